Context: an optimization exercise on an open-source flow, tuned for small area and few clock cycles per item. The choices shown serve that exercise and are no tape-out recipe.
Only simulation tests tie the RTL to the original design; equivalence was not proved.
Runs are listed by start time; runs that overlapped did not see each other's results, and the first one shown may already differ from the original design.
The series may have gaps, and a smaller design here may also do less where the tests do not look.
Power figures rest on the tool's default switching activity, not on a simulated workload.

$ cat flow/design.v
module kl200_fcr (
    input  wire        clk,
    input  wire        rst,           
    input  wire        op_valid,
    output wire        op_ready,
    input  wire [63:0] op_word,
    output wire        res_valid,
    output wire [3:0]  res_kind,
    output wire [31:0] res_data,
    output wire        tx_valid,
    output wire [71:0] tx_frame,
    output wire        xd_valid,
    output wire [3:0]  xd_code,
    output wire [15:0] xd_addr,
    output wire [15:0] xd_data,
    output wire [7:0]  xd_status,
    input  wire [7:0]  rd_idx,
    output reg  [31:0] rd_data
);
    localparam DEPTH = 32;
    localparam AW    = 5;
    localparam K_DONE      = 4'd0;
    localparam K_OVERRUN   = 4'd1;
    localparam K_ILLEGAL   = 4'd2;
    localparam K_IGNORED   = 4'd3;
    localparam K_POLLBUSY  = 4'd4;
    localparam K_POLLNAUTO = 4'd5;
    localparam K_POLLNONE  = 4'd6;
    localparam K_SAMPLE    = 4'd7;
    localparam K_DISCARD   = 4'd8;
    localparam K_STARTED   = 4'd9;
    localparam K_REJECTED  = 4'd10;
    localparam K_EXCHDONE  = 4'd11;
    localparam O_NONE     = 4'd0;
    localparam O_SUCCESS  = 4'd1;
    localparam O_TIMEOUT  = 4'd2;
    localparam O_CSUM     = 4'd3;
    localparam O_RESP     = 4'd4;
    localparam O_REJECTED = 4'd5;
    localparam O_TRANSPORT= 4'd6;
    localparam O_PARAM    = 4'd7;
    localparam O_MODE     = 4'd8;
    localparam O_BUSY     = 4'd9;
    reg        exst;           
    reg [7:0]  exp_sync;
    reg [7:0]  exp_cmd;
    reg [1:0]  exp_mreq;
    reg        exp_kind;       
    reg        mode;           
    reg [15:0] last_dist;
    reg [15:0] last_addr;
    reg        last_valid;
    reg [15:0] resp_addr;
    reg [15:0] resp_data;
    reg [7:0]  resp_status;
    reg [3:0]  outcome;
    reg        ovr;
    reg        ill;
    reg [7:0]    qmem [0:DEPTH-1];
    reg [AW-1:0] head;
    reg [AW:0]   count;
    wire [63:0] w = op_word;
    wire d_nop     = (w == 64'h0000000000000000);
    wire d_rxb     = (w[63:8] == 56'h10000000000000);
    wire d_poll    = (w == 64'h2000000000000000);
    wire d_start   = (w[63:58] == 6'b001100) && (w[57:56] != 2'b11);
    wire d_timeout = (w == 64'h4000000000000000);
    wire d_txfail  = (w == 64'h5000000000000000);
    wire d_flush   = (w == 64'h6000000000000000);
    wire d_brst    = (w == 64'h7000000000000000);
    wire d_illegal = !(d_nop | d_rxb | d_poll | d_start | d_timeout |
                       d_txfail | d_flush | d_brst);
    wire [7:0]  rx_byte = w[7:0];
    wire [1:0]  s_mreq  = w[57:56];
    wire [7:0]  s_sync  = w[55:48];
    wire [7:0]  s_cmd   = w[47:40];
    wire [15:0] s_addr  = w[39:24];
    wire [7:0]  s_p0    = w[23:16];
    wire [7:0]  s_p1    = w[15:8];
    wire [7:0]  s_p2    = w[7:0];
    wire step = op_valid && !rst;
    wire [7:0] win [0:8];
    genvar gi;
    generate
        for (gi = 0; gi < 9; gi = gi + 1) begin : g_win
            wire [AW-1:0] idx = head + gi;
            assign win[gi] = qmem[idx];
        end
    endgenerate
    wire q_full   = (count == DEPTH);
    wire q_has9   = (count >= 9);
    wire [7:0] poll_csum = win[0] ^ win[1] ^ win[2] ^ win[3] ^
                           win[4] ^ win[5] ^ win[6] ^ win[7];
    wire poll_ok = (poll_csum == win[8]) && (win[0] == 8'h62) && (win[1] == 8'h33);
    wire s_is_dist = (s_sync == 8'h62) && (s_cmd == 8'h33);
    wire s_is_addr = (s_sync == 8'h62) && (s_cmd == 8'h32);
    wire s_busy    = exst;
    wire s_mconf   = !s_busy && s_is_dist && mode;
    wire s_param   = !s_busy && !s_mconf && s_is_addr && ({s_p0, s_p1} > 16'hFFFE);
    wire s_accept  = !s_busy && !s_mconf && !s_param;
    wire [7:0] tx_csum = s_sync ^ s_cmd ^ 8'h09 ^ s_addr[15:8] ^ s_addr[7:0] ^
                         s_p0 ^ s_p1 ^ s_p2;
    wire rxb_append   = d_rxb && !q_full;
    wire settle_rxb   = d_rxb && exst && !q_full && (count == 8);
    wire settle_start = d_start && s_accept && q_has9;
    wire settle       = settle_rxb || settle_start;
    wire [7:0] cw [0:8];
    generate
        for (gi = 0; gi < 8; gi = gi + 1) begin : g_cw
            assign cw[gi] = win[gi];
        end
    endgenerate
    assign cw[8] = settle_rxb ? rx_byte : win[8];
    wire [7:0] c_sync = settle_start ? s_sync    : exp_sync;
    wire [7:0] c_cmd  = settle_start ? s_cmd     : exp_cmd;
    wire [1:0] c_mreq = settle_start ? s_mreq    : exp_mreq;
    wire       c_kind = settle_start ? s_is_dist : exp_kind;
    wire [7:0] c_csum = cw[0] ^ cw[1] ^ cw[2] ^ cw[3] ^ cw[4] ^ cw[5] ^ cw[6] ^ cw[7];
    wire c_csum_ok = (c_csum == cw[8]);
    wire c_pair_ok = (cw[0] == c_sync) && (cw[1] == c_cmd);
    wire c_valid   = c_csum_ok && c_pair_ok;
    reg [3:0] c_outcome;
    always @(*) begin
        if (!c_csum_ok)                          c_outcome = O_CSUM;
        else if (!c_pair_ok)                     c_outcome = O_RESP;
        else if (c_kind || cw[7] == 8'h66)       c_outcome = O_SUCCESS;
        else                                     c_outcome = O_REJECTED;
    end
    wire [15:0] c_addr   = {cw[3], cw[4]};
    wire [15:0] c_data   = {cw[5], cw[6]};
    wire [7:0]  c_status = cw[7];
    wire c_success = c_valid && (c_outcome == O_SUCCESS);
    wire c_is_mode = (c_sync == 8'h62) && (c_cmd == 8'h34) && (c_mreq != 2'b00);
    reg [3:0]  r_kind;
    reg [31:0] r_data;
    always @(*) begin
        r_kind = K_DONE;
        r_data = 32'd0;
        if (d_illegal) begin
            r_kind = K_ILLEGAL;
        end else if (d_rxb) begin
            if (q_full) begin
                r_kind = K_OVERRUN;
                r_data = {24'd0, rx_byte};
            end
        end else if (d_poll) begin
            if (exst)            r_kind = K_POLLBUSY;
            else if (!mode)      r_kind = K_POLLNAUTO;
            else if (!q_has9)    r_kind = K_POLLNONE;
            else if (poll_ok) begin
                r_kind = K_SAMPLE;
                r_data = {win[3], win[4], win[5], win[6]};
            end else begin
                r_kind = K_DISCARD;
                r_data = {24'd0, win[0]};
            end
        end else if (d_start) begin
            if (s_busy) begin
                r_kind = K_REJECTED;
                r_data = {28'd0, O_BUSY};
            end else if (s_mconf) begin
                r_kind = K_REJECTED;
                r_data = {28'd0, O_MODE};
            end else if (s_param) begin
                r_kind = K_REJECTED;
                r_data = {28'd0, O_PARAM};
            end else begin
                r_kind = K_STARTED;
            end
        end else if (d_timeout) begin
            if (exst) begin
                r_kind = K_EXCHDONE;
                r_data = {28'd0, O_TIMEOUT};
            end else begin
                r_kind = K_IGNORED;
            end
        end else if (d_txfail) begin
            if (exst) begin
                r_kind = K_EXCHDONE;
                r_data = {28'd0, O_TRANSPORT};
            end else begin
                r_kind = K_IGNORED;
            end
        end
    end
    assign op_ready  = !rst;
    assign res_valid = step;
    assign res_kind  = r_kind;
    assign res_data  = r_data;
    assign tx_valid = step && d_start && s_accept;
    assign tx_frame = {s_sync, s_cmd, 8'h09, s_addr, s_p0, s_p1, s_p2, tx_csum};
    assign xd_valid  = step && settle;
    assign xd_code   = c_outcome;
    assign xd_addr   = c_valid ? c_addr   : 16'd0;
    assign xd_data   = c_valid ? c_data   : 16'd0;
    assign xd_status = c_valid ? c_status : 8'd0;
    wire poll_scan = d_poll && !exst && mode && q_has9;
    always @(posedge clk) begin
        if (rst || (step && d_brst)) begin
            exst        <= 1'b0;
            exp_sync    <= 8'd0;
            exp_cmd     <= 8'd0;
            exp_mreq    <= 2'd0;
            exp_kind    <= 1'b0;
            mode        <= 1'b0;
            last_dist   <= 16'd0;
            last_addr   <= 16'd0;
            last_valid  <= 1'b0;
            resp_addr   <= 16'd0;
            resp_data   <= 16'd0;
            resp_status <= 8'd0;
            outcome     <= O_NONE;
            ovr         <= 1'b0;
            ill         <= 1'b0;
            head        <= {AW{1'b0}};
            count       <= {(AW+1){1'b0}};
        end else if (step) begin
            if (d_illegal)
                ill <= 1'b1;
            if (d_rxb) begin
                if (q_full)
                    ovr <= 1'b1;
            end
            if (d_flush) begin
                count <= {(AW+1){1'b0}};
                ovr   <= 1'b0;
            end
            if (poll_scan) begin
                if (poll_ok) begin
                    head       <= head + 5'd9;
                    count      <= count - 6'd9;
                    last_addr  <= {win[3], win[4]};
                    last_dist  <= {win[5], win[6]};
                    last_valid <= 1'b1;
                end else begin
                    head  <= head + 5'd1;
                    count <= count - 6'd1;
                end
            end
            if (d_start) begin
                if (s_mconf)
                    outcome <= O_MODE;
                else if (s_param)
                    outcome <= O_PARAM;
                else if (s_accept) begin
                    exp_sync <= s_sync;
                    exp_cmd  <= s_cmd;
                    exp_mreq <= s_mreq;
                    exp_kind <= s_is_dist;
                    outcome  <= O_NONE;
                    exst     <= 1'b1;
                end
            end
            if (d_timeout && exst) begin
                outcome <= O_TIMEOUT;
                exst    <= 1'b0;
            end
            if (d_txfail && exst) begin
                outcome <= O_TRANSPORT;
                exst    <= 1'b0;
            end
            if (rxb_append && !settle_rxb)
                count <= count + 6'd1;
            if (settle) begin
                head    <= head + 5'd9;
                count   <= settle_rxb ? {(AW+1){1'b0}} : count - 6'd9;
                outcome <= c_outcome;
                exst    <= 1'b0;
                if (c_valid) begin
                    resp_addr   <= c_addr;
                    resp_data   <= c_data;
                    resp_status <= c_status;
                end
                if (c_success && c_kind) begin
                    last_addr  <= c_addr;
                    last_dist  <= c_data;
                    last_valid <= 1'b1;
                end
                if (c_success && c_is_mode)
                    mode <= (c_mreq == 2'b10);
            end
        end
    end
    wire [AW-1:0] tail = head + count[AW-1:0];
    always @(posedge clk) begin
        if (!rst && step && rxb_append)
            qmem[tail] <= rx_byte;
    end
    always @(*) begin
        case (rd_idx)
            8'd0: rd_data = {20'd0, outcome, 3'd0, ill, ovr, last_valid, mode, exst};
            8'd1: rd_data = {last_addr, last_dist};
            8'd2: rd_data = {resp_addr, resp_data};
            8'd3: rd_data = {24'd0, resp_status};
            8'd4: rd_data = {13'd0, exp_kind, exp_mreq, exp_cmd, exp_sync};
            8'd5: rd_data = {26'd0, count};
            default: rd_data = 32'd0;
        endcase
    end
endmodule
$ cat flow/run.sh
#!/bin/bash
# synth_recipe.tcl (not shown) runs the flow's synth.tcl, then flattens the netlist and writes it again
# the make line also repeats each setting of config.mk as NAME=value (left out here)
make -C /OpenROAD-flow-scripts/flow DESIGN_CONFIG=/design/flow/config.mk WORK_HOME=/design/flow/orfs CLKGATE_MAP_FILE= SYNTH_SCRIPT=/design/flow/synth_recipe.tcl finish
$ cat flow/config.mk
export PLATFORM = sky130hd
export DESIGN_NAME = kl200_fcr
export DESIGN_NICKNAME = kl200_fcr
export VERILOG_FILES = /design/flow/design.v
export SDC_FILE = /design/flow/constraint.sdc
export NUM_CORES = 4
export LEC_CHECK = 0
export CAP_MARGIN = 20
export CORE_MARGIN = 2
export CORE_UTILIZATION = 40
export PLACE_DENSITY = 0.6
export SLEW_MARGIN = 20
$ cat flow/constraint.sdc
create_clock -name core_clock -period 12.0 [get_ports {clk}]
set_input_delay 2.4000 -clock core_clock [delete_from_list [all_inputs] [get_ports {clk}]]
set_output_delay 2.4000 -clock core_clock [all_outputs]
set_load 0.01 [all_outputs]
==> results of run 1 <==
[power groups by stage]
stage	combinational [mW]	clock [mW]	sequential (mW)
5_1_grt	0.683	1.49	1.38
3_3_place_gp	0.640	0	1.41
6_report	0.666	1.43	1.38
3_5_place_dp	0.646	0	1.41
4_1_cts	0.648	1.44	1.38
2_1_floorplan	0.373	0	1.40
[worst paths after layout]
kind / slack, ns / endpoint / from
worst max register to register: 4.69 / last_addr[6]$_SDFFE_PP0P_ / head[2]$_SDFFE_PP0P_
worst max-delay path: 1.25 / xd_status[3] / op_word[40]
worst min-delay path: 0.46 / last_dist[3]$_SDFFE_PP0P_ / last_dist[3]$_SDFFE_PP0P_
worst min register to register: 0.46 / last_dist[3]$_SDFFE_PP0P_ / last_dist[3]$_SDFFE_PP0P_
[stage by stage]
step           power, mW  util (%)  instance area, um2  instances
2_1_floorplan       1.77         -               33500       2839
3_3_place_gp        2.05      43.9               36500       3983
3_5_place_dp        2.05      44.0               36600       3986
4_1_cts             3.47      45.8               38100       4069
5_1_grt             3.55      45.8               38100       4070
6_report            3.48      45.8               38100       4070
[sequential cells by signal, indices dropped and copies added (netlist names), 2 cells and up, named ones only]
signal,count
qmem,256
last_addr,16
last_dist,16
resp_addr,16
resp_data,16
exp_cmd,8
exp_sync,8
resp_status,8
count,6
head,5
outcome,4
exp_mreq,2
[cell families after synthesis]
| family | Yosys count |
|---|---|
| muxes | 865 |
| and+or+nand+nor | 668 |
| AOI/OAI and AO/OA | 382 |
| buffers and inverters | 376 |
| DFF | 372 |
| xor gates and xnor gates | 148 |
| adders and majority gates | 19 |
| other | 2 |
[synthesized netlist by cell type (15+ instances only)]
cell / count
sky130_fd_sc_hd__edfxtp_1: 256
sky130_fd_sc_hd__mux4_2: 389
sky130_fd_sc_hd__mux2i_1: 434
sky130_fd_sc_hd__nand3_1: 58
sky130_fd_sc_hd__buf_2: 57
sky130_fd_sc_hd__buf_4: 106
sky130_fd_sc_hd__nor2b_1: 20
sky130_fd_sc_hd__mux2_2: 23
sky130_fd_sc_hd__clkbuf_1: 65
sky130_fd_sc_hd__a21oi_1: 74
sky130_fd_sc_hd__a211oi_1: 96
sky130_fd_sc_hd__a22o_1: 23
sky130_fd_sc_hd__dfxtp_1: 116
sky130_fd_sc_hd__xnor2_1: 105
sky130_fd_sc_hd__o211ai_1: 24
sky130_fd_sc_hd__xor2_1: 26
sky130_fd_sc_hd__o21ai_0: 35
sky130_fd_sc_hd__and2_1: 15
sky130_fd_sc_hd__nor4_1: 19
sky130_fd_sc_hd__nand2_1: 192
sky130_fd_sc_hd__buf_6: 38
sky130_fd_sc_hd__buf_1: 24
sky130_fd_sc_hd__a22oi_1: 24
sky130_fd_sc_hd__nor3_1: 22
sky130_fd_sc_hd__ha_1: 18
sky130_fd_sc_hd__nor2_1: 228
sky130_fd_sc_hd__nand4_1: 39
sky130_fd_sc_hd__inv_1: 77
[layout make-up]
| class | count | area [um2] |
|---|---|---|
| tap | 1080 | 1350 |
| multi-input combinational | 2091 | 21500 |
| timing repair buffer | 361 | 3410 |
| sequential | 372 | 10000 |
| inverter | 83 | 314 |
| fill | 7401 | 45100 |
| clock buffer | 61 | 1260 |
| clock inverter | 22 | 245 |
[routing by layer]
metal | global-route usage, % | up-vias | share of wire [%]
li1 | - | 11400 | -
met1 | 40.4 | 14000 | 36
met2 | 49.6 | 2164 | 44
met3 | 8.78 | 460 | 12
met4 | 20.4 | 0 | 7.4
met5 | 0 | - | 0
[critical path, cell delays in order]
cell and delay (ns):
sky130_fd_sc_hd__clkdlybuf4s50_1 0.62, sky130_fd_sc_hd__nor4_1 0.70, sky130_fd_sc_hd__nand3_1 0.20, sky130_fd_sc_hd__nor4_1 0.75, sky130_fd_sc_hd__nand3_1 0.79, sky130_fd_sc_hd__mux2i_1 0.35, sky130_fd_sc_hd__xnor3_1 0.42, sky130_fd_sc_hd__nor2_1 0.13
sky130_fd_sc_hd__and4_1 0.32, sky130_fd_sc_hd__nand3_2 0.68, sky130_fd_sc_hd__nor2_1 0.35, sky130_fd_sc_hd__clkdlybuf4s50_1 0.60
==> out/metrics.yaml, run 1 <==
outcome:
  run_status: "timing/DRC/antenna clean"
power:
  power.sequential.fraction_pct: 39.7
  power_frac_clock_pct: 41.2
  cell_internal_pwr_mw: 2.45
  switching_power_mw: 1.03
  pwr_dens_nw_per_um2: 91.3
  sw_frac_of_total_pct: 29.5
  power.static_leakage_nw: 12.0
  irDropWorstVdd_v: 0.0000953
  p_comb_share_pct: 19.1
synth:
  synthXorXnorAreaFrac_pct: 4.50
  synth.cell_area_um2: 33400
  synthesis.area_per_instance_um2: 11.8
  synthesis.instances: 2832
  ys.flop_type: "sky130_fd_sc_hd__edfxtp_1"
  synth_seq_area_share_pct: 29.9
  synthAdderAreaFrac_pct: 0.733
  synthDominantAreaCellType: "sky130_fd_sc_hd__mux4_2"
  compound_gate_portion_of_the_synthesized_area_pct: 8.07
  async_flop_share_pct: 0
  yosys_register_bits: 372
  ys.warnings.count: 1
  synth_top_area_share_pct: 26.2
  yosys-top-cells-area: "sky130_fd_sc_hd__mux4_2, sky130_fd_sc_hd__edfxtp_1, sky130_fd_sc_hd__mux2i_1"
  synth.area.mux_share_pct: 40.7
  synth_edf_count: 256
  synth_simple_gate_area_share_pct: 9.45
  combinational_family_with_the_most_area_after_synthesis: "multiplexers"
  ys_types: 95
clock_tree:
  cts_root_buffer: "sky130_fd_sc_hd__clkbuf_16"
  clock_tree.buffer_depth: 3
  cts-buffers-inserted: 45
  cts_hold_buf: 0
  cts-resized-gates: 0
  cts_sinks: 372
  clk_latency_ns: 0.62
  worst_setup_hold_path_clk_slew_ns: 0.06
  postCtsSetupRepairBufs: 0
  h-tree-depth: 2
  cts_tree: "built"
detailed_routing:
  routed_wire_length_per_instance_um: 34.7
  drc_errors: 0
  routed_wl_mm: 141
  drt_pass1_iterations: 8
  route.antenna.remaining_nets: 0
  vias: 28000
  via_per_inst: 6.88
  drtIter0Drc: 3901
timing:
  layout_worst_path_cycle_share_pct: 89.6
  rsz0062_at_grt: "false"
  whs_ns: 0.457
  report.final.hold_viol_count: 0
  setup_ws_ns: 1.25
  tns_ns: 0
  period_needed_ns: 10.75
  maxSlewViolCount: 0
  setup_skew_after_layout_ns: 0.0287
  setup_viols_final: 0
  timing.fmax_ghz: 0.0930
  relSlewSlack_pct: 15.9
  max_slew.worst_pin.slew_ns: 1.26
floorplanning:
  die_height_um: 293
  die_x_um: 293
  die-area_um2: 85900
  top_level_ports: 263
  fp-row-count: 106
  initial_core_util_pct: 40.2
  core_area_um2: 83200
grt:
  globalRoute.totalOverflow: 0
  first_global_vias: 26900
  grt_first_pass_wirelength_mm: 200
  pin_count_of_the_biggest_net_entering_global_routing: 165
  antenna_violations_before_repair: 1
  grt_usage_pct: 32.3
critical_path:
  setup.worst_path.class: "in2out"
  worst-r2r-cell-count: 15
  worstPathMaxFanout: 39
  critical_path_arrival_ns: 8.35
  setup.worst_path.end_class: "output pin"
  critPathLaunchType: "input pin"
  crit_required_ns: 9.60
placed_design:
  dp_hpwl_mm: 101
  place.port_buffers: 253
  gp_congestion: 0.974
  preCtsSetupSlack_ns: 1.39
finish:
  area_added_between_synthesis_and_finish_pct: 13.9
  mostFrequentLayoutCells: "sky130_fd_sc_hd__mux2i_1, sky130_fd_sc_hd__mux4_2, sky130_fd_sc_hd__edfxtp_1"
  layout.cells.most_common: "sky130_fd_sc_hd__mux2i_1"
  n_antenna_cell: 0
  finish.net_count: 3048
  final_layout_size_suffix_gt1_share_pct: 22.5
hold_path:
  hp-class: "reg2reg"
  hold-path-cell-count: 2
job:
  cap_violations: 0
Testbench counts, summed over its fixed seeds: cycles 24,000, ops 24,000.
==> run 2, diff against run 1 <==
--- a/flow/design.v
+++ b/flow/design.v
@@ -20,3 +20,2 @@
     localparam DEPTH = 32;
-    localparam AW    = 5;
     localparam K_DONE      = 4'd0;
@@ -58,5 +57,4 @@
     reg        ill;
-    reg [7:0]    qmem [0:DEPTH-1];
-    reg [AW-1:0] head;
-    reg [AW:0]   count;
+    reg [8*DEPTH-1:0] q;       
+    reg [5:0]         count;
     wire [63:0] w = op_word;
@@ -85,11 +83,10 @@
         for (gi = 0; gi < 9; gi = gi + 1) begin : g_win
-            wire [AW-1:0] idx = head + gi;
-            assign win[gi] = qmem[idx];
+            assign win[gi] = q[8*gi +: 8];
         end
     endgenerate
-    wire q_full   = (count == DEPTH);
+    wire q_full   = count[5];
     wire q_has9   = (count >= 9);
-    wire [7:0] poll_csum = win[0] ^ win[1] ^ win[2] ^ win[3] ^
-                           win[4] ^ win[5] ^ win[6] ^ win[7];
-    wire poll_ok = (poll_csum == win[8]) && (win[0] == 8'h62) && (win[1] == 8'h33);
+    wire [7:0] x8 = win[0] ^ win[1] ^ win[2] ^ win[3] ^
+                    win[4] ^ win[5] ^ win[6] ^ win[7];
+    wire poll_ok = (x8 == win[8]) && (win[0] == 8'h62) && (win[1] == 8'h33);
     wire s_is_dist = (s_sync == 8'h62) && (s_cmd == 8'h33);
@@ -98,3 +95,3 @@
     wire s_mconf   = !s_busy && s_is_dist && mode;
-    wire s_param   = !s_busy && !s_mconf && s_is_addr && ({s_p0, s_p1} > 16'hFFFE);
+    wire s_param   = !s_busy && !s_mconf && s_is_addr && ({s_p0, s_p1} == 16'hFFFF);
     wire s_accept  = !s_busy && !s_mconf && !s_param;
@@ -103,12 +100,6 @@
     wire rxb_append   = d_rxb && !q_full;
-    wire settle_rxb   = d_rxb && exst && !q_full && (count == 8);
+    wire settle_rxb   = d_rxb && exst && (count == 6'd8);
     wire settle_start = d_start && s_accept && q_has9;
     wire settle       = settle_rxb || settle_start;
-    wire [7:0] cw [0:8];
-    generate
-        for (gi = 0; gi < 8; gi = gi + 1) begin : g_cw
-            assign cw[gi] = win[gi];
-        end
-    endgenerate
-    assign cw[8] = settle_rxb ? rx_byte : win[8];
+    wire [7:0] c8 = settle_rxb ? rx_byte : win[8];
     wire [7:0] c_sync = settle_start ? s_sync    : exp_sync;
@@ -117,5 +108,4 @@
     wire       c_kind = settle_start ? s_is_dist : exp_kind;
-    wire [7:0] c_csum = cw[0] ^ cw[1] ^ cw[2] ^ cw[3] ^ cw[4] ^ cw[5] ^ cw[6] ^ cw[7];
-    wire c_csum_ok = (c_csum == cw[8]);
-    wire c_pair_ok = (cw[0] == c_sync) && (cw[1] == c_cmd);
+    wire c_csum_ok = (x8 == c8);
+    wire c_pair_ok = (win[0] == c_sync) && (win[1] == c_cmd);
     wire c_valid   = c_csum_ok && c_pair_ok;
@@ -125,9 +115,9 @@
         else if (!c_pair_ok)                     c_outcome = O_RESP;
-        else if (c_kind || cw[7] == 8'h66)       c_outcome = O_SUCCESS;
+        else if (c_kind || win[7] == 8'h66)      c_outcome = O_SUCCESS;
         else                                     c_outcome = O_REJECTED;
     end
-    wire [15:0] c_addr   = {cw[3], cw[4]};
-    wire [15:0] c_data   = {cw[5], cw[6]};
-    wire [7:0]  c_status = cw[7];
-    wire c_success = c_valid && (c_outcome == O_SUCCESS);
+    wire [15:0] c_addr   = {win[3], win[4]};
+    wire [15:0] c_data   = {win[5], win[6]};
+    wire [7:0]  c_status = win[7];
+    wire c_success = c_valid && (c_kind || win[7] == 8'h66);
     wire c_is_mode = (c_sync == 8'h62) && (c_cmd == 8'h34) && (c_mreq != 2'b00);
@@ -193,5 +183,5 @@
     assign xd_code   = c_outcome;
-    assign xd_addr   = c_valid ? c_addr   : 16'd0;
-    assign xd_data   = c_valid ? c_data   : 16'd0;
-    assign xd_status = c_valid ? c_status : 8'd0;
+    assign xd_addr   = c_addr;
+    assign xd_data   = c_data;
+    assign xd_status = c_status;
     wire poll_scan = d_poll && !exst && mode && q_has9;
@@ -214,4 +204,3 @@
             ill         <= 1'b0;
-            head        <= {AW{1'b0}};
-            count       <= {(AW+1){1'b0}};
+            count       <= 6'd0;
         end else if (step) begin
@@ -222,5 +211,7 @@
                     ovr <= 1'b1;
+                else
+                    count <= settle_rxb ? 6'd0 : count + 6'd1;
             end
             if (d_flush) begin
-                count <= {(AW+1){1'b0}};
+                count <= 6'd0;
                 ovr   <= 1'b0;
@@ -229,3 +220,2 @@
                 if (poll_ok) begin
-                    head       <= head + 5'd9;
                     count      <= count - 6'd9;
@@ -235,3 +225,2 @@
                 end else begin
-                    head  <= head + 5'd1;
                     count <= count - 6'd1;
@@ -261,7 +250,5 @@
             end
-            if (rxb_append && !settle_rxb)
-                count <= count + 6'd1;
             if (settle) begin
-                head    <= head + 5'd9;
-                count   <= settle_rxb ? {(AW+1){1'b0}} : count - 6'd9;
+                if (settle_start)
+                    count <= count - 6'd9;
                 outcome <= c_outcome;
@@ -283,7 +270,18 @@
     end
-    wire [AW-1:0] tail = head + count[AW-1:0];
-    always @(posedge clk) begin
-        if (!rst && step && rxb_append)
-            qmem[tail] <= rx_byte;
-    end
+    wire q_wr   = step && rxb_append;
+    wire q_pop1 = step && poll_scan && !poll_ok;
+    wire q_pop9 = step && ((poll_scan && poll_ok) || settle_start);
+    generate
+        for (gi = 0; gi < DEPTH; gi = gi + 1) begin : g_q
+            wire       sw = q_wr && (count[4:0] == gi);
+            wire       sh = !(sw || q_pop1 || q_pop9);
+            wire [7:0] n1 = (gi + 1 < DEPTH) ? q[8*((gi+1)%DEPTH) +: 8] : 8'd0;
+            wire [7:0] n9 = (gi + 9 < DEPTH) ? q[8*((gi+9)%DEPTH) +: 8] : 8'd0;
+            always @(posedge clk)
+                q[8*gi +: 8] <= ({8{sh}}     & q[8*gi +: 8]) |
+                                ({8{sw}}     & rx_byte) |
+                                ({8{q_pop1}} & n1) |
+                                ({8{q_pop9}} & n9);
+        end
+    endgenerate
     always @(*) begin
==> run 2 against run 1 <==
Against the previous run: via count fell by 25%; routed wire length down 40%; first-iteration DRC count fell by 38%; hold slack got worse by 0.0025 ns; die area decreased by 38%; global-route usage down 1.6 points; clock skew shrank 0.0090 ns; critical path depth fell by 1; clock power decreased by about 10%; critical path type unchanged; critical endpoint is now xd_code[2]; largest cell class unchanged.
==> out/metrics.yaml, run 2 <==
detailed_routing:
  routed_wl_mm: 84.3
  drt_pass1_iterations: 8
  via_per_inst: 5.80
  routed_wire_length_per_instance_um: 23.3
  route.antenna.remaining_nets: 0
  drc_errors: 0
  drtIter0Drc: 2435
  vias: 20900
timing:
  tns_ns: 0
  layout_worst_path_cycle_share_pct: 81.6
  report.final.hold_viol_count: 0
  maxSlewViolCount: 0
  setup_viols_final: 0
  max_slew.worst_pin.slew_ns: 1.20
  relSlewSlack_pct: 19.9
  period_needed_ns: 9.80
  rsz0062_at_grt: "false"
  setup_skew_after_layout_ns: 0.0197
  timing.fmax_ghz: 0.102
synth:
  yosysMostFrequentCell: "sky130_fd_sc_hd__nand2_1"
  synthXorXnorAreaFrac_pct: 6.61
  synth_simple_gate_area_share_pct: 26.1
  synth_seq_area_share_pct: 35.2
  synthDominantAreaCellType: "sky130_fd_sc_hd__dfxtp_1"
  synth.area.mux_share_pct: 3.10
  synth_top_area_share_pct: 35.2
  yosys_register_bits: 362
  synthAdderAreaFrac_pct: 0.474
  ys.flop_type: "sky130_fd_sc_hd__dfxtp_1"
  synthesis.area_per_instance_um2: 7.17
  compound_gate_portion_of_the_synthesized_area_pct: 20.0
  synth_edf_count: 0
  combinational_family_with_the_most_area_after_synthesis: "simple AND/OR/NAND/NOR gates"
  synthTopCellsByCount: "sky130_fd_sc_hd__nand2_1, sky130_fd_sc_hd__dfxtp_1, sky130_fd_sc_hd__a21oi_1, sky130_fd_sc_hd__clkbuf_1, sky130_fd_sc_hd__nor2_1"
  synthesis.instances: 2868
  async_flop_share_pct: 0
  yosys-top-cells-area: "sky130_fd_sc_hd__dfxtp_1, sky130_fd_sc_hd__nand2_1, sky130_fd_sc_hd__a21oi_1"
  ys_types: 75
  synth.cell_area_um2: 20600
  ys.warnings.count: 1
finish:
  largest_register_ffs: 256
  area_added_between_synthesis_and_finish_pct: 17.2
  design_area_um2: 24100
  final-instance-count-excl-fill: 3614
  final_layout_size_suffix_gt1_share_pct: 4.74
  largest_register_by_flop_count: "q"
  mostFrequentLayoutCells: "sky130_fd_sc_hd__nand2_1, sky130_fd_sc_hd__dfxtp_1, sky130_fd_sc_hd__a21oi_1"
  finish.net_count: 2983
  layout.cells.most_common: "sky130_fd_sc_hd__nand2_1"
  final_util_pct: 47.2
critical_path:
  critical_path_arrival_ns: 7.40
  critPathMaxStageDelay_ns: 0.84
  worstPathMaxFanout: 41
  cpLargestDelayFamily: "compound AO/OA/AOI/OAI gates"
  setup.worst_path.end_class: "output pin"
  setup.worst_path.class: "in2out"
  crit_required_ns: 9.60
  slowest_stage: "sky130_fd_sc_hd__nor4_1"
  critPathLaunchType: "input pin"
  critical_path.cell_chain: "clkdlybuf4s50_1 -> nand4b_1 -> nor4_1 -> a22oi_1 -> o21ai_1 -> mux2_2 -> a2111oi_0 -> and2_1 -> buf_4 -> a21oi_1 -> clkdlybuf4s50_1"
  path_buf_inv: 3
  critical-path-top-cell-by-count: "sky130_fd_sc_hd__clkdlybuf4s50_1"
clock_tree:
  cts-resized-gates: 0
  worst_setup_hold_path_clk_slew_ns: 0.06
  clk_latency_ns: 0.58
  cts_hold_buf: 0
  cts_tree: "built"
  h-tree-depth: 2
  cts_root_buffer: "sky130_fd_sc_hd__clkbuf_16"
  postCtsSetupRepairBufs: 0
  cts-buffers-inserted: 42
  cts_sinks: 362
  clock_tree.buffer_depth: 3
power:
  pwr_dens_nw_per_um2: 111
  power.static_leakage_nw: 9.27
  report.power.total_mw: 2.68
  irDropWorstVdd_v: 0.000114
job:
  cap_violations: 0
floorplanning:
  fp-row-count: 83
  top_level_ports: 263
  initial_core_util_pct: 40.3
  die_height_um: 231
  die_x_um: 231
  die-area_um2: 53300
  core_area_um2: 51100
placed_design:
  post_dp_cell_area_um2: 22700
  gp_congestion: 0.973
  post-place-cells: 3536
  place.port_buffers: 253
  dp_hpwl_mm: 59.0
outcome:
  run_status: "timing/DRC/antenna clean"
grt:
  grt_usage_pct: 30.7
  grt_first_pass_wirelength_mm: 125
  globalRoute.totalOverflow: 0
  first_global_vias: 19400
  antenna_violations_before_repair: 4
  pin_count_of_the_biggest_net_entering_global_routing: 249
hold_path:
  hp-class: "reg2reg"
-- run 2: cell types whose count changed after synthesis, sizes merged, moves of 100 or more --
cell / before / now
a21oi: 74 / 356
nand2: 192 / 767
edfxtp: 256 / 0
mux4: 389 / 2
buf: 228 / 128
mux2i: 439 / 57
clkbuf: 65 / 186
dfxtp: 116 / 362
o21ai: 37 / 172
-- run 2: per-layer routing --
layer  GRT usage [%]  vias up  wire length (um)
met5               0        -                29
met4            15.2        4              4300
met3            4.17      194              6260
met2            49.1     1037             38300
met1            40.5     9920             35500
li1                -     9793                 -
-- run 2: cells by family (layout without fill, tap and decap cells) --
kind of cell / count (synthesis) / in the layout
fa+ha+maj: 8 / 8
mux: 61 / 61
simple gates: 1240 / 1240
compound gates: 707 / 707
xor+xnor: 141 / 141
flops: 362 / 362
other cells: 2 / 12
buf+inv: 347 / 403
-- run 2: final timing paths --
kind	from	to	slack [ns]	cells past startpoint
setup / recovery	op_word[40]	xd_code[2]	2.20	11
hold / removal	last_dist[5]$_SDFFE_PP0P_	last_dist[5]$_SDFFE_PP0P_	0.45	2
setup reg to reg	count[0]$_SDFFE_PP0P_	last_dist[3]$_SDFFE_PP0P_	6.45	14
hold reg to reg	last_dist[5]$_SDFFE_PP0P_	last_dist[5]$_SDFFE_PP0P_	0.45	2
-- run 2: cell type report --
class                      instances  area [um2]
antenna                            3        7.51
tap                              680         851
clock buffer                      67        1280
multi-input combinational       2166       11700
sequential                       362        7250
clock inverter                     7        78.8
fill                            5223       27000
timing repair buffer             296        2840
inverter                          33         124
-- run 2: power by group --
| part | total [mW] | switching, mW | leakage [nW] | internal [mW] |
|---|---|---|---|---|
| clock | 1.28 | 0.534 | 0.668 | 0.750 |
| combinational | 0.191 | 0.108 | 5.69 | 0.0829 |
| sequential | 1.20 | 0.000735 | 2.91 | 1.20 |
-- run 2: worst register-to-register path: cells and delay by family (launching register included) --
kind            cells  cell delay (ns)
mux                 1             0.27
buf+inv             4             1.42
simple gates        5             2.22
fa+ha+maj           1             0.43
compound gates      3             0.69
flops               1             0.43
-- run 2: through the flow --
step / setup WS [ns] / hold slack (ns)
detailed placement: 2.30 / 0.448
finish: 2.20 / 0.454
floorplan: 4.23 / 0.432
global placement: 2.30 / 0.440
global route: 1.94 / 0.481
CTS: 2.28 / 0.456
Testbench counts for the RTL of run 2, summed over its fixed seeds: cycles 24,000, ops 24,000.
==> run 3, diff against run 2 <==
--- a/flow/design.v
+++ b/flow/design.v
@@ -280,6 +280,3 @@
             always @(posedge clk)
-                q[8*gi +: 8] <= ({8{sh}}     & q[8*gi +: 8]) |
-                                ({8{sw}}     & rx_byte) |
-                                ({8{q_pop1}} & n1) |
-                                ({8{q_pop9}} & n9);
+                q[8*gi +: 8] <= ~(~(({8{sh}} & q[8*gi +: 8]) | ({8{q_pop1}} & n1) | ({8{q_pop9}} & n9)) & ~({8{sw}} & rx_byte));
         end
==> flow/flow/run.sh (new file) <==
#!/bin/bash
set -o pipefail
export BUFFER_PORTS_ARGS="-buffer_cell sky130_fd_sc_hd__buf_1"
export CTS_ARGS="-sink_clustering_enable -repair_clock_nets -dont_use_dummy_load -buf_list sky130_fd_sc_hd__clkbuf_2"
bash standard.sh > standard.log 2>&1
==> flow/standard.sh (new file) <==
#!/bin/bash
# synth_recipe.tcl (not shown) runs the flow's synth.tcl, then flattens the netlist and writes it again
# the make line also repeats each setting of config.mk as NAME=value (left out here)
make -C /OpenROAD-flow-scripts/flow DESIGN_CONFIG=/design/flow/config.mk WORK_HOME=/design/flow/orfs CLKGATE_MAP_FILE= SYNTH_SCRIPT=/design/flow/synth_recipe.tcl "${@:-finish}"
removed: flow/run.sh
==> run 3 against run 2 <==
Against the previous run: global-route usage shrank 0.58 points; still clean on timing, DRC and antenna; area after synthesis down 3.2%; critical endpoint is now res_data[1]; fmax rose by 14%.
==> out/metrics.yaml, run 3 <==
outcome:
  run_status: "timing/DRC/antenna clean"
floorplanning:
  top_level_ports: 263
  initial_core_util_pct: 40.6
  die-area_um2: 51600
  fp-row-count: 81
  die_height_um: 227
  die_x_um: 227
  core_area_um2: 49100
detailed_routing:
  wl_met3_mm: 7.54
  via_per_inst: 5.93
  m1WireLength_mm: 34.9
  routed_wl_mm: 79.8
  route.antenna.remaining_nets: 0
  vias: 19800
  routed_wire_length_per_instance_um: 23.9
  drtIter0Drc: 2494
  dr.max_layer_used: "met4"
  drc_errors: 0
  routed-wl-met2_mm: 34.9
  drt_pass1_iterations: 9
timing:
  setup_viols_final: 0
  tns_ns: 0
  setup_skew_after_layout_ns: 0.154
  setup_ws_ns: 3.41
  rsz0062_at_grt: "false"
  layout_worst_path_cycle_share_pct: 71.6
  report.final.hold_viol_count: 0
  timing.fmax_ghz: 0.116
  max_slew.worst_pin.slew_ns: 1.20
  relSlewSlack_pct: 19.7
  maxSlewViolCount: 0
  period_needed_ns: 8.59
  whs_ns: 0.369
critical_path:
  setup.worst_path.end_class: "output pin"
  setup.worst_path.class: "in2out"
  critPathLaunchType: "input pin"
  crit_required_ns: 9.60
  critical_path_arrival_ns: 6.19
  worstPathMaxFanout: 33
job:
  cap_violations: 0
power:
  power_frac_clock_pct: 33.5
  report.power.total_mw: 2.04
  switching_power_mw: 0.583
  cell_internal_pwr_mw: 1.45
  power.sequential.fraction_pct: 59.0
  p_comb_share_pct: 7.5
  pwr_dens_nw_per_um2: 96.8
  power.static_leakage_nw: 8.11
  sw_frac_of_total_pct: 28.6
  irDropWorstVdd_v: 0.0000550
synth:
  yosys_register_bits: 362
  synthDominantAreaCellType: "sky130_fd_sc_hd__dfxtp_1"
  async_flop_share_pct: 0
  yosys-top-cells-area: "sky130_fd_sc_hd__dfxtp_1, sky130_fd_sc_hd__nand2_1, sky130_fd_sc_hd__a22oi_1"
  synth.cell_area_um2: 19900
  ys_types: 77
  synth_top_area_share_pct: 36.4
  yosysMostFrequentCell: "sky130_fd_sc_hd__nand2_1"
  synthTopCellsByCount: "sky130_fd_sc_hd__nand2_1, sky130_fd_sc_hd__dfxtp_1, sky130_fd_sc_hd__nand3_1, sky130_fd_sc_hd__a22oi_1, sky130_fd_sc_hd__clkbuf_1"
  ys.flop_type: "sky130_fd_sc_hd__dfxtp_1"
  synthesis.area_per_instance_um2: 7.77
  synth_seq_area_share_pct: 36.4
  synth_edf_count: 0
  synthesis.instances: 2565
  ys.warnings.count: 1
placed_design:
  post-place-cells: 3239
  place.port_buffers: 253
  dp_hpwl_mm: 55.7
  gp_congestion: 0.927
  preCtsSetupSlack_ns: 3.21
  post_dp_cell_area_um2: 20500
clock_tree:
  cts-resized-gates: 0
  cts_tree: "built"
  worst_setup_hold_path_clk_slew_ns: 0.08
  h-tree-depth: 3
  clk_latency_ns: 1.14
  clock_tree.buffer_depth: 3
  cts_hold_buf: 0
  cts_root_buffer: "sky130_fd_sc_hd__clkbuf_2"
  cts_sinks: 362
  postCtsSetupRepairBufs: 0
  cts-buffers-inserted: 97
grt:
  pin_count_of_the_biggest_net_entering_global_routing: 249
  grt_first_pass_wirelength_mm: 117
  first_global_vias: 18200
  antenna_violations_before_repair: 3
  grt_usage_pct: 30.1
  globalRoute.totalOverflow: 0
finish:
  final_layout_size_suffix_gt1_share_pct: 8.60
  largest_register_ffs: 256
  multi_input_area_um2: 11100
  mostFrequentLayoutCells: "sky130_fd_sc_hd__nand2_1, sky130_fd_sc_hd__dfxtp_1, sky130_fd_sc_hd__buf_1"
  area_added_between_synthesis_and_finish_pct: 5.68
  final-instance-count-excl-fill: 3340
  finish.net_count: 2758
  design_area_um2: 21100
  layout.cells.most_common: "sky130_fd_sc_hd__nand2_1"
  final_util_pct: 42.9
  seq_area_um2: 7250
  nFillCells: 5165
  largest_register_by_flop_count: "q"
hold_path:
  hp-class: "reg2reg"
[run 3: cell count changes in the layout (fill, tap and decap cells not counted), sizes merged, moves of 37 or more]
cell,previous run,this run
a22oi,61,200
clkbuf,68,105
buf,48,280
o21ai,172,84
a21oi,356,94
nand2,767,634
nor2,183,127
clkdlybuf4s50,247,0
nand3,74,237
nand4,65,21
[run 3: final cells by class]
class                      count  share of cell area (%)
tap                          664                    3.95
timing repair buffer         288                    5.99
clock buffer                  97                    2.31
sequential                   362                    34.4
antenna                        2                  0.0238
inverter                      26                   0.464
multi-input combinational   1901                    52.9
[run 3: critical path, stage by stage]
cell and delay, ns:
sky130_fd_sc_hd__buf_1 0.13, sky130_fd_sc_hd__nor4_1 0.61, sky130_fd_sc_hd__nand4_2 0.26, sky130_fd_sc_hd__nor4_1 0.97, sky130_fd_sc_hd__and3_2 0.78, sky130_fd_sc_hd__and2_1 0.34
sky130_fd_sc_hd__nand2_1 0.09, sky130_fd_sc_hd__and4_2 0.26, sky130_fd_sc_hd__a21oi_1 0.12, sky130_fd_sc_hd__buf_1 0.21
[run 3: power by group through the flow]
| stage | Combinational, mW | Clock [mW] | Sequential (mW) |
|---|---|---|---|
| floorplan | 0.0962 | 0 | 1.23 |
| global placement | 0.150 | 0 | 1.23 |
| detailed placement | 0.148 | 0 | 1.23 |
| CTS | 0.149 | 0.695 | 1.20 |
| global route | 0.159 | 0.743 | 1.20 |
| finish | 0.153 | 0.682 | 1.20 |
[run 3: cell families after synthesis]
group / count (synthesis) / synth area share, %
fa+ha+maj: 8 / 0.490
mux: 80 / 4.05
xor+xnor: 143 / 7.12
simple gates: 1214 / 28.6
flops: 362 / 36.4
other cells: 2 / 0.0377
buf+inv: 309 / 8.35
compound gates: 447 / 14.9
[run 3: path summary, 6_finish.rpt]
path,from,endpoint,slack (ns),cells past startpoint
setup / recovery,op_word[35],res_data[1],3.41,10
hold / removal,q[109]$_DFF_P_,q[101]$_DFF_P_,0.37,2
hold reg to reg,q[109]$_DFF_P_,q[101]$_DFF_P_,0.37,2
setup reg to reg,count[1]$_SDFFE_PP0P_,mode$_SDFFE_PP0P_,6.79,12
[run 3: routing by layer]
metal	track usage, %	vias up
li1	-	9039
met1	42.1	9468
met2	45.5	1134
met3	6.54	177
met4	10.7	0
met5	0	-
Testbench counts for the RTL of run 3, summed over its fixed seeds: cycles 24,000, ops 24,000.
==> run 4, diff against run 3 <==
--- a/flow/config.mk
+++ b/flow/config.mk
@@ -9,4 +9,4 @@
 export CORE_MARGIN = 2
-export CORE_UTILIZATION = 40
-export PLACE_DENSITY = 0.6
+export CORE_UTILIZATION = 65
+export PLACE_DENSITY = 0.75
 export SLEW_MARGIN = 20
==> run 4 against run 3 <==
Against the previous run: total power fell by 2.1%; critical path depth unchanged; area after synthesis did not move; non-clock buffer count fell by 1; register-to-register slack gained 0.24 ns; final area is 1.8% lower; combinational power shrank 8%; clock power down 4.8%; global-route usage grew 12 points; clock skew is 0.026 ns higher; final cell count is 8.2% lower; first-iteration DRC count is 13% higher; largest cell class unchanged.
==> out/metrics.yaml, run 4 <==
floorplanning:
  die-area_um2: 32100
  initial_core_util_pct: 65.6
  top_level_ports: 263
  core_area_um2: 30300
  die_height_um: 179
  die_x_um: 179
  fp-row-count: 64
finish:
  largest_register_ffs: 256
  layout.cells.most_common: "sky130_fd_sc_hd__nand2_1"
  area_added_between_synthesis_and_finish_pct: 3.81
  final_layout_size_suffix_gt1_share_pct: 8.40
  final-instance-count-excl-fill: 3065
  design_area_um2: 20700
  largest_register_by_flop_count: "q"
  finish.net_count: 2752
  mostFrequentLayoutCells: "sky130_fd_sc_hd__nand2_1, sky130_fd_sc_hd__dfxtp_1, sky130_fd_sc_hd__buf_1"
grt:
  grt_first_pass_wirelength_mm: 104
  antenna_violations_before_repair: 1
  first_global_vias: 17900
  grt_usage_pct: 42.6
  globalRoute.totalOverflow: 0
  pin_count_of_the_biggest_net_entering_global_routing: 249
outcome:
  run_status: "timing/DRC/antenna clean"
synth:
  synth_simple_gate_area_share_pct: 28.6
  yosys_register_bits: 362
  ys.flop_type: "sky130_fd_sc_hd__dfxtp_1"
  synth_top_area_share_pct: 36.4
  synthDominantAreaCellType: "sky130_fd_sc_hd__dfxtp_1"
  synth.area.mux_share_pct: 4.05
  compound_gate_portion_of_the_synthesized_area_pct: 14.9
  synthAdderAreaFrac_pct: 0.490
  ys.warnings.count: 1
  synth.cell_area_um2: 19900
  yosys-top-cells-area: "sky130_fd_sc_hd__dfxtp_1, sky130_fd_sc_hd__nand2_1, sky130_fd_sc_hd__a22oi_1"
  synth_edf_count: 0
  async_flop_share_pct: 0
  ys_types: 77
  synth_seq_area_share_pct: 36.4
  synthesis.instances: 2565
  yosysMostFrequentCell: "sky130_fd_sc_hd__nand2_1"
  synthesis.area_per_instance_um2: 7.77
  combinational_family_with_the_most_area_after_synthesis: "simple AND/OR/NAND/NOR gates"
  synthTopCellsByCount: "sky130_fd_sc_hd__nand2_1, sky130_fd_sc_hd__dfxtp_1, sky130_fd_sc_hd__nand3_1, sky130_fd_sc_hd__a22oi_1, sky130_fd_sc_hd__clkbuf_1"
  synthXorXnorAreaFrac_pct: 7.12
clock_tree:
  cts-resized-gates: 0
  postCtsSetupRepairBufs: 0
  clock_tree.buffer_depth: 3
  cts-buffers-inserted: 92
  clk_latency_ns: 0.98
  worst_setup_hold_path_clk_slew_ns: 0.10
  h-tree-depth: 3
  cts_hold_buf: 0
  cts_root_buffer: "sky130_fd_sc_hd__clkbuf_2"
  cts_tree: "built"
  cts_sinks: 362
critical_path:
  critPathLaunchType: "input pin"
  setup.worst_path.end_class: "output pin"
  critical_path_arrival_ns: 5.66
  setup.worst_path.class: "in2out"
  crit_required_ns: 9.60
  worstPathMaxFanout: 7
placed_design:
  place.port_buffers: 253
  post_dp_cell_area_um2: 20200
  gp_congestion: 0.989
  dp_hpwl_mm: 48.3
  post-place-cells: 2971
power:
  power.static_leakage_nw: 8.08
  pwr_dens_nw_per_um2: 96.4
  irDropWorstVdd_v: 0.0000884
job:
  cap_violations: 0
detailed_routing:
  drt_pass1_iterations: 7
  routed_wl_mm: 70.8
  drtIter0Drc: 2826
  routed_wire_length_per_instance_um: 23.1
  via_per_inst: 6.54
  route.antenna.remaining_nets: 0
  vias: 20000
  drc_errors: 0
timing:
  period_needed_ns: 8.06
  timing.fmax_ghz: 0.124
  tns_ns: 0
  max_slew.worst_pin.slew_ns: 1.18
  maxSlewViolCount: 0
  rsz0062_at_grt: "false"
  relSlewSlack_pct: 21.1
  setup_viols_final: 0
  setup_skew_after_layout_ns: 0.180
  report.final.hold_viol_count: 0
  layout_worst_path_cycle_share_pct: 67.2
hold_path:
  hp-class: "reg2reg"
## run 4: cell counts after synthesis
No cell type changed its count.
## run 4: final cells by class
| type | instances | area, um2 |
|---|---|---|
| clock buffers | 92 | 460 |
| repair buffers | 287 | 1240 |
| diodes | 1 | 2.50 |
| fillers | 2752 | 9670 |
| well taps | 396 | 495 |
| inverters | 26 | 97.6 |
| flip-flops and latches | 362 | 7250 |
| multi-input cells | 1901 | 11100 |
## run 4: logic make-up after synthesis
logic type | after synthesis
compound gates | 447
xor+xnor | 143
fa+ha+maj | 8
buf+inv | 309
flops | 362
mux | 80
other cells | 2
simple gates | 1214
## run 4: critical path, cell delays in order
cell and delay [ns]:
sky130_fd_sc_hd__buf_1 0.11, sky130_fd_sc_hd__nor4_1 0.54, sky130_fd_sc_hd__nand4_2 0.26, sky130_fd_sc_hd__or4_1 0.75
sky130_fd_sc_hd__o21ai_0 0.29, sky130_fd_sc_hd__a21oi_1 0.10, sky130_fd_sc_hd__or4_4 0.47, sky130_fd_sc_hd__nor2_1 0.40
sky130_fd_sc_hd__o21a_1 0.19, sky130_fd_sc_hd__buf_1 0.15
## run 4: per-layer routing
layer / track usage (%) / vias up / routed length, um
li1: - / 9055 / -
met1: 55.4 / 9282 / 26900
met2: 66.2 / 1383 / 31800
met3: 8.06 / 312 / 7840
met4: 24.1 / 0 / 4260
met5: 0 / - / 0
## run 4: path summary, 6_finish.rpt
kind | from | to | slack (ns) | cells after the start
setup reg to reg | count[1]$_SDFFE_PP0P_ | resp_data[5]$_SDFFE_PP0P_ | 7.03 | 12
hold reg to reg | q[21]$_DFF_P_ | q[13]$_DFF_P_ | 0.42 | 2
hold / removal | q[21]$_DFF_P_ | q[13]$_DFF_P_ | 0.42 | 2
setup / recovery | op_word[35] | xd_code[2] | 3.94 | 10
## run 4: power by group
group	switching (mW)	internal (mW)
Sequential	0.00216	1.20
Clock	0.451	0.198
Combinational	0.0978	0.0436
## run 4: stage by stage
step | util (%) | setup slack, ns | power (mW) | hold slack [ns]
4_1_cts | 68.0 | 4.00 | 1.99 | 0.408
3_5_place_dp | 66.5 | 4.01 | 1.37 | 0.450
3_3_place_gp | 66.4 | 4.04 | 1.37 | 0.452
2_1_floorplan | - | 4.79 | 1.33 | 0.433
6_report | 68.1 | 3.94 | 1.99 | 0.416
5_1_grt | 68.1 | 3.77 | 2.06 | 0.412
==> run 5, diff against run 4 <==
--- a/flow/design.v
+++ b/flow/design.v
@@ -273,12 +273,15 @@
     wire q_pop9 = step && ((poll_scan && poll_ok) || settle_start);
+    wire [DEPTH-1:0] q_sw, q_hold;
     generate
         for (gi = 0; gi < DEPTH; gi = gi + 1) begin : g_q
-            wire       sw = q_wr && (count[4:0] == gi);
-            wire       sh = !(sw || q_pop1 || q_pop9);
-            wire [7:0] n1 = (gi + 1 < DEPTH) ? q[8*((gi+1)%DEPTH) +: 8] : 8'd0;
-            wire [7:0] n9 = (gi + 9 < DEPTH) ? q[8*((gi+9)%DEPTH) +: 8] : 8'd0;
-            always @(posedge clk)
-                q[8*gi +: 8] <= ~(~(({8{sh}} & q[8*gi +: 8]) | ({8{q_pop1}} & n1) | ({8{q_pop9}} & n9)) & ~({8{sw}} & rx_byte));
+            assign q_sw[gi]   = q_wr && (count[4:0] == gi);
+            assign q_hold[gi] = !(q_sw[gi] || q_pop1 || q_pop9);
         end
     endgenerate
+    wire [8*DEPTH-1:0] q_next;
+    kl200_fcr_qnext u_qnext (
+        .q(q), .b(rx_byte), .hold(q_hold), .wr(q_sw), .pop1(q_pop1), .pop9(q_pop9),
+        .q_next(q_next));
+    always @(posedge clk)
+        q <= q_next;
     always @(*) begin
@@ -295 +298,22 @@
 endmodule
+module kl200_fcr_qnext (
+    input  wire [255:0] q,
+    input  wire [7:0]   b,
+    input  wire [31:0]  hold,
+    input  wire [31:0]  wr,
+    input  wire         pop1,
+    input  wire         pop9,
+    output wire [255:0] q_next
+);
+    genvar gi;
+    generate
+        for (gi = 0; gi < 32; gi = gi + 1) begin : g_s
+            wire [7:0] n1 = (gi + 1 < 32) ? q[8*((gi+1)%32) +: 8] : 8'd0;
+            wire [7:0] n9 = (gi + 9 < 32) ? q[8*((gi+9)%32) +: 8] : 8'd0;
+            assign q_next[8*gi +: 8] = ({8{hold[gi]}} & q[8*gi +: 8]) |
+                                       ({8{wr[gi]}}   & b) |
+                                       ({8{pop1}}     & n1) |
+                                       ({8{pop9}}     & n9);
+        end
+    endgenerate
+endmodule
--- a/flow/config.mk
+++ b/flow/config.mk
@@ -9,4 +9,6 @@
 export CORE_MARGIN = 2
-export CORE_UTILIZATION = 65
-export PLACE_DENSITY = 0.75
+export CORE_UTILIZATION = 40
+export PLACE_DENSITY = 0.6
 export SLEW_MARGIN = 20
+export SYNTH_HIERARCHICAL = 1
+export SYNTH_MINIMUM_KEEP_SIZE = 0
==> run 5 against run 4 <==
Against the previous run: clock skew is 0.051 ns lower; setup slack got worse by 0.24 ns; synthesized cell count down 13%.
==> out/metrics.yaml, run 5 <==
power:
  power.sequential.fraction_pct: 59.7
  p_comb_share_pct: 7.4
  sw_frac_of_total_pct: 28.1
  power.static_leakage_nw: 7.98
  switching_power_mw: 0.566
  cell_internal_pwr_mw: 1.45
  power_frac_clock_pct: 32.9
  report.power.total_mw: 2.01
  irDropWorstVdd_v: 0.0000571
  pwr_dens_nw_per_um2: 101
grt:
  grt_first_pass_wirelength_mm: 112
  globalRoute.totalOverflow: 0
  pin_count_of_the_biggest_net_entering_global_routing: 249
  antenna_violations_before_repair: 3
  grt_usage_pct: 29.7
  first_global_vias: 17100
timing:
  timing.fmax_ghz: 0.120
  setup_viols_final: 0
  max_slew.worst_pin.slew_ns: 1.36
  layout_worst_path_cycle_share_pct: 69.2
  report.final.hold_viol_count: 0
  setup_ws_ns: 3.69
  setup_skew_after_layout_ns: 0.129
  whs_ns: 0.443
  maxSlewViolCount: 0
  period_needed_ns: 8.31
  tns_ns: 0
  relSlewSlack_pct: 9.23
  rsz0062_at_grt: "false"
finish:
  area_added_between_synthesis_and_finish_pct: 4.21
  layout.cells.most_common: "sky130_fd_sc_hd__a22oi_1"
  finish.net_count: 2385
  largest_register_ffs: 256
  largest_register_by_flop_count: "q"
  final_layout_size_suffix_gt1_share_pct: 6.95
  mostFrequentLayoutCells: "sky130_fd_sc_hd__a22oi_1, sky130_fd_sc_hd__dfxtp_1, sky130_fd_sc_hd__nand2_1"
  nFillCells: 4738
  design_area_um2: 19900
detailed_routing:
  drc_errors: 0
  drtIter0Drc: 2876
  routed_wire_length_per_instance_um: 26.3
  route.antenna.remaining_nets: 0
  via_per_inst: 6.30
  drt_pass1_iterations: 10
  routed_wl_mm: 76.5
  vias: 18300
synth:
  synth_simple_gate_area_share_pct: 14.7
  yosysMostFrequentCell: "sky130_fd_sc_hd__a22oi_1"
  synth_seq_area_share_pct: 38.0
  yosys-top-cells-area: "sky130_fd_sc_hd__dfxtp_1, sky130_fd_sc_hd__a22oi_1, sky130_fd_sc_hd__xnor2_1"
  synth_top_area_share_pct: 38.0
  synth.cell_area_um2: 19100
  yosys_register_bits: 362
  synthAdderAreaFrac_pct: 0.512
  ys_types: 70
  synthesis.instances: 2232
  synth_edf_count: 0
  ys.warnings.count: 7
  synth.area.mux_share_pct: 3.37
  synthesis.area_per_instance_um2: 8.54
  compound_gate_portion_of_the_synthesized_area_pct: 25.3
  async_flop_share_pct: 0
  synthDominantAreaCellType: "sky130_fd_sc_hd__dfxtp_1"
  combinational_family_with_the_most_area_after_synthesis: "compound AO/OA/AOI/OAI gates"
  synthTopCellsByCount: "sky130_fd_sc_hd__a22oi_1, sky130_fd_sc_hd__dfxtp_1, sky130_fd_sc_hd__nand2_1, sky130_fd_sc_hd__nor2_1, sky130_fd_sc_hd__xnor2_1"
  synthXorXnorAreaFrac_pct: 7.45
  ys.flop_type: "sky130_fd_sc_hd__dfxtp_1"
floorplanning:
  top_level_ports: 263
  fp-row-count: 79
  die_height_um: 222
  initial_core_util_pct: 40.8
  die_x_um: 222
  die-area_um2: 49400
  core_area_um2: 46800
clock_tree:
  cts_root_buffer: "sky130_fd_sc_hd__clkbuf_2"
  h-tree-depth: 3
  cts_tree: "built"
  clock_tree.buffer_depth: 3
  cts_hold_buf: 0
  cts-buffers-inserted: 94
  postCtsSetupRepairBufs: 0
  worst_setup_hold_path_clk_slew_ns: 0.10
  clk_latency_ns: 1.10
  cts_sinks: 362
  cts-resized-gates: 0
placed_design:
  post_dp_cell_area_um2: 19400
  gp_congestion: 0.963
  place.port_buffers: 253
  preCtsSetupSlack_ns: 3.82
  dp_hpwl_mm: 52.9
critical_path:
  critical_path_arrival_ns: 5.91
  setup.worst_path.end_class: "output pin"
  crit_required_ns: 9.60
  critPathLaunchType: "input pin"
  setup.worst_path.class: "in2out"
  worstPathMaxFanout: 18
outcome:
  run_status: "timing/DRC/antenna clean"
job:
  cap_violations: 0
hold_path:
  hp-class: "reg2reg"
-- run 5: layout make-up --
class | instances | area [um2] | area share (%)
Inverter | 86 | 323 | 1.63
Clock buffer | 94 | 470 | 2.37
Sequential cell | 362 | 7250 | 36.5
Timing Repair Buffer | 280 | 1180 | 5.94
Tap cell | 607 | 759 | 3.82
Antenna cell | 5 | 12.5 | 0.0630
Multi-Input combinational cell | 1479 | 9870 | 49.7
-- run 5: cells by family after synthesis --
| group | count (synthesis) |
|---|---|
| fa+ha+maj | 8 |
| mux | 58 |
| flops | 362 |
| other cells | 2 |
| simple gates | 611 |
| xor+xnor | 143 |
| compound gates | 650 |
| buf+inv | 398 |
-- run 5: critical path, stage by stage --
cell and delay, ns:
sky130_fd_sc_hd__clkbuf_2 0.36, sky130_fd_sc_hd__or4_1 0.67, sky130_fd_sc_hd__nor4_1 0.50, sky130_fd_sc_hd__nand3b_1 0.14, sky130_fd_sc_hd__or3_1 0.44, sky130_fd_sc_hd__or3_1 0.55, sky130_fd_sc_hd__nor2_2 0.26, sky130_fd_sc_hd__a221oi_1 0.13
sky130_fd_sc_hd__nor3_1 0.26, sky130_fd_sc_hd__buf_1 0.18
-- run 5: layer usage --
metal  share of wire [%]  GRT usage (%)  vias to the layer above
met4                 4.0           12.3                        0
met2                  45           46.3                     1073
met1                  42           40.4                     8916
met5                   0              0                        -
li1                    -              -                     8181
met3                 8.9           5.55                      171
-- run 5: path summary, 6_finish.rpt --
kind	startpoint	endpoint	slack [ns]	cells after the start
worst max-delay path	op_word[0]	res_data[1]	3.69	10
worst min-delay path	q[215]$_DFF_P_	q[207]$_DFF_P_	0.44	2
worst max register to register	count[1]$_SDFFE_PP0P_	mode$_SDFFE_PP0P_	6.90	12
worst min register to register	q[215]$_DFF_P_	q[207]$_DFF_P_	0.44	2
-- run 5: metrics by stage --
step / util, % / cells
3_5_place_dp: 41.4 / 2814
5_1_grt: 42.5 / 2912
4_1_cts: 42.4 / 2908
6_report: 42.5 / 2913
2_1_floorplan: - / 2239
3_3_place_gp: 41.4 / 2814
-- run 5: modules after synthesis (local to each module, per instance) --
| module | flip-flops and latches | area [um2] | copies in the design | cells |
|---|---|---|---|---|
| kl200_fcr | 362 | 14100 | 1 | 1408 |
| kl200_fcr_qnext | 0 | 4990 | 1 | 824 |
-- run 5: power by group through the flow --
stage	Sequential [mW]	Clock (mW)	Combinational, mW
after floorplan	1.23	0	0.0944
after global placement	1.23	0	0.146
after detailed placement	1.23	0	0.145
after CTS	1.20	0.679	0.146
after global routing	1.20	0.735	0.156
final	1.20	0.663	0.148
Testbench counts for the RTL of run 5, summed over its fixed seeds: cycles 24,000, ops 24,000.
==> run 6, diff against run 5 <==
--- a/flow/design.v
+++ b/flow/design.v
@@ -90,3 +90,2 @@
                     win[4] ^ win[5] ^ win[6] ^ win[7];
-    wire poll_ok = (x8 == win[8]) && (win[0] == 8'h62) && (win[1] == 8'h33);
     wire s_is_dist = (s_sync == 8'h62) && (s_cmd == 8'h33);
@@ -109,2 +108,3 @@
     wire c_csum_ok = (x8 == c8);
+    wire poll_ok = c_csum_ok && (win[0] == 8'h62) && (win[1] == 8'h33);
     wire c_pair_ok = (win[0] == c_sync) && (win[1] == c_cmd);
@@ -183,5 +183,5 @@
     assign xd_code   = c_outcome;
-    assign xd_addr   = c_addr;
-    assign xd_data   = c_data;
-    assign xd_status = c_status;
+    assign xd_addr   = c_valid ? c_addr   : 16'd0;
+    assign xd_data   = c_valid ? c_data   : 16'd0;
+    assign xd_status = c_valid ? c_status : 8'd0;
     wire poll_scan = d_poll && !exst && mode && q_has9;
==> run 6 against run 5 <==
Against the previous run: final cell count grew 3.7%; first-iteration DRC count shrank 2.0%; area after synthesis grew 1.0%; register-to-register slack got worse by 0.99 ns; synthesized cell count grew 3.7%; critical endpoint is now xd_code[2]; fmax down 14%; final area is 2.2% higher.
==> out/metrics.yaml, run 6 <==
detailed_routing:
  drtIter0Drc: 2818
  drt_pass1_iterations: 14
  via_per_inst: 6.35
  vias: 19200
  routed_wire_length_per_instance_um: 26.0
  routed_wl_mm: 78.4
  route.antenna.remaining_nets: 0
  drc_errors: 0
synth:
  combinational_family_with_the_most_area_after_synthesis: "compound AO/OA/AOI/OAI gates"
  ys.warnings.count: 7
  yosysMostFrequentCell: "sky130_fd_sc_hd__a22oi_1"
  ys.flop_type: "sky130_fd_sc_hd__dfxtp_1"
  async_flop_share_pct: 0
  synth_top_area_share_pct: 37.6
  synthXorXnorAreaFrac_pct: 6.50
  synth.area.mux_share_pct: 3.15
  synthesis.instances: 2314
  compound_gate_portion_of_the_synthesized_area_pct: 25.8
  synth_seq_area_share_pct: 37.6
  synthDominantAreaCellType: "sky130_fd_sc_hd__dfxtp_1"
  yosys_register_bits: 362
  synth.cell_area_um2: 19300
  synthesis.area_per_instance_um2: 8.32
  synth_simple_gate_area_share_pct: 16.9
  synth_edf_count: 0
  yosys-top-cells-area: "sky130_fd_sc_hd__dfxtp_1, sky130_fd_sc_hd__a22oi_1, sky130_fd_sc_hd__nand2_1"
  synthTopCellsByCount: "sky130_fd_sc_hd__a22oi_1, sky130_fd_sc_hd__dfxtp_1, sky130_fd_sc_hd__nand2_1, sky130_fd_sc_hd__clkbuf_1, sky130_fd_sc_hd__xnor2_1"
  synthAdderAreaFrac_pct: 0.455
  ys_types: 72
timing:
  setup_skew_after_layout_ns: 0.121
  timing.fmax_ghz: 0.103
  report.final.hold_viol_count: 0
  layout_worst_path_cycle_share_pct: 80.6
  max_slew.worst_pin.slew_ns: 1.42
  maxSlewViolCount: 0
  setup_viols_final: 0
  tns_ns: 0
  relSlewSlack_pct: 5.02
  whs_ns: 0.459
  rsz0062_at_grt: "false"
  period_needed_ns: 9.67
clock_tree:
  cts-resized-gates: 0
  h-tree-depth: 3
  clk_latency_ns: 1.06
  cts_root_buffer: "sky130_fd_sc_hd__clkbuf_2"
  clock_tree.buffer_depth: 3
  cts-buffers-inserted: 94
  cts_sinks: 362
  cts_hold_buf: 0
  postCtsSetupRepairBufs: 0
  worst_setup_hold_path_clk_slew_ns: 0.09
  cts_tree: "built"
floorplanning:
  die-area_um2: 49900
  die_x_um: 223
  core_area_um2: 47600
  initial_core_util_pct: 40.4
  die_height_um: 223
  top_level_ports: 263
  fp-row-count: 80
hold_path:
  hold-path-cell-count: 2
  worst_hold_path.endpoint: "last_valid$_SDFFE_PP0P_"
  hold_path.startpoint: "last_valid$_SDFFE_PP0P_"
  hp-class: "reg2reg"
critical_path:
  critical_path_arrival_ns: 7.27
  setup.worst_path.end_class: "output pin"
  setup.worst_path.class: "in2out"
  worstPathMaxFanout: 56
  worst-r2r-cell-count: 14
  timing.critical_path.from: "op_word[60]"
  r2r_setup_slack_ns: 5.91
  crit_required_ns: 9.60
  timing.rr.end: "q[54]$_DFF_P_"
  critPathMaxStageDelay_ns: 0.92
  regToRegStartpoint: "count[3]$_SDFFE_PP0P_"
  critPathLaunchType: "input pin"
  slowest_stage: "sky130_fd_sc_hd__nor2_4"
  critical_path.cell_chain: "buf_1 -> or4b_1 -> nor4b_1 -> nand4_1 -> mux2i_1 -> xnor2_1 -> nand4_1 -> nor2_4 -> inv_1 -> buf_4 -> a21oi_1 -> buf_1"
power:
  power.static_leakage_nw: 8.32
  sw_frac_of_total_pct: 29.0
  pwr_dens_nw_per_um2: 101
  irDropWorstVdd_v: 0.0000545
  cell_internal_pwr_mw: 1.46
  p_comb_share_pct: 8.2
  power_frac_clock_pct: 32.8
  switching_power_mw: 0.594
  power.sequential.fraction_pct: 59.1
finish:
  layout.cells.most_common: "sky130_fd_sc_hd__a22oi_1"
  final_layout_size_suffix_gt1_share_pct: 6.71
  finish.net_count: 2485
  largest_register_by_flop_count: "q"
  largest_register_ffs: 256
  area_added_between_synthesis_and_finish_pct: 5.43
  final_util_pct: 42.6
  nFillCells: 4921
  mostFrequentLayoutCells: "sky130_fd_sc_hd__a22oi_1, sky130_fd_sc_hd__dfxtp_1, sky130_fd_sc_hd__nand2_1"
placed_design:
  place.port_buffers: 253
  dp_hpwl_mm: 53.5
  gp_congestion: 1.00
grt:
  antenna_violations_before_repair: 4
  globalRoute.totalOverflow: 0
  first_global_vias: 18000
  grt_usage_pct: 30.1
  grt_first_pass_wirelength_mm: 115
  pin_count_of_the_biggest_net_entering_global_routing: 249
job:
  cap_violations: 0
outcome:
  run_status: "timing/DRC/antenna clean"
[run 6: changes by cell type in the layout (fill, tap and decap cells not counted), sizes merged, moves of 31 or more]
cell,before,now
nand4,15,56
nand3,43,12
nor2,146,105
nand2,267,322
and2,6,41
[run 6: routing by layer]
layer / global-route usage (%) / up-vias / wire (um)
met5: 0 / - / 27
met4: 15.0 / 4 / 3630
met3: 6.26 / 209 / 7150
met2: 47.2 / 1123 / 35700
met1: 39.4 / 9277 / 31900
li1: - / 8574 / -
[run 6: cells by family after synthesis]
family                     count (synthesis)
and+or+nand+nor                          679
AOI/OAI and AO/OA                        670
buffers and inverters                    391
DFF                                      362
xor gates and xnor gates                 143
muxes                                     60
adders and majority gates                  7
other                                      2
[run 6: worst max-delay path: cells and delay by family]
kind | cells | cell delay [ns]
buf+inv | 4 | 1.14
mux | 1 | 0.42
xor+xnor | 1 | 0.16
compound gates | 1 | 0.19
simple gates | 5 | 2.90
[run 6: worst max-delay path by stage]
| stage | endpoint | depth (start not counted) |
|---|---|---|
| 4_1_cts | xd_code[2] | 12 |
| 2_1_floorplan | xd_status[7] | 11 |
| 3_5_place_dp | res_data[6] | 12 |
| 6_report | xd_code[2] | 12 |
| 5_1_grt | xd_code[2] | 12 |
| 3_3_place_gp | xd_code[2] | 12 |
[run 6: cell type report]
class,instances,area (um2),area share (%)
multi-input cells,1568,10300,50.5
flip-flops and latches,362,7250,35.7
repair buffers,280,1180,5.81
well taps,615,769,3.79
clock buffers,94,470,2.32
inverters,97,364,1.79
diodes,4,10.0,0.0493
[run 6: power by group through the flow]
stage	clock network [mW]	registers [mW]	logic, mW
finish	0.672	1.21	0.167
global route	0.741	1.21	0.177
global placement	0	1.24	0.163
detailed placement	0	1.24	0.163
CTS	0.683	1.21	0.164
floorplan	0	1.23	0.111
[run 6: stage by stage]
stage,std cells,instance area (um2),setup slack [ns],power [mW]
finish,3020,20300,2.33,2.05
detailed placement,2922,19800,2.43,1.40
CTS,3016,20300,2.43,2.06
floorplan,2321,19300,4.03,1.34
global placement,2922,19800,2.69,1.40
global route,3019,20300,1.95,2.13
[run 6: modules after synthesis, one instance, submodules excluded]
module	cell area, um2	flops+latches	cells inside
kl200_fcr	14300	362	1490
kl200_fcr_qnext	4990	0	824
Testbench counts for the RTL of run 6, summed over its fixed seeds: cycles 24,000, ops 24,000.
==> run 7, diff against run 6 <==
--- a/flow/design.v
+++ b/flow/design.v
@@ -183,5 +183,5 @@
     assign xd_code   = c_outcome;
-    assign xd_addr   = c_valid ? c_addr   : 16'd0;
-    assign xd_data   = c_valid ? c_data   : 16'd0;
-    assign xd_status = c_valid ? c_status : 8'd0;
+    assign xd_addr   = c_addr;
+    assign xd_data   = c_data;
+    assign xd_status = c_status;
     wire poll_scan = d_poll && !exst && mode && q_has9;
@@ -190,13 +190,4 @@
             exst        <= 1'b0;
-            exp_sync    <= 8'd0;
-            exp_cmd     <= 8'd0;
-            exp_mreq    <= 2'd0;
-            exp_kind    <= 1'b0;
             mode        <= 1'b0;
-            last_dist   <= 16'd0;
-            last_addr   <= 16'd0;
             last_valid  <= 1'b0;
-            resp_addr   <= 16'd0;
-            resp_data   <= 16'd0;
-            resp_status <= 8'd0;
             outcome     <= O_NONE;
@@ -221,4 +212,2 @@
                     count      <= count - 6'd9;
-                    last_addr  <= {win[3], win[4]};
-                    last_dist  <= {win[5], win[6]};
                     last_valid <= 1'b1;
@@ -234,6 +223,2 @@
                 else if (s_accept) begin
-                    exp_sync <= s_sync;
-                    exp_cmd  <= s_cmd;
-                    exp_mreq <= s_mreq;
-                    exp_kind <= s_is_dist;
                     outcome  <= O_NONE;
@@ -255,10 +240,3 @@
                 exst    <= 1'b0;
-                if (c_valid) begin
-                    resp_addr   <= c_addr;
-                    resp_data   <= c_data;
-                    resp_status <= c_status;
-                end
                 if (c_success && c_kind) begin
-                    last_addr  <= c_addr;
-                    last_dist  <= c_data;
                     last_valid <= 1'b1;
@@ -270,2 +248,24 @@
     end
+    wire g_clr     = rst || (step && d_brst);
+    wire ld_exp    = step && d_start && s_accept;
+    wire ld_resp   = step && settle && c_valid;
+    wire ld_last   = step && ((poll_scan && poll_ok) || (settle && c_success && c_kind));
+    wire [18:0] exp_next;
+    wire [39:0] resp_next;
+    wire [31:0] last_next;
+    kl200_fcr_ldmux #(19) u_ld_exp (
+        .q({exp_kind, exp_mreq, exp_cmd, exp_sync}),
+        .d({s_is_dist, s_mreq, s_cmd, s_sync}),
+        .ld(ld_exp && !g_clr), .hold(!ld_exp && !g_clr), .y(exp_next));
+    kl200_fcr_ldmux #(40) u_ld_resp (
+        .q({resp_addr, resp_data, resp_status}), .d({c_addr, c_data, c_status}),
+        .ld(ld_resp && !g_clr), .hold(!ld_resp && !g_clr), .y(resp_next));
+    kl200_fcr_ldmux #(32) u_ld_last (
+        .q({last_addr, last_dist}), .d({c_addr, c_data}),
+        .ld(ld_last && !g_clr), .hold(!ld_last && !g_clr), .y(last_next));
+    always @(posedge clk) begin
+        {exp_kind, exp_mreq, exp_cmd, exp_sync} <= exp_next;
+        {resp_addr, resp_data, resp_status}     <= resp_next;
+        {last_addr, last_dist}                  <= last_next;
+    end
     wire q_wr   = step && rxb_append;
@@ -312,6 +312,13 @@
             wire [7:0] n9 = (gi + 9 < 32) ? q[8*((gi+9)%32) +: 8] : 8'd0;
-            assign q_next[8*gi +: 8] = ({8{hold[gi]}} & q[8*gi +: 8]) |
-                                       ({8{wr[gi]}}   & b) |
-                                       ({8{pop1}}     & n1) |
-                                       ({8{pop9}}     & n9);
+            if (gi + 9 < 32) begin : g_4
+                wire [7:0] t, u;
+                kl200_fcr_qaoi u_aoi (.q(q[8*gi +: 8]), .n1(n1), .n9(n9),
+                                      .hold(hold[gi]), .pop1(pop1), .pop9(pop9), .t(t));
+                kl200_fcr_qwr  u_wr  (.b(b), .wr(wr[gi]), .u(u));
+                kl200_fcr_qnand u_out (.t(t), .u(u), .y(q_next[8*gi +: 8]));
+            end else begin : g_3
+                assign q_next[8*gi +: 8] = ({8{hold[gi]}} & q[8*gi +: 8]) |
+                                           ({8{wr[gi]}}   & b) |
+                                           ({8{pop1}}     & n1);
+            end
         end
@@ -319 +326,28 @@
 endmodule
+module kl200_fcr_qaoi (
+    input  wire [7:0] q, n1, n9,
+    input  wire       hold, pop1, pop9,
+    output wire [7:0] t
+);
+    assign t = ~(({8{hold}} & q) | ({8{pop1}} & n1) | ({8{pop9}} & n9));
+endmodule
+module kl200_fcr_qwr (
+    input  wire [7:0] b,
+    input  wire       wr,
+    output wire [7:0] u
+);
+    assign u = ~({8{wr}} & b);
+endmodule
+module kl200_fcr_qnand (
+    input  wire [7:0] t, u,
+    output wire [7:0] y
+);
+    assign y = ~(t & u);
+endmodule
+module kl200_fcr_ldmux #(parameter W = 8) (
+    input  wire [W-1:0] q, d,
+    input  wire         ld, hold,
+    output wire [W-1:0] y
+);
+    assign y = ({W{ld}} & d) | ({W{hold}} & q);
+endmodule
==> run 7 against run 6 <==
Against the previous run: sequential share of layout area is 2.1 points higher; sequential power is essentially flat; flip-flop and latch count is the same; global-route usage fell by 0.30 points; total power down 1.3%; die area down 4.9%; largest cell class unchanged; critical path depth did not move; critical endpoint is now res_data[8]; area after synthesis is 5.0% lower; combinational power down 13%; first-iteration DRC count up 40%; utilization is 0.29 points lower; clock power about the same.
==> out/metrics.yaml, run 7 <==
placed_design:
  place.port_buffers: 253
  dp_hpwl_mm: 51.2
  gp_congestion: 0.948
floorplanning:
  top_level_ports: 263
  core_area_um2: 45300
  die-area_um2: 47500
  fp-row-count: 78
  die_height_um: 218
  die_x_um: 218
  initial_core_util_pct: 40.4
timing:
  tns_ns: 0
  setup_skew_after_layout_ns: 0.132
  period_needed_ns: 8.98
  rsz0062_at_grt: "false"
  timing.fmax_ghz: 0.111
  whs_ns: 0.480
  maxSlewViolCount: 0
  max_slew.worst_pin.slew_ns: 1.17
  report.final.hold_viol_count: 0
  layout_worst_path_cycle_share_pct: 74.8
  setup_viols_final: 0
  relSlewSlack_pct: 22.2
grt:
  pin_count_of_the_biggest_net_entering_global_routing: 249
  first_global_vias: 17000
  grt_first_pass_wirelength_mm: 108
  globalRoute.totalOverflow: 0
  grt_usage_pct: 29.8
  antenna_violations_before_repair: 2
critical_path:
  setup.worst_path.end_class: "output pin"
  worstPathMaxFanout: 25
  critical_path_arrival_ns: 6.58
  crit_required_ns: 9.60
  critPathLaunchType: "input pin"
  setup.worst_path.class: "in2out"
detailed_routing:
  drt_pass1_iterations: 14
  route.antenna.remaining_nets: 0
  drc_errors: 0
  drtIter0Drc: 3955
  vias: 18200
  routed_wire_length_per_instance_um: 26.5
  via_per_inst: 6.49
  routed_wl_mm: 74.2
clock_tree:
  h-tree-depth: 3
  cts_root_buffer: "sky130_fd_sc_hd__clkbuf_2"
  cts-resized-gates: 0
  clk_latency_ns: 1.01
  postCtsSetupRepairBufs: 0
  worst_setup_hold_path_clk_slew_ns: 0.09
  cts_sinks: 362
  cts-buffers-inserted: 95
  cts_tree: "built"
  cts_hold_buf: 0
  clock_tree.buffer_depth: 3
finish:
  largest_register_ffs: 256
  seq_area_um2: 7250
  largest_register_by_flop_count: "q"
  nFillCells: 4597
  layout.cells.most_common: "sky130_fd_sc_hd__nand2_1"
  multi_input_area_um2: 9130
  mostFrequentLayoutCells: "sky130_fd_sc_hd__nand2_1, sky130_fd_sc_hd__dfxtp_1, sky130_fd_sc_hd__a222oi_1"
  final_layout_size_suffix_gt1_share_pct: 7.31
  area_added_between_synthesis_and_finish_pct: 4.78
  finish.net_count: 2287
synth:
  synthesis.area_per_instance_um2: 8.81
  async_flop_share_pct: 0
  synth_seq_area_share_pct: 39.6
  synthDominantAreaCellType: "sky130_fd_sc_hd__dfxtp_1"
  synthesis.instances: 2076
  yosysMostFrequentCell: "sky130_fd_sc_hd__nand2_1"
  ys.flop_type: "sky130_fd_sc_hd__dfxtp_1"
  yosys-top-cells-area: "sky130_fd_sc_hd__dfxtp_1, sky130_fd_sc_hd__a222oi_1, sky130_fd_sc_hd__nand2_1"
  ys_types: 72
  ys.warnings.count: 7
  synth_edf_count: 0
  synth.cell_area_um2: 18300
  yosys_register_bits: 362
  synthTopCellsByCount: "sky130_fd_sc_hd__nand2_1, sky130_fd_sc_hd__dfxtp_1, sky130_fd_sc_hd__a222oi_1, sky130_fd_sc_hd__a22o_1, sky130_fd_sc_hd__buf_4"
  synth_top_area_share_pct: 39.6
hold_path:
  hp-class: "reg2reg"
job:
  cap_violations: 0
outcome:
  run_status: "timing/DRC/antenna clean"
power:
  pwr_dens_nw_per_um2: 106
  irDropWorstVdd_v: 0.0000475
  power.static_leakage_nw: 8.00
-- run 7: cell types whose count changed after synthesis, moves of 17 or more --
cell	previous run	this run
sky130_fd_sc_hd__clkbuf_1	124	44
sky130_fd_sc_hd__clkbuf_2	0	46
sky130_fd_sc_hd__buf_4	65	106
sky130_fd_sc_hd__nand4_1	56	12
sky130_fd_sc_hd__a222oi_1	73	256
sky130_fd_sc_hd__xnor2_1	121	104
sky130_fd_sc_hd__a22o_1	22	111
sky130_fd_sc_hd__o21ai_0	62	23
sky130_fd_sc_hd__and3_1	46	11
sky130_fd_sc_hd__mux2i_1	55	23
sky130_fd_sc_hd__a21oi_1	80	41
sky130_fd_sc_hd__a22oi_1	374	2
sky130_fd_sc_hd__buf_1	52	5
sky130_fd_sc_hd__nand2_1	322	409
-- run 7: final cells by class --
type	instances	area share (%)
multi-input combinational	1371	47.6
sequential	362	37.8
timing repair buffer	284	6.35
tap	600	3.92
clock buffer	95	2.48
inverter	91	1.78
antenna	1	0.0131
-- run 7: final timing paths --
kind | cells after the start | from | slack [ns] | end
worst min register to register | 1 | resp_status[7]$_DFF_P_ | 0.48 | resp_status[7]$_DFF_P_
worst min-delay path | 1 | resp_status[7]$_DFF_P_ | 0.48 | resp_status[7]$_DFF_P_
worst max-delay path | 12 | op_word[50] | 3.02 | res_data[8]
worst max register to register | 15 | count[1]$_SDFFE_PN0P_ | 6.01 | last_addr[15]$_DFF_P_
-- run 7: logic make-up (layout without fill, tap and decap cells) --
family / count (synthesis) / in the layout / share of synthesized area [%]
xor+xnor: 128 / 128 / 6.13
other cells: 2 / 10 / 0.0411
simple gates: 700 / 700 / 17.3
mux: 24 / 24 / 1.32
compound gates: 503 / 503 / 24.3
flops: 362 / 362 / 39.6
fa+ha+maj: 7 / 7 / 0.479
buf+inv: 350 / 470 / 10.8
-- run 7: through the flow --
| step | cells | util, % | area, um2 | total power, mW | setup slack, ns |
|---|---|---|---|---|---|
| finish | 2804 | 42.3 | 19200 | 2.02 | 3.02 |
| global route | 2804 | 42.3 | 19200 | 2.10 | 2.74 |
| CTS | 2803 | 42.3 | 19200 | 2.03 | 3.07 |
| detailed placement | 2708 | 41.3 | 18700 | 1.37 | 3.06 |
| global placement | 2708 | 41.3 | 18700 | 1.37 | 3.22 |
| floorplan | 2083 | - | 18300 | 1.31 | 4.67 |
-- run 7: worst max-delay path: stages --
cell and delay (ns):
sky130_fd_sc_hd__buf_1 0.18, sky130_fd_sc_hd__nor4_4 0.36, sky130_fd_sc_hd__nand3_1 0.21, sky130_fd_sc_hd__or4_1 0.81, sky130_fd_sc_hd__o21ai_1 0.25, sky130_fd_sc_hd__a21oi_1 0.09
sky130_fd_sc_hd__nor4b_1 0.33, sky130_fd_sc_hd__and4_1 0.52, sky130_fd_sc_hd__inv_2 0.20, sky130_fd_sc_hd__nor3_4 0.77, sky130_fd_sc_hd__and2_1 0.26, sky130_fd_sc_hd__buf_1 0.17
-- run 7: report_power, final --
group / total (mW) / internal (mW) / switching (mW)
Clock: 0.675 / 0.205 / 0.470
Sequential: 1.20 / 1.20 / 0.00176
Combinational: 0.145 / 0.0420 / 0.103
-- run 7: layer usage --
| layer | share of wire, % | track usage (%) | vias up |
|---|---|---|---|
| met2 | 46 | 47.7 | 1335 |
| met5 | 0.015 | 0 | - |
| met4 | 4.5 | 14.4 | 2 |
| met3 | 10 | 5.29 | 215 |
| li1 | - | - | 7919 |
| met1 | 39 | 38.9 | 8736 |
-- run 7: modules after synthesis, one instance, submodules excluded, a selection --
module | cells inside | area [um2] | times used
kl200_fcr_qwr | 9 | 35.0 | 23
kl200_fcr_qnand | 8 | 30.0 | 23
kl200_fcr_qaoi | 10 | 90.1 | 23
kl200_fcr_qnext | 169 | 1120 | 1
kl200_fcr | 1177 | 12600 | 1
Testbench counts for the RTL of run 7, summed over its fixed seeds: cycles 24,000, ops 24,000.
==> run 8, diff against run 7 <==
--- a/flow/design.v
+++ b/flow/design.v
@@ -183,5 +183,5 @@
     assign xd_code   = c_outcome;
-    assign xd_addr   = c_addr;
-    assign xd_data   = c_data;
-    assign xd_status = c_status;
+    assign xd_addr   = c_valid ? c_addr   : 16'd0;
+    assign xd_data   = c_valid ? c_data   : 16'd0;
+    assign xd_status = c_valid ? c_status : 8'd0;
     wire poll_scan = d_poll && !exst && mode && q_has9;
==> run 8 against run 7 <==
Against the previous run: still clean on timing, DRC and antenna; final cell count is 2.3% higher; fmax is 3.5% lower; non-clock buffer count is 3 higher; utilization is 0.58 points higher; via count is 2.2% higher; clock skew is 0.019 ns higher; largest power group unchanged.
==> out/metrics.yaml, run 8 <==
synth:
  synth_seq_area_share_pct: 39.6
  ys_types: 69
  yosys-top-cells-area: "sky130_fd_sc_hd__dfxtp_1, sky130_fd_sc_hd__a222oi_1, sky130_fd_sc_hd__nand2_1"
  ys.warnings.count: 7
  synthXorXnorAreaFrac_pct: 5.94
  synthAdderAreaFrac_pct: 0.479
  synth.cell_area_um2: 18300
  combinational_family_with_the_most_area_after_synthesis: "compound AO/OA/AOI/OAI gates"
  synth_simple_gate_area_share_pct: 18.2
  synth_edf_count: 0
  synthTopCellsByCount: "sky130_fd_sc_hd__nand2_1, sky130_fd_sc_hd__dfxtp_1, sky130_fd_sc_hd__a222oi_1, sky130_fd_sc_hd__nor2_1, sky130_fd_sc_hd__a22o_1"
  yosysMostFrequentCell: "sky130_fd_sc_hd__nand2_1"
  compound_gate_portion_of_the_synthesized_area_pct: 24.6
  async_flop_share_pct: 0
  yosys_register_bits: 362
  synthDominantAreaCellType: "sky130_fd_sc_hd__dfxtp_1"
  synthesis.area_per_instance_um2: 8.68
  synth_top_area_share_pct: 39.6
  synth.area.mux_share_pct: 1.43
  ys.flop_type: "sky130_fd_sc_hd__dfxtp_1"
  synthesis.instances: 2106
finish:
  layout.cells.most_common: "sky130_fd_sc_hd__nand2_1"
  finish.net_count: 2350
  mostFrequentLayoutCells: "sky130_fd_sc_hd__nand2_1, sky130_fd_sc_hd__dfxtp_1, sky130_fd_sc_hd__a222oi_1"
  largest_register_ffs: 256
  largest_register_by_flop_count: "q"
  area_added_between_synthesis_and_finish_pct: 6.22
  nFillCells: 4578
  final-instance-count-excl-fill: 2868
  final_layout_size_suffix_gt1_share_pct: 7.24
timing:
  relSlewSlack_pct: 29.1
  report.final.hold_viol_count: 0
  maxSlewViolCount: 0
  rsz0062_at_grt: "false"
  max_slew.worst_pin.slew_ns: 1.06
  period_needed_ns: 9.30
  timing.fmax_ghz: 0.107
  tns_ns: 0
  layout_worst_path_cycle_share_pct: 77.5
  setup_viols_final: 0
  setup_skew_after_layout_ns: 0.150
floorplanning:
  die_height_um: 218
  top_level_ports: 263
  core_area_um2: 45300
  initial_core_util_pct: 40.4
  die-area_um2: 47500
  fp-row-count: 78
  die_x_um: 218
clock_tree:
  cts_tree: "built"
  cts-buffers-inserted: 98
  h-tree-depth: 3
  cts_sinks: 362
  cts_hold_buf: 0
  clk_latency_ns: 1.03
  worst_setup_hold_path_clk_slew_ns: 0.09
  cts_root_buffer: "sky130_fd_sc_hd__clkbuf_2"
  postCtsSetupRepairBufs: 0
  cts-resized-gates: 0
  clock_tree.buffer_depth: 3
outcome:
  run_status: "timing/DRC/antenna clean"
power:
  irDropWorstVdd_v: 0.0000479
  pwr_dens_nw_per_um2: 105
  power.static_leakage_nw: 8.20
placed_design:
  dp_hpwl_mm: 51.8
  gp_congestion: 0.972
  post-place-cells: 2768
  place.port_buffers: 253
critical_path:
  setup.worst_path.class: "in2out"
  worstPathMaxFanout: 33
  critPathLaunchType: "input pin"
  setup.worst_path.end_class: "output pin"
  critical_path_arrival_ns: 6.90
  crit_required_ns: 9.60
grt:
  grt_first_pass_wirelength_mm: 109
  pin_count_of_the_biggest_net_entering_global_routing: 185
  first_global_vias: 16900
  antenna_violations_before_repair: 4
  globalRoute.totalOverflow: 0
  grt_usage_pct: 30.6
hold_path:
  hp-class: "reg2reg"
detailed_routing:
  routed_wire_length_per_instance_um: 26.8
  via_per_inst: 6.49
  drt_pass1_iterations: 17
  drc_errors: 0
  routed_wl_mm: 76.8
  route.antenna.remaining_nets: 0
  drtIter0Drc: 3713
  vias: 18600
job:
  cap_violations: 0
[run 8: cell types whose count changed in the layout (fill, tap and decap cells not counted), sizes merged, moves of 5 or more]
cell | before | now
nor2 | 99 | 126
and3 | 11 | 35
nor3 | 26 | 18
nand2 | 410 | 403
a21oi | 41 | 47
nor2b | 1 | 7
or3 | 2 | 8
xor2 | 24 | 19
[run 8: power by group]
group	internal [mW]	switching, mW	total (mW)
combinational	0.0431	0.108	0.151
sequential	1.20	0.00191	1.20
clock	0.211	0.469	0.680
[run 8: metal layers]
layer | GRT usage (%) | share of wire, % | up-vias
met2 | 48.9 | 45 | 1317
met5 | 0 | 0.035 | -
met3 | 5.58 | 10 | 209
met1 | 39.5 | 39 | 8958
met4 | 15.9 | 5.2 | 4
li1 | - | - | 8122
[run 8: cell families (layout without fill, tap and decap cells)]
family,Yosys count,in the layout
fa+ha+maj,7,7
simple gates,739,739
xor+xnor,124,124
mux,26,26
compound gates,519,519
buf+inv,327,480
other cells,2,11
flops,362,362
[run 8: metrics by stage]
stage / instance area, um2 / total power [mW] / setup WS [ns] / hold slack [ns] / utilization (%)
floorplan: 18300 / 1.32 / 4.53 / 0.436 / -
global placement: 18900 / 1.38 / 2.94 / 0.451 / 41.8
detailed placement: 18900 / 1.38 / 2.71 / 0.453 / 41.8
CTS: 19400 / 2.04 / 2.70 / 0.477 / 42.9
global route: 19400 / 2.11 / 2.38 / 0.486 / 42.9
finish: 19400 / 2.03 / 2.70 / 0.479 / 42.9
[run 8: worst max-delay path, stage by stage]
cell and delay [ns]:
sky130_fd_sc_hd__buf_1 0.16, sky130_fd_sc_hd__nor4_1 0.61, sky130_fd_sc_hd__nand4_1 0.28, sky130_fd_sc_hd__or4_4 0.59
sky130_fd_sc_hd__o21ai_0 0.28, sky130_fd_sc_hd__a21oi_1 0.10, sky130_fd_sc_hd__nor4b_1 0.34, sky130_fd_sc_hd__and4_1 0.67
sky130_fd_sc_hd__inv_2 0.16, sky130_fd_sc_hd__nor2_4 0.71, sky130_fd_sc_hd__a21oi_1 0.16, sky130_fd_sc_hd__o22ai_1 0.25
sky130_fd_sc_hd__buf_1 0.18
[run 8: modules after synthesis, one instance, submodules excluded, a selection]
module	area (um2)	flops+latches
kl200_fcr	12600	362
kl200_fcr_qnext	1120	0
kl200_fcr_qaoi	90.1	0
kl200_fcr_qwr	35.0	0
kl200_fcr_qnand	30.0	0
[run 8: area by class of cell]
class | instances | area (um2) | area share [%]
Antenna cell | 2 | 5.00 | 0.0258
Inverter | 95 | 357 | 1.84
Clock buffer | 98 | 490 | 2.52
Sequential cell | 362 | 7250 | 37.3
Timing Repair Buffer | 287 | 1230 | 6.32
Multi-Input combinational cell | 1424 | 9350 | 48.1
Tap cell | 600 | 751 | 3.86
[run 8: final timing paths]
path	end	depth (start not counted)	start	slack (ns)
max	res_data[0]	13	op_word[50]	2.70
min	last_dist[2]$_DFF_P_	1	last_dist[2]$_DFF_P_	0.48
max reg2reg	q[99]$_DFF_P_	15	count[1]$_SDFFE_PN0P_	6.19
min reg2reg	last_dist[2]$_DFF_P_	1	last_dist[2]$_DFF_P_	0.48
Testbench counts for the RTL of run 8, summed over its fixed seeds: cycles 24,000, ops 24,000.
==> run 9, diff against run 8 <==
--- a/flow/design.v
+++ b/flow/design.v
@@ -46,3 +46,2 @@
     reg [1:0]  exp_mreq;
-    reg        exp_kind;       
     reg        mode;           
@@ -102,2 +101,3 @@
     wire settle       = settle_rxb || settle_start;
+    wire poll_scan    = d_poll && !exst && mode && q_has9;
     wire [7:0] c8 = settle_rxb ? rx_byte : win[8];
@@ -106,3 +106,3 @@
     wire [1:0] c_mreq = settle_start ? s_mreq    : exp_mreq;
-    wire       c_kind = settle_start ? s_is_dist : exp_kind;
+    wire       c_kind = (c_sync == 8'h62) && (c_cmd == 8'h33);
     wire c_csum_ok = (x8 == c8);
@@ -133,3 +133,2 @@
                 r_kind = K_OVERRUN;
-                r_data = {24'd0, rx_byte};
             end
@@ -141,6 +140,4 @@
                 r_kind = K_SAMPLE;
-                r_data = {win[3], win[4], win[5], win[6]};
             end else begin
                 r_kind = K_DISCARD;
-                r_data = {24'd0, win[0]};
             end
@@ -178,3 +175,9 @@
     assign res_kind  = r_kind;
-    assign res_data  = r_data;
+    wire r_sel_ov  = d_rxb && q_full;
+    wire r_sel_smp = d_poll && poll_scan && poll_ok;
+    wire r_sel_dis = d_poll && poll_scan && !poll_ok;
+    kl200_fcr_resmux u_resmux (
+        .b(rx_byte), .w0(win[0]), .w3(win[3]), .w4(win[4]), .w5(win[5]), .w6(win[6]),
+        .code(r_data[3:0]), .sel_ov(r_sel_ov), .sel_dis(r_sel_dis), .sel_smp(r_sel_smp),
+        .y(res_data));
     assign tx_valid = step && d_start && s_accept;
@@ -183,6 +186,5 @@
     assign xd_code   = c_outcome;
-    assign xd_addr   = c_valid ? c_addr   : 16'd0;
-    assign xd_data   = c_valid ? c_data   : 16'd0;
-    assign xd_status = c_valid ? c_status : 8'd0;
-    wire poll_scan = d_poll && !exst && mode && q_has9;
+    assign xd_addr   = c_addr;
+    assign xd_data   = c_data;
+    assign xd_status = c_status;
     always @(posedge clk) begin
@@ -248,2 +250,3 @@
     end
+    wire exp_kind = (exp_sync == 8'h62) && (exp_cmd == 8'h33);
     wire g_clr     = rst || (step && d_brst);
@@ -252,8 +255,8 @@
     wire ld_last   = step && ((poll_scan && poll_ok) || (settle && c_success && c_kind));
-    wire [18:0] exp_next;
+    wire [17:0] exp_next;
     wire [39:0] resp_next;
     wire [31:0] last_next;
-    kl200_fcr_ldmux #(19) u_ld_exp (
-        .q({exp_kind, exp_mreq, exp_cmd, exp_sync}),
-        .d({s_is_dist, s_mreq, s_cmd, s_sync}),
+    kl200_fcr_ldmux #(18) u_ld_exp (
+        .q({exp_mreq, exp_cmd, exp_sync}),
+        .d({s_mreq, s_cmd, s_sync}),
         .ld(ld_exp && !g_clr), .hold(!ld_exp && !g_clr), .y(exp_next));
@@ -266,3 +269,3 @@
     always @(posedge clk) begin
-        {exp_kind, exp_mreq, exp_cmd, exp_sync} <= exp_next;
+        {exp_mreq, exp_cmd, exp_sync}           <= exp_next;
         {resp_addr, resp_data, resp_status}     <= resp_next;
@@ -353 +356,12 @@
 endmodule
+module kl200_fcr_resmux (
+    input  wire [7:0]  b, w0, w3, w4, w5, w6,
+    input  wire [3:0]  code,
+    input  wire        sel_ov, sel_dis, sel_smp,
+    output wire [31:0] y
+);
+    assign y = ({32{sel_ov}}  & {24'd0, b}) |
+               ({32{sel_dis}} & {24'd0, w0}) |
+               ({32{sel_smp}} & {w3, w4, w5, w6}) |
+               {28'd0, code};
+endmodule
==> run 9 against run 8 <==
Against the previous run: final cell count fell by 1.7%; synthesized cell count down 0.52%; still clean; largest power group unchanged; critical endpoint is now res_data[3]; first-iteration DRC count grew 16%; sequential share of layout area is 0.18 points higher.
==> out/metrics.yaml, run 9 <==
synth:
  async_flop_share_pct: 0
  combinational_family_with_the_most_area_after_synthesis: "compound AO/OA/AOI/OAI gates"
  synthesis.area_per_instance_um2: 8.79
  synth_edf_count: 0
  synth_simple_gate_area_share_pct: 17.3
  ys.warnings.count: 7
  compound_gate_portion_of_the_synthesized_area_pct: 24.3
  synth_seq_area_share_pct: 39.2
  synth.cell_area_um2: 18400
  yosys-top-cells-area: "sky130_fd_sc_hd__dfxtp_1, sky130_fd_sc_hd__a222oi_1, sky130_fd_sc_hd__nand2_1"
  synthXorXnorAreaFrac_pct: 6.09
  synthTopCellsByCount: "sky130_fd_sc_hd__nand2_1, sky130_fd_sc_hd__dfxtp_1, sky130_fd_sc_hd__a222oi_1, sky130_fd_sc_hd__a22o_1, sky130_fd_sc_hd__nor2_1"
  yosys_register_bits: 361
  yosysMostFrequentCell: "sky130_fd_sc_hd__nand2_1"
  synth.area.mux_share_pct: 1.38
  synthesis.instances: 2095
  ys.flop_type: "sky130_fd_sc_hd__dfxtp_1"
  synth_top_area_share_pct: 39.2
  synthDominantAreaCellType: "sky130_fd_sc_hd__dfxtp_1"
  synthAdderAreaFrac_pct: 0.530
  ys_types: 83
finish:
  largest_register_ffs: 256
  mostFrequentLayoutCells: "sky130_fd_sc_hd__nand2_1, sky130_fd_sc_hd__dfxtp_1, sky130_fd_sc_hd__a222oi_1"
  finish.net_count: 2303
  largest_register_by_flop_count: "q"
  final_layout_size_suffix_gt1_share_pct: 7.62
  area_added_between_synthesis_and_finish_pct: 4.66
  layout.cells.most_common: "sky130_fd_sc_hd__nand2_1"
power:
  p_comb_share_pct: 7.2
  pwr_dens_nw_per_um2: 105
  power.static_leakage_nw: 8.03
  power.sequential.fraction_pct: 59.1
  irDropWorstVdd_v: 0.0000568
  switching_power_mw: 0.576
  power_frac_clock_pct: 33.7
  sw_frac_of_total_pct: 28.4
  cell_internal_pwr_mw: 1.45
clock_tree:
  cts-buffers-inserted: 99
  cts-resized-gates: 0
  worst_setup_hold_path_clk_slew_ns: 0.07
  cts_hold_buf: 0
  h-tree-depth: 3
  postCtsSetupRepairBufs: 0
  clock_tree.buffer_depth: 3
  cts_root_buffer: "sky130_fd_sc_hd__clkbuf_2"
  clk_latency_ns: 1.02
  cts_sinks: 361
  cts_tree: "built"
detailed_routing:
  via_per_inst: 6.48
  routed_wire_length_per_instance_um: 26.6
  drt_pass1_iterations: 17
  routed_wl_mm: 75.1
  route.antenna.remaining_nets: 0
  drc_errors: 0
  vias: 18300
  drtIter0Drc: 4310
timing:
  report.final.hold_viol_count: 0
  rsz0062_at_grt: "false"
  setup_skew_after_layout_ns: 0.155
  setup_ws_ns: 2.80
  period_needed_ns: 9.20
  setup_viols_final: 0
  timing.fmax_ghz: 0.109
  relSlewSlack_pct: 3.96
  layout_worst_path_cycle_share_pct: 76.7
  maxSlewViolCount: 0
  tns_ns: 0
  max_slew.worst_pin.slew_ns: 1.44
placed_design:
  gp_congestion: 0.947
  preCtsSetupSlack_ns: 2.59
  dp_hpwl_mm: 52.3
  place.port_buffers: 253
floorplanning:
  fp-row-count: 78
  core_area_um2: 45400
  die_x_um: 219
  die_height_um: 219
  initial_core_util_pct: 40.6
  die-area_um2: 47800
  top_level_ports: 263
critical_path:
  cpLargestDelayFamily: "simple AND/OR/NAND/NOR gates"
  critPathLaunchType: "input pin"
  critical_path.cell_chain: "buf_1 -> nor4_1 -> nand4_1 -> or4_1 -> or4_1 -> nand4_1 -> o2111a_1 -> and2_1 -> nand2_1 -> nor2_4 -> a22oi_1 -> nand2_1 -> buf_1"
  crit_required_ns: 9.60
  worstPathMaxFanout: 32
  critPathMaxStageDelay_ns: 0.85
  path_buf_inv: 2
  setup.worst_path.class: "in2out"
  critical_path_arrival_ns: 6.80
  slowest_stage: "sky130_fd_sc_hd__or4_1"
  setup.worst_path.end_class: "output pin"
grt:
  globalRoute.totalOverflow: 0
  antenna_violations_before_repair: 1
  first_global_vias: 16800
  grt_first_pass_wirelength_mm: 107
  grt_usage_pct: 29.7
  pin_count_of_the_biggest_net_entering_global_routing: 250
job:
  cap_violations: 0
outcome:
  run_status: "timing/DRC/antenna clean"
hold_path:
  hp-class: "reg2reg"
-- run 9: cell types whose count changed in the layout (fill, tap and decap cells not counted), sizes merged, moves of 6 or more --
cell	change
and3	-25
nand2	+24
a21oi	-20
nor2	-18
nand3	-16
and2	-14
mux2i	-12
nand4	+12
nor4	+10
a211oi	-8
or3	-6
-- run 9: metrics by stage --
| stage | power, mW | utilization [%] | std cells | instance area [um2] | hold slack (ns) |
|---|---|---|---|---|---|
| finish | 2.03 | 42.5 | 2820 | 19300 | 0.467 |
| global route | 2.10 | 42.5 | 2820 | 19300 | 0.489 |
| CTS | 2.04 | 42.5 | 2819 | 19300 | 0.471 |
| detailed placement | 1.37 | 41.4 | 2720 | 18800 | 0.448 |
| global placement | 1.37 | 41.4 | 2720 | 18800 | 0.448 |
| floorplan | 1.31 | - | 2102 | 18400 | 0.431 |
-- run 9: final cells by class --
type / count / area [um2]
Timing Repair Buffer: 284 / 1200
Sequential cell: 361 / 7230
Tap cell: 600 / 751
Clock buffer: 99 / 495
Antenna cell: 1 / 2.50
Inverter: 97 / 367
Multi-Input combinational cell: 1378 / 9230
Fill cell: 4605 / 26100
-- run 9: worst reg2reg max path: stages, from the launching register on --
cell	delay, ns
sky130_fd_sc_hd__dfxtp_1	0.45
sky130_fd_sc_hd__inv_1	0.18
sky130_fd_sc_hd__ha_1	0.27
sky130_fd_sc_hd__nand4_1	0.20
sky130_fd_sc_hd__nor2_1	0.67
sky130_fd_sc_hd__nand4_1	0.15
sky130_fd_sc_hd__nor4bb_1	0.19
sky130_fd_sc_hd__a2111oi_4	0.45
sky130_fd_sc_hd__and3_1	0.44
sky130_fd_sc_hd__a21oi_1	0.19
sky130_fd_sc_hd__nor2_4	0.25
sky130_fd_sc_hd__buf_4	0.91
sky130_fd_sc_hd__a222oi_1	0.34
sky130_fd_sc_hd__nand2_1	0.14
-- run 9: power by group through the flow --
stage	combinational (mW)	clock, mW	sequential [mW]
finish	0.146	0.683	1.20
CTS	0.144	0.692	1.20
global route	0.153	0.750	1.20
detailed placement	0.144	0	1.23
floorplan	0.0835	0	1.23
global placement	0.144	0	1.23
-- run 9: final timing paths --
kind | from | end | slack [ns] | cells after the start
worst max-delay path | op_word[42] | res_data[3] | 2.80 | 13
worst min-delay path | last_dist[1]$_DFF_P_ | last_dist[1]$_DFF_P_ | 0.47 | 1
worst max register to register | count[0]$_SDFFE_PN0P_ | q[38]$_DFF_P_ | 7.12 | 13
worst min register to register | last_dist[1]$_DFF_P_ | last_dist[1]$_DFF_P_ | 0.47 | 1
-- run 9: logic make-up after synthesis --
group | count (synthesis)
and+or+nand+nor | 710
AOI/OAI and AO/OA | 503
buffers and inverters | 363
DFF | 361
xor gates and xnor gates | 128
muxes | 20
adders and majority gates | 8
other | 2
-- run 9: per-module statistics from Yosys, one instance, submodules excluded, a selection --
module	flip-flops and latches	cells	times used	cell area (um2)
kl200_fcr	361	1148	1	12400
kl200_fcr_qaoi	0	10	23	90.1
kl200_fcr_qnand	0	8	23	30.0
kl200_fcr_qnext	0	169	1	1120
kl200_fcr_qwr	0	9	23	35.0
kl200_fcr_resmux	0	49	1	319
-- run 9: metal layers --
metal	GRT usage [%]	wire length, um
met4	13.3	3020
met3	6.12	8420
met5	0	0
met1	37.8	28900
met2	48.1	34800
Testbench counts for the RTL of run 9, summed over its fixed seeds: cycles 24,000, ops 24,000.

==> afterwards: timing with drivers on the ports <==
No port has a modelled driver above. Below, the same layouts with a new extraction and two added sets of constraints.
Step 1, drivers: a clkbuf_16 drives clk and a buf_2 each remaining input, both assumed.
Step 2 moves the port delays by t, midway between the first and last clock arrival at a register: inputs arrive t later, outputs are due t later. That takes back most of the time a late clock gives input paths.
a / b / c = no drivers / after step 1 / after step 2; a / b = the first two.
run | t, ns | slack for setup (ns) | worst hold slack (ns) | worst register clock-pin slew, ns
run 1 | 0.673 | 1.246 / 1.196 / 1.220 | 0.457 / 0.457 / 0.457 | 0.07 / 0.07
run 2 | 0.625 | 2.204 / 2.184 / 2.184 | 0.454 / 0.454 / 0.454 | 0.06 / 0.06
run 3 | 1.115 | 3.413 / 3.392 / 3.392 | 0.369 / 0.369 / 0.369 | 0.11 / 0.11
run 4 | 0.939 | 3.936 / 3.916 / 3.916 | 0.416 / 0.416 / 0.416 | 0.11 / 0.11
run 5 | 1.087 | 3.692 / 3.670 / 3.670 | 0.443 / 0.443 / 0.443 | 0.10 / 0.10
run 6 | 1.046 | 2.333 / 2.310 / 2.310 | 0.459 / 0.459 / 0.459 | 0.11 / 0.11
run 7 | 0.994 | 3.019 / 2.999 / 2.999 | 0.480 / 0.480 / 0.480 | 0.11 / 0.11
run 8 | 1.001 | 2.696 / 2.676 / 2.676 | 0.479 / 0.479 / 0.479 | 0.11 / 0.11
run 9 | 0.997 | 2.801 / 2.781 / 2.781 | 0.467 / 0.467 / 0.467 | 0.11 / 0.11
After both steps setup and hold are still met in every run listed. The setup slack of run 1, which loses most, moves by -0.050 ns with the drivers and by -0.026 ns with both steps.
